From an optimization exercise on the open Yosys and OpenROAD flow, aimed at small area, a short achievable clock period and few clock cycles per item; shortcuts taken in it are not production practice. At most, simulation tests tie the RTL to the original design; equivalence was not proved. Order is by start time. A run may have started before the one above it ended, and the first run may already hold edits. Some runs may be left out. An edit can pass the tests and still lose a function that they never use. For run 2, only the layout was checked, not whether the RTL still works.

--- design.v ---
module oncore_xtea (
    input  wire        clk,
    input  wire        rst_n,         
    input  wire [2:0]  kop,           
    input  wire [2:0]  kaddr,         
    input  wire [31:0] kdata,
    input  wire [2:0]  kraddr,        
    output wire [31:0] krdata,
    output wire        old_valid,
    input  wire        start,
    input  wire        decrypt,       
    input  wire [1:0]  method,
    input  wire        ksel,          
    input  wire [7:0]  cpr,           
    input  wire        allow_noenc,
    input  wire [63:0] din,           
    output wire        ready,
    output reg         done,
    output reg         err,
    output wire [63:0] dout
);
    localparam [2:0] KOP_NONE   = 3'd0;
    localparam [2:0] KOP_WRITE  = 3'd1;
    localparam [2:0] KOP_ROTATE = 3'd2;
    localparam [2:0] KOP_COMMIT = 3'd3;
    localparam [2:0] KOP_OVALID = 3'd4;
    localparam [31:0] DELTA = 32'h9E3779B9;
    reg [31:0] cur_key [0:3];
    reg [31:0] old_key [0:3];
    reg        old_valid_r;
    integer j;
    always @(posedge clk) begin
        if (!rst_n) begin
            for (j = 0; j < 4; j = j + 1) begin
                cur_key[j] <= 32'd0;
                old_key[j] <= 32'd0;
            end
            old_valid_r <= 1'b0;
        end else if (ready && !start) begin
            case (kop)
                KOP_WRITE: begin
                    if (kaddr[2])
                        old_key[kaddr[1:0]] <= kdata;
                    else
                        cur_key[kaddr[1:0]] <= kdata;
                end
                KOP_ROTATE: begin
                    for (j = 0; j < 4; j = j + 1)
                        old_key[j] <= cur_key[j];
                    cur_key[3]  <= kdata;
                    old_valid_r <= 1'b1;
                end
                KOP_COMMIT: old_valid_r <= 1'b0;
                KOP_OVALID: old_valid_r <= kdata[0];
                default: ;
            endcase
        end
    end
    assign krdata    = kraddr[2] ? old_key[kraddr[1:0]] : cur_key[kraddr[1:0]];
    assign old_valid = old_valid_r;
    reg        busy;
    reg        dec_r;
    reg        ksel_r;
    reg [31:0] v0, v1, sum;
    reg [9:0]  cnt;
    assign ready = !busy;
    assign dout  = {v0, v1};
    function [31:0] key_word;
        input       use_old;
        input [1:0] idx;
        begin
            key_word = use_old ? old_key[idx] : cur_key[idx];
        end
    endfunction
    function [31:0] mix;
        input [31:0] v;
        begin
            mix = ((v << 4) ^ (v >> 5)) + v;
        end
    endfunction
    wire [8:0]  cpr_n    = (cpr == 8'd0) ? 9'd256 : {1'b0, cpr};
    wire [9:0]  n_cycles = method * cpr_n;
    wire [31:0] dec_sum0 = DELTA * n_cycles;
    wire [31:0] e_sum1 = sum + DELTA;
    wire [31:0] e_v0   = v0 + (mix(v1) ^ (sum + key_word(ksel_r, sum[1:0])));
    wire [31:0] e_v1   = v1 + (mix(e_v0) ^ (e_sum1 + key_word(ksel_r, e_sum1[12:11])));
    wire [31:0] d_sum1 = sum - DELTA;
    wire [31:0] d_v1   = v1 - (mix(v0) ^ (sum + key_word(ksel_r, sum[12:11])));
    wire [31:0] d_v0   = v0 - (mix(d_v1) ^ (d_sum1 + key_word(ksel_r, d_sum1[1:0])));
    wire bad_param = (method == 2'd0) ? !allow_noenc : (ksel && !old_valid_r);
    always @(posedge clk) begin
        if (!rst_n) begin
            busy <= 1'b0;
            done <= 1'b0;
            err  <= 1'b0;
        end else begin
            done <= 1'b0;
            if (busy) begin
                if (dec_r) begin
                    v0  <= d_v0;
                    v1  <= d_v1;
                    sum <= d_sum1;
                end else begin
                    v0  <= e_v0;
                    v1  <= e_v1;
                    sum <= e_sum1;
                end
                cnt <= cnt - 10'd1;
                if (cnt == 10'd1) begin
                    busy <= 1'b0;
                    done <= 1'b1;
                end
            end else if (start) begin
                err    <= bad_param;
                dec_r  <= decrypt;
                ksel_r <= ksel;
                v0     <= din[63:32];
                v1     <= din[31:0];
                sum    <= decrypt ? dec_sum0 : 32'd0;
                cnt    <= n_cycles;
                if (bad_param || method == 2'd0)
                    done <= 1'b1;
                else
                    busy <= 1'b1;
            end
        end
    end
endmodule
--- run.sh ---
#!/bin/bash
# synth_recipe.tcl (not shown) runs the flow's synth.tcl, then flattens the netlist and writes it again
# the make line also repeats each setting of config.mk as NAME=value (left out here)
make -C /OpenROAD-flow-scripts/flow DESIGN_CONFIG=/design/flow/config.mk WORK_HOME=/design/flow/orfs CLKGATE_MAP_FILE= SYNTH_SCRIPT=/design/flow/synth_recipe.tcl finish
--- config.mk ---
export PLATFORM = sky130hd
export DESIGN_NAME = oncore_xtea
export DESIGN_NICKNAME = oncore_xtea
export VERILOG_FILES = /design/flow/design.v
export SDC_FILE = /design/flow/constraint.sdc
export NUM_CORES = 4
export LEC_CHECK = 0
export CAP_MARGIN = 20
export CORE_MARGIN = 2
export CORE_UTILIZATION = 40
export SLEW_MARGIN = 20
--- constraint.sdc ---
create_clock -name core_clock -period 12.0 [get_ports {clk}]
set_input_delay 2.4000 -clock core_clock [delete_from_list [all_inputs] [get_ports {clk}]]
set_output_delay 2.4000 -clock core_clock [all_outputs]
set_load 0.01 [all_outputs]
==> out/metrics.cfg, run 1 <==
[hold_path]
hp-class = reg2reg
worstHoldStart = err$_SDFFE_PN0P_
hold_end = err$_SDFFE_PN0P_
hold_depth = 2

[synth]
ys.flop_type = edfxtp_1
synth_cells = 4867
synth_nets = 5559
ys_async_sr_fraction_pct = 0
synth_area_leaders = edfxtp_1, mux4_2, ha_1
synth_top_area_cell = edfxtp_1
synth_edf_count = 364
seq_area_frac_synth_pct = 22.37
avgSynthCellArea_sq_um = 10.18
yosys_warnings = 1
yosys.cell_types.count = 88
synth_area_sq_mm = 0.04957
synth_top_area_share_pct = 22.05
synth-seq-cells = 372

[detailed_routing]
viasPerCell = 6.237
drc = 0
wl_microns = 189800
drt_first_pass_iters = 5
wl_per_cell_microns = 28.26
first_iter_violations = 4362
antenna_left = 0
vias = 41900

[critical_path]
arrival_ns = 11.93
reg2reg_to = v1[31]$_DFFE_PP_
setup.worst_path.class = reg2reg
critPathMaxStageDelay_ns = 0.72
reg2reg_depth = 41
cp_max_fo = 17
critPathRequiredTime_ns = 12.45
cp_slowest_cell = a2111oi_0
crit_top_cell = a21oi_1
endpoint_kind = flop
start_kind = flop
r2r_slack_ns = 0.52

[die]
core_sq_mm = 0.1233
num_rows = 129
dieWidth_microns = 356.0
initial_utilization_pct = 40.20
top_level_ports = 221
die_h_microns = 356.0
die_area_sq_mm = 0.1268

[sta]
skew_ns = 0.06434
rsz0062_at_grt = no
slew_headroom_pct = 24.75
finalSetupViolCount = 0
drv_slew = 0
tightest_slew_ns = 1.125
hold_ws_ns = 0.4946
fin_crit_sh_pct = 95.68
fmax_mhz = 87.10
hold_violations = 0
fin_setup_tns_ns = 0
fin_crit_ns = 11.48

[clock_network]
cts.path.max_buffers = 3
path_clk_slew_ns = 0.07
h-tree-depth = 2
cts_buffers = 49
cts_root_buf = clkbuf_16
cts_sinks = 372
cts_hold_buf = 0
cts_tree = built
clkLatencyLatePin_ns = 0.68

[placement]
hpwlAfterDp_microns = 145300
placed_cells = 6628
gp_congestion = 0.9855
portBuffers = 220

[grt]
use_met3_pct = 6.458
antenna_found_initial = 9
grt_pass1_vias = 40690
met1_usage_pct = 39.64
grtUsageTotal_pct = 29.12
grt_use_met2_pct = 46.11
gr-max-usage-layer = met2
grt_max_degree = 103
grt_pass1_wl_microns = 273800
gr-total-overflow = 0

[cells_and_area]
final_cell_mix = ha_1, xnor2_1, a21oi_1
diodes = 0
mostFrequentLayoutCell = ha_1
layout-drive-gt1-share_pct = 14.37
num-nets-final = 5738
final_cells = 6717
post-route-util_pct = 45.00
syn_to_final_growth_pct = 11.95

[job]
max_cap_violations = 0

[run_status]
outcome = timing/DRC/antenna clean

## worst max-delay path by stage
stage,from,endpoint,slack [ns],cells past startpoint
CTS,flop,v1[31]$_DFFE_PP_,0.09,39
global route,flop,v1[31]$_DFFE_PP_,0.02,42
floorplan,flop,v0[31]$_DFFE_PP_,2.13,49
detailed placement,flop,v1[31]$_DFFE_PP_,0.11,40
finish,flop,v1[31]$_DFFE_PP_,0.52,41
global placement,flop,v1[31]$_DFFE_PP_,0.21,41
## critical path: cells and delay by family (launching register included)
family | cells | cell delay, ns
flip-flops | 1 | 0.57
buffers and inverters | 2 | 0.53
AO/OA/AOI/OAI | 19 | 4.74
AND/OR/NAND/NOR | 5 | 0.98
XOR/XNOR | 9 | 2.28
adder cells (fa/ha/maj) | 4 | 1.27
multiplexers | 2 | 0.88
## cells by family after synthesis
group | count (synthesis) | synth area share (%)
compound gates | 1294 | 17.28
xor+xnor | 673 | 12.05
fa+ha+maj | 571 | 15.91
buf+inv | 433 | 3.312
flops | 372 | 22.37
mux | 520 | 18.99
simple gates | 1004 | 10.09
## synth_stat cells (16+ instances only)
cell      count
a211oi_1     29
a21o_1      237
a21oi_1     387
a22o_1      131
a31oi_1      34
and2_1      127
and3_1       27
and4_1       16
buf_1        48
clkbuf_1    140
edfxtp_1    364
fa_1         99
ha_1        472
inv_1       235
mux2_2      162
mux2i_1      38
mux4_2      320
nand2_1     208
nand2b_1     54
nand3_1      62
nand4_1      31
nor2_1      279
nor2b_1      90
nor3_1       49
o21a_1       36
o21ai_0     208
o21bai_1     44
o22ai_1      18
o31ai_1      18
or3_1        20
xnor2_1     425
xor2_1      242
## registers in the layout, indices dropped and copies added (netlist names), named ones only
register	flops
cur_key	128
v1	32
busy	1
done	1
cnt	10
old_key	128
v0	32
dec_r	1
ksel_r	1
err	1
sum	32
old_valid_r	1
## cell type report
cell class                      count  area [sq um]
Fill cell                       11690         67820
Multi-Input combinational cell   4062         36990
Timing Repair Buffer              324          3003
Clock buffer                       55          1249
Tap cell                         1637          2048
Clock inverter                     30         205.2
Sequential cell                   372         11100
Inverter                          237         892.1
## timing repair
action,in CTS,in global routing
endpoints found under the setup margin,0,5
gates resized for setup,0,8
setup buffers,0,3
## layer usage
layer	wire (microns)	vias up
li1	-	18750
met3	19100	304
met2	85490	2075
met1	79010	20760
met5	101	-
met4	6113	16
## metrics by stage
step	setup slack, ns	cell area [sq um]
5_1_grt	0.01867	55490
3_3_place_gp	0.2111	53940
6_report	0.5186	55490
3_5_place_dp	0.1144	53940
2_1_floorplan	2.134	49570
4_1_cts	0.09272	55400
Testbench counts, summed over its fixed seeds: cycles 123,880, items 2,400.
Power of run 1 is not shown: default switching activity piles up to over one toggle a cycle in this logic, so the estimate is an artifact.
==> inputs of run 2 (changes only) <==
==> design.v (replaced) <==
module oncore_xtea (
    input  wire        clk,
    input  wire        rst_n,         
    input  wire [2:0]  kop,           
    input  wire [2:0]  kaddr,         
    input  wire [31:0] kdata,
    input  wire [2:0]  kraddr,        
    output wire [31:0] krdata,
    output wire        old_valid,
    input  wire        start,
    input  wire        decrypt,       
    input  wire [1:0]  method,
    input  wire        ksel,          
    input  wire [7:0]  cpr,           
    input  wire        allow_noenc,
    input  wire [63:0] din,           
    output wire        ready,
    output reg         done,
    output reg         err,
    output wire [63:0] dout
);
    localparam [2:0] KOP_NONE   = 3'd0;
    localparam [2:0] KOP_WRITE  = 3'd1;
    localparam [2:0] KOP_ROTATE = 3'd2;
    localparam [2:0] KOP_COMMIT = 3'd3;
    localparam [2:0] KOP_OVALID = 3'd4;
    localparam [31:0] DELTA  = 32'h9E3779B9;
    localparam [31:0] NDELTA = 32'h61C88647;     
    reg [31:0] cur_key [0:3];
    reg [31:0] old_key [0:3];
    reg        old_valid_r;
    wire [31:0] kd    = kdata & {32{rst_n}};
    wire        kacc  = ready & !start;
    wire        k_wr  = kacc & (kop == KOP_WRITE);
    wire        k_rot = kacc & (kop == KOP_ROTATE);
    integer j;
    always @(posedge clk) begin
        for (j = 0; j < 4; j = j + 1) begin
            if (!rst_n || (k_wr && kaddr == {1'b0, j[1:0]}) || (k_rot && j == 3))
                cur_key[j] <= kd;
            if (!rst_n || (k_wr && kaddr == {1'b1, j[1:0]}) || k_rot)
                old_key[j] <= (k_rot && rst_n) ? cur_key[j] : kd;
        end
    end
    always @(posedge clk) begin
        if (!rst_n)
            old_valid_r <= 1'b0;
        else if (kacc) begin
            case (kop)
                KOP_ROTATE: old_valid_r <= 1'b1;
                KOP_COMMIT: old_valid_r <= 1'b0;
                KOP_OVALID: old_valid_r <= kdata[0];
                default: ;
            endcase
        end
    end
    assign krdata    = kraddr[2] ? old_key[kraddr[1:0]] : cur_key[kraddr[1:0]];
    assign old_valid = old_valid_r;
    reg        run;           
    reg        skl;           
    reg [1:0]  pre;           
    reg        q;             
    reg        dec_r;
    reg        ksel_r;
    reg [9:0]  cnt;           
    reg [31:0] ra, rb;        
    reg [31:0] s;             
    reg [31:0] sk;            
    wire busy   = run | skl | (pre != 2'd0);
    assign ready = !busy;
    wire accept = start & !busy;
    wire [8:0] cpr_n     = (cpr == 8'd0) ? 9'd256 : {1'b0, cpr};
    wire [9:0] n_cycles  = (method[0] ? {1'b0, cpr_n} : 10'd0) + (method[1] ? {cpr_n, 1'b0} : 10'd0);
    wire       bad_param = (method == 2'd0) ? !allow_noenc : (ksel && !old_valid_r);
    wire       good      = !bad_param && (method != 2'd0);
    wire last = run & !q & (cnt == 10'd1);
    reg [31:0] c16;           
    wire [3:0] digit = (pre == 2'd1) ? {2'b00, cnt[9:8]} :
                       (pre == 2'd2) ? cnt[7:4] : cnt[3:0];
    always @* begin
        case (digit)
            4'd0: c16 = 32'h00000000;
            4'd1: c16 = 32'h9E3779B9;
            4'd2: c16 = 32'h3C6EF372;
            4'd3: c16 = 32'hDAA66D2B;
            4'd4: c16 = 32'h78DDE6E4;
            4'd5: c16 = 32'h1715609D;
            4'd6: c16 = 32'hB54CDA56;
            4'd7: c16 = 32'h5384540F;
            4'd8: c16 = 32'hF1BBCDC8;
            4'd9: c16 = 32'h8FF34781;
            4'd10: c16 = 32'h2E2AC13A;
            4'd11: c16 = 32'hCC623AF3;
            4'd12: c16 = 32'h6A99B4AC;
            4'd13: c16 = 32'h08D12E65;
            4'd14: c16 = 32'hA708A81E;
            4'd15: c16 = 32'h454021D7;
            default: c16 = 32'h0;
        endcase
    end
    wire        horner = (pre != 2'd0);
    wire [31:0] s_a    = horner ? {s[27:0], 4'd0} : s;
    wire [31:0] s_b    = horner ? c16 : (q ? 32'd0 : (dec_r ? NDELTA : DELTA));
    wire [31:0] s_nx   = s_a + s_b;
    wire [1:0]  idx  = (q ^ dec_r) ? s[12:11] : s[1:0];
    wire [2:0]  kidx = {ksel_r, idx};
    reg  [31:0] kw;
    always @* begin
        case (kidx)
            3'd0: kw = cur_key[0];
            3'd1: kw = cur_key[1];
            3'd2: kw = cur_key[2];
            3'd3: kw = cur_key[3];
            3'd4: kw = old_key[0];
            3'd5: kw = old_key[1];
            3'd6: kw = old_key[2];
            default: kw = old_key[3];
        endcase
    end
    wire [31:0] sk_nx = (s + kw) ^ {32{dec_r}};
    wire [31:0] mix_a = ((ra << 4) ^ (ra >> 5)) + ra;
    wire [32:0] na_w  = {rb, dec_r} + {mix_a ^ sk, dec_r};
    wire [31:0] na    = na_w[32:1];
    assign dout = dec_r ? {ra, rb} : {rb, ra};
    always @(posedge clk) begin
        sk <= sk_nx;
        s  <= accept ? 32'd0 : s_nx;
        q  <= (skl | run) & !q;
        if (accept) begin
            dec_r  <= decrypt;
            ksel_r <= ksel;
            cnt    <= n_cycles;
            ra     <= decrypt ? din[63:32] : din[31:0];
            rb     <= decrypt ? din[31:0]  : din[63:32];
        end else if (run) begin
            ra <= na;
            rb <= ra;
            if (!q)
                cnt <= cnt - 10'd1;
        end
    end
    always @(posedge clk) begin
        if (!rst_n) begin
            run  <= 1'b0;
            skl  <= 1'b0;
            pre  <= 2'd0;
            done <= 1'b0;
            err  <= 1'b0;
        end else begin
            done <= last;
            if (accept) begin
                err  <= bad_param;
                done <= !good;
                pre  <= (good && decrypt) ? 2'd1 : 2'd0;
                skl  <= good && !decrypt;
            end else begin
                if (pre != 2'd0)
                    pre <= pre + 2'd1;
                skl <= (pre == 2'd3);
                run <= skl | (run & !last);
            end
        end
    end
endmodule
--- a/config.mk
+++ b/config.mk
@@ -7,2 +7,3 @@
 export LEC_CHECK = 0
+export ABC_CLOCK_PERIOD_IN_PS = 6000
 export CAP_MARGIN = 20
@@ -10,2 +11,3 @@
 export CORE_UTILIZATION = 40
+export SETUP_SLACK_MARGIN = 5
 export SLEW_MARGIN = 20
==> run 2 against run 1 <==
Effect of this change:
- still clean
- sequential cell count rose by 32
- via count fell by 47%
- worst setup slack better by 4.6 ns
- fmax grew 67%
- critical path depth shrank 36
==> out/metrics.cfg, run 2 <==
[run_status]
outcome = timing/DRC/antenna clean

[die]
dieWidth_microns = 270.2  ; -24%
num_rows = 97  ; -25%
die_h_microns = 270.2  ; -24%
initial_utilization_pct = 40.40  ; +0.21 points
core_sq_mm = 0.07015  ; -43%
die_area_sq_mm = 0.07300  ; -42%
top_level_ports = 221  ; unchanged

[sta]
skew_ns = 0.03423  ; -0.03010 ns
hold_ws_ns = 0.4355  ; -0.05913 ns
rsz0062_at_grt = no
finalSetupViolCount = 0  ; unchanged
slew_headroom_pct = 31.64  ; +6.9 points
fin_crit_sh_pct = 57.27  ; -38 points
tightest_slew_ns = 1.022  ; -0.1037 ns
fmax_mhz = 145.5  ; +67%
drv_slew = 0  ; unchanged
fin_setup_tns_ns = 0  ; unchanged
fin_crit_ns = 6.872  ; -4.609 ns
hold_violations = 0  ; unchanged

[cells_and_area]
post-route-util_pct = 47.22  ; +2.2 points
final_cell_mix = edfxtp_1, a21oi_1, nand2_1
mostFrequentLayoutCell = edfxtp_1
num-nets-final = 3199  ; -44%
multi_input_area_sq_mm = 0.01636  ; -56%
layout-drive-gt1-share_pct = 12.01  ; -2.4 points
final.fill_count = 6485  ; -45%
final_cells = 3897  ; -42%
ff_latch_area_sq_mm = 0.01141  ; +2.8%
syn_to_final_growth_pct = 16.87
top_regs = cur_key (128), old_key (128)

[grt]
gr-total-overflow = 0  ; unchanged
grt_pass1_wl_microns = 127800  ; -53%
grt_max_degree = 110  ; +6.8%
grt_pass1_vias = 22150  ; -46%
antenna_found_initial = 2  ; -7
grtUsageTotal_pct = 22.09  ; -7.0 points

[clock_network]
cts_root_buf = clkbuf_16
path_clk_slew_ns = 0.06  ; about the same
cts_buffers = 48  ; -2.0%
cts.path.max_buffers = 3  ; unchanged
cts_sinks = 404  ; +8.6%
clkLatencyLatePin_ns = 0.61  ; -0.07 ns
cts_tree = built
h-tree-depth = 2  ; unchanged
cts_hold_buf = 0  ; unchanged

[synth]
synthMuxAreaShare_pct = 13.98  ; -5.0 points
ys.flop_type = edfxtp_1
synth_top_area_share_pct = 35.17  ; +13 points
yosysMostFrequentCell = edfxtp_1
synthAdderAreaFrac_pct = 7.196  ; -8.7 points
seq_area_frac_synth_pct = 40.26  ; +18 points
synth_nets = 3047  ; -45%
synth_area_leaders = edfxtp_1, ha_1, mux4_2
synth_cells = 2766  ; -43%
synth_edf_count = 332  ; -8.8%
yosys.cell_types.count = 78  ; -11%
synthXorXnorAreaFrac_pct = 6.878  ; -5.2 points
synth_top_area_cell = edfxtp_1
avgSynthCellArea_sq_um = 10.25  ; +0.61%
synth_commonest_cells = edfxtp_1, a21oi_1, nand2_1, nor2b_1, o21ai_0
synth_compound_area_share_pct = 15.86  ; -1.4 points
yosys_warnings = 3  ; +2
synth_area_sq_mm = 0.02834  ; -43%
synth-simple-area-share_pct = 13.30  ; +3.2 points
synth-seq-cells = 404  ; +8.6%
ys_async_sr_fraction_pct = 0  ; unchanged
synth_comb_area_leader = compound AO/OA/AOI/OAI gates

[critical_path]
cp_max_fo = 23  ; +6
start_kind = primary input
worstSetupStartpoint = kraddr[0]
arrival_ns = 4.47  ; -7.46 ns
setup.worst_path.class = in2out
endpoint_kind = primary output
critPathRequiredTime_ns = 9.60  ; -2.85 ns
r2r_start = dec_r$_DFFE_PP_

[detailed_routing]
wl_microns = 83030  ; -56%
wl_per_cell_microns = 21.31  ; -25%
drc = 0  ; unchanged
antenna_left = 0  ; unchanged
vias = 22100  ; -47%
viasPerCell = 5.670  ; -9.1%
drt_first_pass_iters = 7  ; +2
first_iter_violations = 1804  ; -59%

[placement]
placed_cells = 3807  ; -43%
gp_congestion = 0.9045  ; -8.2%
hpwlAfterDp_microns = 56260  ; -61%
portBuffers = 220  ; unchanged

[hold_path]
worstHoldStart = q$_DFF_P_
hp-class = reg2reg

[job]
max_cap_violations = 0  ; unchanged

[run 2: cell types whose count changed in the layout (fill, tap and decap cells not counted), sizes merged, moves of 64 or more]
| cell | change |
|---|---|
| xor2 | -160 |
| inv | -196 |
| mux4 | -240 |
| ha | -317 |
| fa | -94 |
| a22o | -128 |
| buf | -70 |
| a21oi | -74 |
| nor2 | -121 |
| xnor2 | -288 |
| dfxtp | +64 |
| a21o | -187 |
| nor2b | +97 |
[run 2: final timing paths]
check / slack, ns / depth (start not counted) / to
worst max-delay path: 5.13 / 5 / krdata[4]
worst min-delay path: 0.44 / 1 / q$_DFF_P_
worst max register to register: 5.49 / 23 / sk[25]$_DFF_P_
worst min register to register: 0.44 / 1 / q$_DFF_P_
[run 2: cell type report]
| cell class | instances | share of cell area (%) |
|---|---|---|
| multi-input cells | 2171 | 49.39 |
| repair buffers | 253 | 7.551 |
| well taps | 940 | 3.551 |
| diodes | 1 | 0.007555 |
| clock buffers | 58 | 3.740 |
| clock inverters | 30 | 0.8574 |
| flip-flops and latches | 404 | 34.45 |
| inverters | 40 | 0.4533 |
[run 2: cells by family after synthesis]
family | count (synthesis)
AOI/OAI and AO/OA | 743
xor gates and xnor gates | 221
adders and majority gates | 160
buffers and inverters | 191
DFF | 404
muxes | 280
and+or+nand+nor | 767
[run 2: through the flow]
stage,worst slack (ns),cell area [sq um]
2_1_floorplan,5.434,28340
3_3_place_gp,4.454,31540
3_5_place_dp,4.418,31540
4_1_cts,5.021,33110
5_1_grt,5.043,33120
6_report,5.128,33120
[run 2: repair_timing]
item	in CTS	in global routing
endpoints found under the setup margin	23	4
resized for setup	5	2
cloned	1	0
setup buffers	0	0
[run 2: critical path, stage by stage]
cell and delay, ns:
buf_6 0.30, bufbuf_16 0.43, mux4_2 0.52, mux2_2 0.31
clkdlybuf4s50_1 0.49
[run 2: metal layers]
layer / up-vias / wire length [microns] / GRT usage [%]
met2: 707 / 40490 / 38.34
met1: 10720 / 35950 / 28.76
met4: 2 / 2006 / 6.136
met3: 143 / 4564 / 3.076
li1: 10520 / - / -
met5: - / 18 / 0
Power of run 2 is left out for the same reason.
==> inputs of run 3 (changes only) <==
--- a/design.v
+++ b/design.v
@@ -59,5 +59,4 @@
     reg        run;           
+    reg        pre;           
     reg        skl;           
-    reg [1:0]  pre;           
-    reg        q;             
     reg        dec_r;
@@ -67,4 +66,4 @@
     reg [31:0] s;             
-    reg [31:0] sk;            
-    wire busy   = run | skl | (pre != 2'd0);
+    reg [31:0] sk1;           
+    wire busy   = run | pre | skl;
     assign ready = !busy;
@@ -75,55 +74,79 @@
     wire       good      = !bad_param && (method != 2'd0);
-    wire last = run & !q & (cnt == 10'd1);
-    reg [31:0] c16;           
-    wire [3:0] digit = (pre == 2'd1) ? {2'b00, cnt[9:8]} :
-                       (pre == 2'd2) ? cnt[7:4] : cnt[3:0];
+    wire last = run & (cnt == 10'd1);
+    reg  [31:0] c32;          
+    wire [4:0]  digit = pre ? cnt[4:0] : n_cycles[9:5];
     always @* begin
         case (digit)
-            4'd0: c16 = 32'h00000000;
-            4'd1: c16 = 32'h9E3779B9;
-            4'd2: c16 = 32'h3C6EF372;
-            4'd3: c16 = 32'hDAA66D2B;
-            4'd4: c16 = 32'h78DDE6E4;
-            4'd5: c16 = 32'h1715609D;
-            4'd6: c16 = 32'hB54CDA56;
-            4'd7: c16 = 32'h5384540F;
-            4'd8: c16 = 32'hF1BBCDC8;
-            4'd9: c16 = 32'h8FF34781;
-            4'd10: c16 = 32'h2E2AC13A;
-            4'd11: c16 = 32'hCC623AF3;
-            4'd12: c16 = 32'h6A99B4AC;
-            4'd13: c16 = 32'h08D12E65;
-            4'd14: c16 = 32'hA708A81E;
-            4'd15: c16 = 32'h454021D7;
-            default: c16 = 32'h0;
+            5'd0: c32 = 32'h00000000;
+            5'd1: c32 = 32'h9E3779B9;
+            5'd2: c32 = 32'h3C6EF372;
+            5'd3: c32 = 32'hDAA66D2B;
+            5'd4: c32 = 32'h78DDE6E4;
+            5'd5: c32 = 32'h1715609D;
+            5'd6: c32 = 32'hB54CDA56;
+            5'd7: c32 = 32'h5384540F;
+            5'd8: c32 = 32'hF1BBCDC8;
+            5'd9: c32 = 32'h8FF34781;
+            5'd10: c32 = 32'h2E2AC13A;
+            5'd11: c32 = 32'hCC623AF3;
+            5'd12: c32 = 32'h6A99B4AC;
+            5'd13: c32 = 32'h08D12E65;
+            5'd14: c32 = 32'hA708A81E;
+            5'd15: c32 = 32'h454021D7;
+            5'd16: c32 = 32'hE3779B90;
+            5'd17: c32 = 32'h81AF1549;
+            5'd18: c32 = 32'h1FE68F02;
+            5'd19: c32 = 32'hBE1E08BB;
+            5'd20: c32 = 32'h5C558274;
+            5'd21: c32 = 32'hFA8CFC2D;
+            5'd22: c32 = 32'h98C475E6;
+            5'd23: c32 = 32'h36FBEF9F;
+            5'd24: c32 = 32'hD5336958;
+            5'd25: c32 = 32'h736AE311;
+            5'd26: c32 = 32'h11A25CCA;
+            5'd27: c32 = 32'hAFD9D683;
+            5'd28: c32 = 32'h4E11503C;
+            5'd29: c32 = 32'hEC48C9F5;
+            5'd30: c32 = 32'h8A8043AE;
+            5'd31: c32 = 32'h28B7BD67;
+            default: c32 = 32'h0;
         endcase
     end
-    wire        horner = (pre != 2'd0);
-    wire [31:0] s_a    = horner ? {s[27:0], 4'd0} : s;
-    wire [31:0] s_b    = horner ? c16 : (q ? 32'd0 : (dec_r ? NDELTA : DELTA));
-    wire [31:0] s_nx   = s_a + s_b;
-    wire [1:0]  idx  = (q ^ dec_r) ? s[12:11] : s[1:0];
-    wire [2:0]  kidx = {ksel_r, idx};
-    reg  [31:0] kw;
-    always @* begin
-        case (kidx)
-            3'd0: kw = cur_key[0];
-            3'd1: kw = cur_key[1];
-            3'd2: kw = cur_key[2];
-            3'd3: kw = cur_key[3];
-            3'd4: kw = old_key[0];
-            3'd5: kw = old_key[1];
-            3'd6: kw = old_key[2];
-            default: kw = old_key[3];
-        endcase
-    end
-    wire [31:0] sk_nx = (s + kw) ^ {32{dec_r}};
-    wire [31:0] mix_a = ((ra << 4) ^ (ra >> 5)) + ra;
-    wire [32:0] na_w  = {rb, dec_r} + {mix_a ^ sk, dec_r};
-    wire [31:0] na    = na_w[32:1];
+    wire [31:0] s_nx = (pre ? {s[26:0], 5'd0} : s) + (pre ? c32 : (dec_r ? NDELTA : DELTA));
+    function [31:0] kpick;
+        input [2:0] sel;
+        begin
+            case (sel)
+                3'd0: kpick = cur_key[0];
+                3'd1: kpick = cur_key[1];
+                3'd2: kpick = cur_key[2];
+                3'd3: kpick = cur_key[3];
+                3'd4: kpick = old_key[0];
+                3'd5: kpick = old_key[1];
+                3'd6: kpick = old_key[2];
+                default: kpick = old_key[3];
+            endcase
+        end
+    endfunction
+    wire [1:0]  idx1   = dec_r ? s[12:11] : s[1:0];
+    wire [1:0]  idx2   = dec_r ? s[1:0]   : s[12:11];
+    wire [2:0]  sel1   = accept ? {ksel, 2'b00} : {ksel_r, idx1};
+    wire [31:0] s1     = accept ? 32'd0 : s;
+    wire        inv1   = !accept & dec_r;
+    wire [31:0] sk1_nx = (s1 + kpick(sel1)) ^ {32{inv1}};
+    wire [31:0] sk2    = (s + kpick({ksel_r, idx2})) ^ {32{dec_r}};
+    function [31:0] mix;
+        input [31:0] v;
+        begin
+            mix = ((v << 4) ^ (v >> 5)) + v;
+        end
+    endfunction
+    wire [32:0] nb_w = {rb, dec_r} + {mix(ra) ^ sk1, dec_r};
+    wire [31:0] nb   = nb_w[32:1];
+    wire [32:0] na_w = {ra, dec_r} + {mix(nb) ^ sk2, dec_r};
+    wire [31:0] na   = na_w[32:1];
     assign dout = dec_r ? {ra, rb} : {rb, ra};
     always @(posedge clk) begin
-        sk <= sk_nx;
-        s  <= accept ? 32'd0 : s_nx;
-        q  <= (skl | run) & !q;
+        sk1 <= sk1_nx;
+        s   <= accept ? (decrypt ? c32 : DELTA) : s_nx;
         if (accept) begin
@@ -135,6 +158,5 @@
         end else if (run) begin
-            ra <= na;
-            rb <= ra;
-            if (!q)
-                cnt <= cnt - 10'd1;
+            ra  <= na;
+            rb  <= nb;
+            cnt <= cnt - 10'd1;
         end
@@ -144,4 +166,4 @@
             run  <= 1'b0;
+            pre  <= 1'b0;
             skl  <= 1'b0;
-            pre  <= 2'd0;
             done <= 1'b0;
@@ -150,2 +172,4 @@
             done <= last;
+            pre  <= accept & good & decrypt;
+            skl  <= pre;
             if (accept) begin
@@ -153,9 +177,5 @@
                 done <= !good;
-                pre  <= (good && decrypt) ? 2'd1 : 2'd0;
-                skl  <= good && !decrypt;
+                run  <= good & !decrypt;
             end else begin
-                if (pre != 2'd0)
-                    pre <= pre + 2'd1;
-                skl <= (pre == 2'd3);
-                run <= skl | (run & !last);
+                run  <= skl | (run & !last);
             end
--- a/config.mk
+++ b/config.mk
@@ -7,3 +7,2 @@
 export LEC_CHECK = 0
-export ABC_CLOCK_PERIOD_IN_PS = 6000
 export CAP_MARGIN = 20
==> run 3 against run 2 <==
Effect of this change:
- sequential share of layout area decreased by 9.8 points
- fmax decreased by 20%
- hold slack improved by 0.056 ns
- worst setup slack got worse by 1.7 ns
- count of clock-buffer cells in the layout increased by 16
- non-clock buffer count increased by 299
- synthesized area increased by 28%
- cell area increased by 39%
- critical path depth increased by 33
- core utilization increased by 4.0 points
- clock skew increased by 0.00083 ns
- first-iteration DRC count increased by 110%
==> out/metrics.cfg, run 3 <==
[run_status]
outcome = timing/DRC/antenna clean

[placement]
hpwlAfterDp_microns = 92060  ; +64%
gp_congestion = 0.9711  ; +7.4%
portBuffers = 220  ; unchanged

[sta]
drv_slew = 0  ; unchanged
fin_crit_ns = 8.593  ; +1.720 ns
fmax_mhz = 116.4  ; -20%
slew_headroom_pct = 30.62  ; -1.0 points
tightest_slew_ns = 1.041  ; +0.01914 ns
skew_ns = 0.03506  ; +0.0008259 ns
fin_crit_sh_pct = 71.61  ; +14 points
finalSetupViolCount = 0  ; unchanged
rsz0062_at_grt = yes
hold_violations = 0  ; unchanged
hold_ws_ns = 0.4910  ; +0.05555 ns
fin_setup_tns_ns = 0  ; unchanged

[synth]
ys.flop_type = edfxtp_1
synth_commonest_cells = a21oi_1, nand2_1, edfxtp_1, xnor2_1, ha_1
yosysMostFrequentCell = a21oi_1
synth_edf_count = 332  ; unchanged
ys_async_sr_fraction_pct = 0  ; unchanged
yosys.cell_types.count = 83  ; +6.4%
seq_area_frac_synth_pct = 31.38  ; -8.9 points
synth_area_leaders = edfxtp_1, ha_1, xnor2_1
synth-seq-cells = 402  ; -0.50%
avgSynthCellArea_sq_um = 9.126  ; -11%
synth_area_sq_mm = 0.03624  ; +28%
synth_top_area_cell = edfxtp_1
synth_top_area_share_pct = 27.51  ; -7.7 points
synth_cells = 3971  ; +44%
synth_nets = 4342  ; +43%
yosys_warnings = 3  ; unchanged

[clock_network]
cts.path.max_buffers = 3  ; unchanged
clkLatencyLatePin_ns = 0.64  ; +0.03 ns
cts_sinks = 402  ; -0.50%
cts_tree = built
path_clk_slew_ns = 0.06  ; about the same
h-tree-depth = 2  ; unchanged
cts_root_buf = clkbuf_16
cts_hold_buf = 0  ; unchanged
cts_buffers = 51  ; +6.3%

[critical_path]
crit_top_cell = a21o_1
reg2reg_to = ra[31]$_DFFE_PP_
critPathMaxStageDelay_ns = 0.54  ; +0.02 ns
r2r_slack_ns = 3.41  ; -2.08 ns
cp_num_buf_inv = 1  ; -2
critPathRequiredTime_ns = 12.46  ; +2.86 ns
cp_slowest_cell = xnor2_1
r2r_start = ra[5]$_DFFE_PP_
start_kind = flop
endpoint_kind = flop
setup.worst_path.class = reg2reg
crit_family = compound AO/OA/AOI/OAI gates
cp_max_fo = 6  ; -74%
arrival_ns = 9.05  ; +4.58 ns
reg2reg_depth = 38  ; +65%

[die]
die_h_microns = 305  ; +13%
die_area_sq_mm = 0.09303  ; +27%
initial_utilization_pct = 40.32  ; -0.080 points
core_sq_mm = 0.08987  ; +28%
dieWidth_microns = 305  ; +13%
num_rows = 110  ; +13%
top_level_ports = 221  ; unchanged

[hold_path]
worstHoldStart = err$_SDFFE_PN0P_
hold_end = err$_SDFFE_PN0P_
hold_depth = 2  ; +1
hp-class = reg2reg

[detailed_routing]
first_iter_violations = 3852  ; +110%
wl_per_cell_microns = 24.81  ; +16%
wl_microns = 138500  ; +67%
antenna_left = 0  ; unchanged
drt_first_pass_iters = 7  ; unchanged
drc = 0  ; unchanged
viasPerCell = 6.170  ; +8.8%
vias = 34460  ; +56%

[grt]
grt_pass1_vias = 32680  ; +48%
grt_pass1_wl_microns = 203000  ; +59%
gr-total-overflow = 0  ; unchanged
grtUsageTotal_pct = 28.31  ; +6.2 points
grt_max_degree = 106  ; -3.6%
antenna_found_initial = 3  ; +1

[cells_and_area]
syn_to_final_growth_pct = 27.08
top_regs = cur_key (128), old_key (128)
mostFrequentLayoutCell = a21oi_1
final_cell_mix = a21oi_1, nand2_1, edfxtp_1
num-nets-final = 4735  ; +48%
layout-drive-gt1-share_pct = 22.60  ; +11 points

[job]
max_cap_violations = 0  ; unchanged

-- run 3: worst min-delay path, stage by stage (launching register included) --
cell	delay, ns
dfxtp_1	0.31
nor2_1	0.09
a311oi_1	0.04
-- run 3: cell type report --
| cell class | instances | area [sq um] |
|---|---|---|
| inverter | 86 | 337.8 |
| multi-input combinational | 3271 | 26220 |
| clock buffer | 74 | 1403 |
| tap | 1176 | 1471 |
| fill | 8104 | 43820 |
| timing repair buffer | 552 | 5000 |
| clock inverter | 22 | 242.7 |
| sequential | 402 | 11370 |
| antenna | 1 | 2.502 |
-- run 3: repair_timing --
| action | 4_1_cts | 5_1_grt |
|---|---|---|
| setup buffers | 187 | 72 |
| endpoints found under the setup margin | 88 | 52 |
| gates cloned | 8 | 4 |
| pin swaps | 169 | 145 |
| resized for setup | 296 | 176 |
-- run 3: per-stage QoR --
| step | worst slack, ns | instance area (sq um) | cells | utilization, % |
|---|---|---|---|---|
| after floorplan | 3.939 | 36710 | 3971 | - |
| after global placement | 2.668 | 40070 | 5216 | 44.59 |
| after detailed placement | 2.590 | 40070 | 5216 | 44.59 |
| after CTS | 3.546 | 44560 | 5507 | 49.58 |
| after global routing | 2.922 | 46050 | 5583 | 51.24 |
| final | 3.407 | 46050 | 5584 | 51.24 |
-- run 3: metal layers --
metal / GRT usage [%] / routed length (microns) / share of wire (%)
met1: 37.92 / 56810 / 41
met2: 45.02 / 62200 / 45
met3: 4.582 / 12540 / 9.1
met4: 12.49 / 6954 / 5.0
met5: 0 / 18 / 0.013
-- run 3: cells by family after synthesis --
kind of cell | after synthesis | share of synthesized area, %
AND/OR/NAND/NOR | 1131 | 15.20
multiplexers | 254 | 9.708
flip-flops | 402 | 31.38
AO/OA/AOI/OAI | 1246 | 22.35
buffers and inverters | 302 | 3.204
adder cells (fa/ha/maj) | 250 | 8.797
XOR/XNOR | 386 | 9.366
-- run 3: how the worst max path moves through the flow --
| stage | end | depth (start not counted) | start |
|---|---|---|---|
| finish | ra[31]$_DFFE_PP_ | 38 | ra[5]$_DFFE_PP_ |
| detailed placement | ra[31]$_DFFE_PP_ | 37 | ra[5]$_DFFE_PP_ |
| floorplan | ra[31]$_DFFE_PP_ | 42 | ra[6]$_DFFE_PP_ |
| CTS | ra[31]$_DFFE_PP_ | 44 | ra[1]$_DFFE_PP_ |
| global placement | ra[31]$_DFFE_PP_ | 37 | ra[5]$_DFFE_PP_ |
| global route | ra[31]$_DFFE_PP_ | 42 | ra[5]$_DFFE_PP_ |
Testbench counts for the RTL of run 3, summed over its fixed seeds: cycles 126,306, items 2,400.
Power of run 3 is left out for the same reason.
==> inputs of run 4 (changes only) <==
--- a/config.mk
+++ b/config.mk
@@ -10,3 +10,3 @@
 export CORE_UTILIZATION = 40
-export SETUP_SLACK_MARGIN = 5
+export SETUP_SLACK_MARGIN = 4
 export SLEW_MARGIN = 20
==> run 4 against run 3 <==
Effect of this change:
- core utilization is 2.1 points lower
- critical path depth is 2 higher
- global-route usage is 0.88 points lower
- synthesized cell count stayed put
- count of clock-buffer cells in the layout is 13 lower
- sequential share of layout area is 1.1 points higher
- cell area is 4.2% lower
- die area stayed put
- highest routed layer is now met4
- fmax is 2.0% lower
- routed wire length is 3.4% lower
- first-iteration DRC count is 7.6% lower
- register-to-register slack worse by 0.18 ns
==> out/metrics.cfg, run 4 <==
[die]
top_level_ports = 221  ; unchanged
die_area_sq_mm = 0.09303  ; unchanged
core_sq_mm = 0.08987  ; unchanged
die_h_microns = 305  ; unchanged
dieWidth_microns = 305  ; unchanged
initial_utilization_pct = 40.32  ; unchanged
num_rows = 110  ; unchanged

[critical_path]
critPathMaxStageDelay_ns = 0.54  ; about the same
worstSetupStartpoint = ra[9]$_DFFE_PP_
cp_max_fo = 6  ; unchanged
reg2reg_depth = 40  ; +5.3%
cp_slowest_cell = edfxtp_1
arrival_ns = 9.27  ; +0.22 ns
start_kind = flop
r2r_start = ra[9]$_DFFE_PP_
endpoint_kind = flop
reg2reg_to = ra[31]$_DFFE_PP_
crit_top_cell = xnor2_1
setup.worst_path.class = reg2reg
critPathRequiredTime_ns = 12.50  ; +0.04 ns
r2r_slack_ns = 3.23  ; -0.18 ns

[sta]
fin_crit_ns = 8.772  ; +0.1795 ns
fin_setup_tns_ns = 0  ; unchanged
fmax_mhz = 114.0  ; -2.0%
slew_headroom_pct = 24.53  ; -6.1 points
skew_ns = 0.04341  ; +0.008353 ns
drv_slew = 0  ; unchanged
fin_crit_sh_pct = 73.10  ; +1.5 points
rsz0062_at_grt = yes
tightest_slew_ns = 1.132  ; +0.09125 ns
finalSetupViolCount = 0  ; unchanged
hold_violations = 0  ; unchanged

[grt]
grt_pass1_vias = 31790  ; -2.7%
grt_max_degree = 162  ; +53%
gr-total-overflow = 0  ; unchanged
antenna_found_initial = 0  ; -3
grt_pass1_wl_microns = 197200  ; -2.9%
grtUsageTotal_pct = 27.42  ; -0.88 points

[synth]
synth_top_area_share_pct = 27.51  ; unchanged
yosys.cell_types.count = 83  ; unchanged
synth_area_leaders = edfxtp_1, ha_1, xnor2_1
synth_top_area_cell = edfxtp_1
ys.flop_type = edfxtp_1
synth_area_sq_mm = 0.03624  ; unchanged
synth_edf_count = 332  ; unchanged
yosys_warnings = 3  ; unchanged
synth_nets = 4342  ; unchanged
synth_cells = 3971  ; unchanged
synth-seq-cells = 402  ; unchanged
synth_commonest_cells = a21oi_1, nand2_1, edfxtp_1, xnor2_1, ha_1
avgSynthCellArea_sq_um = 9.126  ; unchanged
seq_area_frac_synth_pct = 31.38  ; unchanged
yosysMostFrequentCell = a21oi_1
ys_async_sr_fraction_pct = 0  ; unchanged

[detailed_routing]
first_iter_violations = 3558  ; -7.6%
viasPerCell = 6.126  ; -0.71%
drt_first_pass_iters = 8  ; +1
wl_microns = 133900  ; -3.4%
wl_per_cell_microns = 24.54  ; -1.1%
vias = 33420  ; -3.0%
antenna_left = 0  ; unchanged
drc = 0  ; unchanged

[clock_network]
path_clk_slew_ns = 0.08  ; +0.02 ns
cts_buffers = 50  ; -2.0%
cts.path.max_buffers = 3  ; unchanged
h-tree-depth = 2  ; unchanged
cts_root_buf = clkbuf_16
cts_sinks = 402  ; unchanged
clkLatencyLatePin_ns = 0.64  ; about the same
cts_tree = built

[run_status]
outcome = timing/DRC/antenna clean

[cells_and_area]
syn_to_final_growth_pct = 21.80
top_regs = cur_key (128), old_key (128)
num-nets-final = 4610  ; -2.6%
diodes = 0  ; -1
multi_input_area_sq_mm = 0.02544  ; -3.0%
ff_latch_area_sq_mm = 0.01137  ; unchanged
final.fill_count = 8301  ; +2.4%
layout-drive-gt1-share_pct = 17.83  ; -4.8 points
final_cell_mix = a21oi_1, nand2_1, edfxtp_1
mostFrequentLayoutCell = a21oi_1

[placement]
portBuffers = 220  ; unchanged
gp_congestion = 0.9727  ; +0.16%
hpwlAfterDp_microns = 91420  ; -0.70%

[hold_path]
hold_depth = 2  ; unchanged
hold_end = err$_SDFFE_PN0P_
hp-class = reg2reg
worstHoldStart = err$_SDFFE_PN0P_

[job]
max_cap_violations = 0  ; unchanged

-- run 4: metrics by stage --
step | worst slack [ns] | area [sq um] | std cells | utilization (%) | hold slack, ns
finish | 3.228 | 44140 | 5455 | 49.12 | 0.5080
global route | 2.903 | 44140 | 5455 | 49.12 | 0.5416
CTS | 3.528 | 43140 | 5410 | 48.00 | 0.5044
detailed placement | 1.991 | 39830 | 5216 | 44.32 | 0.4973
global placement | 2.029 | 39830 | 5216 | 44.32 | 0.4826
floorplan | 3.923 | 36370 | 3971 | - | 0.4640
-- run 4: final cells by class --
| class | count | share of cell area [%] |
|---|---|---|
| repair inverters | 1 | 0.01701 |
| repair buffers | 429 | 8.690 |
| well taps | 1176 | 3.333 |
| flip-flops and latches | 402 | 25.77 |
| clock inverters | 31 | 0.8447 |
| multi-input cells | 3269 | 57.64 |
| inverters | 86 | 0.7540 |
| clock buffers | 61 | 2.954 |
-- run 4: worst max-delay path by stage --
| stage | to | slack (ns) | depth (start not counted) |
|---|---|---|---|
| after floorplan | ra[31]$_DFFE_PP_ | 3.92 | 42 |
| after global placement | ra[31]$_DFFE_PP_ | 2.03 | 38 |
| after detailed placement | ra[31]$_DFFE_PP_ | 1.99 | 38 |
| after CTS | ra[31]$_DFFE_PP_ | 3.53 | 43 |
| after global routing | ra[31]$_DFFE_PP_ | 2.90 | 41 |
| final | ra[31]$_DFFE_PP_ | 3.23 | 40 |
-- run 4: cell families after synthesis --
family,share of synthesized area (%)
flops,31.38
compound gates,22.35
xor+xnor,9.366
simple gates,15.20
buf+inv,3.204
mux,9.708
fa+ha+maj,8.797
-- run 4: critical path: cells and delay by family (launching register included) --
| kind | cells | cell delay, ns |
|---|---|---|
| simple gates | 11 | 1.59 |
| compound gates | 17 | 3.34 |
| fa+ha+maj | 4 | 1.53 |
| xor+xnor | 8 | 1.67 |
| flops | 1 | 0.54 |
-- run 4: repair_timing --
action	CTS	global route
gates cloned	1	3
setup endpoints to repair	40	31
pin swaps	123	108
setup buffers	101	42
resized for setup	182	123
hold buffers	0	0
-- run 4: metal layers --
metal  global-route usage [%]  routed length [microns]  vias up
li1                         -                        -    15430
met1                    37.15                    55580    15960
met2                    43.74                    60190     1727
met3                    4.096                    11990      307
met4                    11.32                     6106        0
met5                        0                        0        -
Power of run 4 is left out for the same reason.
==> inputs of run 5 (changes only) <==
--- a/config.mk
+++ b/config.mk
@@ -10,3 +10,4 @@
 export CORE_UTILIZATION = 40
-export SETUP_SLACK_MARGIN = 4
+export CTS_BUF_LIST = sky130_fd_sc_hd__clkbuf_4 sky130_fd_sc_hd__clkbuf_8
+export SETUP_SLACK_MARGIN = 3
 export SLEW_MARGIN = 20
==> run 5 against run 4 <==
Effect of this change:
- final cell count is 0.13% higher
- via count is 0.48% lower
- non-clock buffer count shrank 42
- highest routed layer is now met5
- critical path type is now in2reg
- die area stayed put
- worst setup slack better by 0.0070 ns
- cell area down 2.4%
- register-to-register slack improved by 0.03 ns
- hold slack worse by 0.0090 ns
- sequential cell count unchanged
- global-route usage decreased by 0.32 points
- first-iteration DRC count is 2.8% higher
==> out/metrics.cfg, run 5 <==
[critical_path]
reg2reg_to = ra[30]$_DFFE_PP_
critPathMaxStageDelay_ns = 0.69  ; +0.15 ns
setup.worst_path.class = in2reg
cp_max_fo = 49  ; +43
crit_path_cell_trace = clkdlybuf4s50_1 -> nand2_4 -> inv_2 -> nor2_1 -> a21o_2 -> buf_4 -> nor2_2 -> a221oi_1 -> o22ai_1 -> o21a_1 -> ha_1 -> o21ai_0 -> a21oi_1 -> nor2_1 -> o41ai_1 -> o311ai_0 -> o211ai_1 -> a31o_2 -> a31o_2 -> a221o_1 -> a21oi_1 -> xnor2_1
start_kind = primary input
r2r_start = ra[5]$_DFFE_PP_
cp_slowest_cell = a21o_2
reg2reg_depth = 36  ; -10%
endpoint_kind = flop
arrival_ns = 9.40  ; +0.13 ns
r2r_slack_ns = 3.26  ; +0.03 ns
critPathRequiredTime_ns = 12.63  ; +0.13 ns

[grt]
grtUsageTotal_pct = 27.10  ; -0.32 points
gr-total-overflow = 0  ; unchanged
grt_pass1_vias = 31380  ; -1.3%
grt_pass1_wl_microns = 194000  ; -1.6%
grt_max_degree = 162  ; unchanged
antenna_found_initial = 4  ; +4

[hold_path]
hold_depth = 2  ; unchanged
hp-class = reg2reg
hold_end = run$_SDFF_PN0_
worstHoldStart = skl$_SDFF_PN0_

[synth]
synth_top_area_cell = edfxtp_1
seq_area_frac_synth_pct = 31.38  ; unchanged
synth-simple-area-share_pct = 15.20  ; unchanged
synth_compound_area_share_pct = 22.35  ; unchanged
synth-seq-cells = 402  ; unchanged
yosysMostFrequentCell = a21oi_1
synth_area_leaders = edfxtp_1, ha_1, xnor2_1
synth_commonest_cells = a21oi_1, nand2_1, edfxtp_1, xnor2_1, ha_1
ys_async_sr_fraction_pct = 0  ; unchanged
yosys_warnings = 3  ; unchanged
ys.flop_type = edfxtp_1
synth_top_area_share_pct = 27.51  ; unchanged
synth_cells = 3971  ; unchanged
synth_area_sq_mm = 0.03624  ; unchanged
synthMuxAreaShare_pct = 9.708  ; unchanged
synthXorXnorAreaFrac_pct = 9.366  ; unchanged
synth_edf_count = 332  ; unchanged
synthAdderAreaFrac_pct = 8.797  ; unchanged
synth_nets = 4342  ; unchanged
yosys.cell_types.count = 83  ; unchanged
avgSynthCellArea_sq_um = 9.126  ; unchanged
synth_comb_area_leader = compound AO/OA/AOI/OAI gates

[sta]
finalSetupViolCount = 0  ; unchanged
fin_crit_ns = 8.765  ; -0.007020 ns
rsz0062_at_grt = yes
tightest_slew_ns = 1.112  ; -0.02044 ns
fin_crit_sh_pct = 73.04  ; about the same
skew_ns = 0.03909  ; -0.004323 ns
drv_slew = 0  ; unchanged
hold_violations = 0  ; unchanged
slew_headroom_pct = 25.90  ; +1.4 points
final.setup.worst_slack_ns = 3.235  ; +0.007020 ns
fin_setup_tns_ns = 0  ; unchanged
fmax_mhz = 114.1  ; about the same

[cells_and_area]
final_cell_mix = a21oi_1, nand2_1, edfxtp_1
top_regs = cur_key (128), old_key (128)
final.fill_count = 8503  ; +2.4%
post-route-util_pct = 47.91  ; -1.2 points
final_cells = 5462  ; +0.13%
num-nets-final = 4594  ; -0.35%
mostFrequentLayoutCell = a21oi_1
syn_to_final_growth_pct = 18.82
layout-drive-gt1-share_pct = 15.87  ; -2.0 points

[placement]
placed_cells = 5212  ; -0.077%
gp_congestion = 0.9218  ; -5.2%
pre_cts_ws_ns = 2.067  ; +0.07676 ns
portBuffers = 220  ; unchanged
hpwlAfterDp_microns = 91390  ; about the same

[detailed_routing]
wl_microns = 131400  ; -1.9%
antenna_left = 0  ; unchanged
drc = 0  ; unchanged
wl_per_cell_microns = 24.05  ; -2.0%
viasPerCell = 6.089  ; -0.61%
drt_first_pass_iters = 10  ; +2
vias = 33260  ; -0.48%
first_iter_violations = 3656  ; +2.8%

[clock_network]
cts.path.max_buffers = 3  ; unchanged
cts_sinks = 402  ; unchanged
cts_root_buf = clkbuf_8
h-tree-depth = 3  ; +1
cts_buffers = 78  ; +56%
path_clk_slew_ns = 0.05  ; -0.03 ns
clkLatencyLatePin_ns = 0.73  ; +0.09 ns
cts_tree = built

[die]
num_rows = 110  ; unchanged
dieWidth_microns = 305  ; unchanged
core_sq_mm = 0.08987  ; unchanged
die_h_microns = 305  ; unchanged
top_level_ports = 221  ; unchanged
die_area_sq_mm = 0.09303  ; unchanged
initial_utilization_pct = 40.32  ; unchanged

[job]
max_cap_violations = 0  ; unchanged

[run_status]
outcome = timing/DRC/antenna clean

-- run 5: layout make-up --
type	count	area, sq um	share of cell area [%]
repair inverters	1	7.507	0.01743
repair buffers	387	3475	8.069
diodes	2	5.005	0.01162
flip-flops and latches	402	11370	26.41
clock inverters	33	299.0	0.6944
multi-input cells	3267	24760	57.50
well taps	1176	1471	3.417
inverters	86	330.3	0.7671
clock buffers	108	1343	3.118
-- run 5: what timing repair did --
item                                    CTS  global route
gates cloned                              1             0
hold buffers                              0             0
setup buffers                            39            67
pin swaps                                23            91
resized for setup                        63           130
endpoints found under the setup margin   11            18
-- run 5: through the flow --
step / hold slack (ns) / instance area [sq um]
6_report: 0.4990 / 43060
5_1_grt: 0.5197 / 43060
4_1_cts: 0.4948 / 41920
3_5_place_dp: 0.4798 / 39670
3_3_place_gp: 0.4843 / 39670
2_1_floorplan: 0.4640 / 36240
-- run 5: critical path: cells and delay by family --
family                     cells  cell delay, ns
adders and majority gates      1            0.36
xor gates and xnor gates       1            0.17
buffers and inverters          3            1.33
and+or+nand+nor                4            1.03
AOI/OAI and AO/OA             13            4.06
-- run 5: per-layer routing --
metal | part of all wire (%) | wire, microns | global-route usage [%] | vias to the layer above
li1 | - | - | - | 15380
met1 | 43 | 55930 | 37.05 | 15970
met2 | 45 | 59230 | 42.86 | 1582
met3 | 7.9 | 10320 | 3.838 | 315
met4 | 4.5 | 5860 | 11.44 | 4
met5 | 0.016 | 21 | 0 | -
-- run 5: cell families (layout without fill, tap and decap cells) --
logic type,Yosys count,after routing
compound gates,1246,1246
simple gates,1131,1131
flops,402,402
xor+xnor,386,386
buf+inv,302,615
mux,254,254
fa+ha+maj,250,250
other cells,0,2
-- run 5: how the worst max path moves through the flow --
stage	startpoint	endpoint	cells after the start
floorplan	ra[13]$_DFFE_PP_	ra[31]$_DFFE_PP_	40
global route	ra[5]$_DFFE_PP_	ra[31]$_DFFE_PP_	42
detailed placement	ra[0]$_DFFE_PP_	ra[31]$_DFFE_PP_	37
finish	start	sk1[31]$_DFF_P_	22
CTS	ra[13]$_DFFE_PP_	ra[31]$_DFFE_PP_	42
global placement	ra[13]$_DFFE_PP_	ra[31]$_DFFE_PP_	40
Power of run 5 is left out for the same reason.
==> inputs of run 6 (changes only) <==
==> flow/run.sh (new file) <==
#!/bin/bash
# The standard layout, with the input and output ports buffered by the
# small sky130_fd_sc_hd__buf_2 instead of the flow's default delay buffer.
set -euo pipefail
bash standard.sh "BUFFER_PORTS_ARGS=-buffer_cell sky130_fd_sc_hd__buf_2" finish > standard_flow.log 2>&1
==> standard.sh (new file) <==
#!/bin/bash
# synth_recipe.tcl (not shown) runs the flow's synth.tcl, then flattens the netlist and writes it again
# the make line also repeats each setting of config.mk as NAME=value (left out here)
make -C /OpenROAD-flow-scripts/flow DESIGN_CONFIG=/design/flow/config.mk WORK_HOME=/design/flow/orfs CLKGATE_MAP_FILE= SYNTH_SCRIPT=/design/flow/synth_recipe.tcl "${@:-finish}"
--- a/config.mk
+++ b/config.mk
@@ -10,3 +10,2 @@
 export CORE_UTILIZATION = 40
-export CTS_BUF_LIST = sky130_fd_sc_hd__clkbuf_4 sky130_fd_sc_hd__clkbuf_8
 export SETUP_SLACK_MARGIN = 3
removed: run.sh
==> run 6 against run 5 <==
Effect of this change:
- register-to-register slack lost 0.27 ns
- synthesized cell count is the same
- synthesized area is the same
- count of clock-buffer cells in the layout shrank 40
- via count shrank 0.37%
- non-clock buffer count shrank 23
- critical path depth grew 3
- critical endpoint is now ra[31]$_DFFE_PP_
- highest routed layer unchanged
==> out/metrics.cfg, run 6 <==
[run_status]
outcome = timing/DRC/antenna clean

[critical_path]
critPathMaxStageDelay_ns = 0.70  ; about the same
reg2reg_to = ra[31]$_DFFE_PP_
arrival_ns = 9.49  ; +0.09 ns
setup.worst_path.class = reg2reg
crit_family = compound AO/OA/AOI/OAI gates
reg2reg_depth = 25  ; -31%
crit_top_cell = buf_4
r2r_start = ksel_r$_DFFE_PP_
cp_max_fo = 19  ; -61%
endpoint_kind = flop
cp_slowest_cell = inv_1
start_kind = flop
r2r_slack_ns = 2.99  ; -0.27 ns
critPathRequiredTime_ns = 12.48  ; -0.15 ns
cp_num_buf_inv = 4  ; +1

[cells_and_area]
layout-drive-gt1-share_pct = 18.86  ; +3.0 points
multi_input_area_sq_mm = 0.02453  ; -0.93%
mostFrequentLayoutCell = a21oi_1
final_cell_mix = a21oi_1, nand2_1, edfxtp_1
top_regs = cur_key (128), old_key (128)
ff_latch_area_sq_mm = 0.01137  ; unchanged
final.fill_count = 8658  ; +1.8%
syn_to_final_growth_pct = 14.56
num-nets-final = 4541  ; -1.2%

[sta]
hold_violations = 0  ; unchanged
fin_crit_sh_pct = 75.09  ; +2.0 points
fin_setup_tns_ns = 0  ; unchanged
fin_crit_ns = 9.010  ; +0.2452 ns
drv_slew = 0  ; unchanged
tightest_slew_ns = 1.130  ; +0.01800 ns
final.setup.worst_slack_ns = 2.990  ; -0.2452 ns
rsz0062_at_grt = yes
fmax_mhz = 111.0  ; -2.7%
skew_ns = 0.02138  ; -0.01771 ns
finalSetupViolCount = 0  ; unchanged
slew_headroom_pct = 24.12  ; -1.8 points

[synth]
synth_nets = 4342  ; unchanged
ys.flop_type = edfxtp_1
synth_top_area_cell = edfxtp_1
synth_commonest_cells = a21oi_1, nand2_1, edfxtp_1, xnor2_1, ha_1
synth_area_sq_mm = 0.03624  ; unchanged
yosysMostFrequentCell = a21oi_1
synth_area_leaders = edfxtp_1, ha_1, xnor2_1
synth_edf_count = 332  ; unchanged
synth_cells = 3971  ; unchanged
seq_area_frac_synth_pct = 31.38  ; unchanged
synth-seq-cells = 402  ; unchanged
yosys.cell_types.count = 83  ; unchanged
synth_top_area_share_pct = 27.51  ; unchanged
avgSynthCellArea_sq_um = 9.126  ; unchanged
yosys_warnings = 3  ; unchanged
ys_async_sr_fraction_pct = 0  ; unchanged

[hold_path]
hold_end = err$_SDFFE_PN0P_
hold_depth = 2  ; unchanged
worstHoldStart = err$_SDFFE_PN0P_
hp-class = reg2reg

[die]
dieWidth_microns = 305  ; unchanged
die_area_sq_mm = 0.09303  ; unchanged
die_h_microns = 305  ; unchanged
num_rows = 110  ; unchanged
top_level_ports = 221  ; unchanged
initial_utilization_pct = 40.32  ; unchanged
core_sq_mm = 0.08987  ; unchanged

[grt]
grt_pass1_wl_microns = 194500  ; +0.28%
grtUsageTotal_pct = 27.16  ; +0.057 points
grt_pass1_vias = 31200  ; -0.58%
antenna_found_initial = 5  ; +1
grt_max_degree = 162  ; unchanged
gr-total-overflow = 0  ; unchanged

[clock_network]
cts_sinks = 402  ; unchanged
cts_tree = built
cts_buffers = 49  ; -37%
cts_root_buf = clkbuf_16
h-tree-depth = 2  ; -1
cts.path.max_buffers = 3  ; unchanged
path_clk_slew_ns = 0.07  ; +0.02 ns
clkLatencyLatePin_ns = 0.64  ; -0.09 ns

[placement]
pre_cts_ws_ns = 2.285  ; +0.2174 ns
portBuffers = 220  ; unchanged
gp_congestion = 0.9482  ; +2.9%
hpwlAfterDp_microns = 91470  ; about the same

[detailed_routing]
first_iter_violations = 3478  ; -4.9%
drc = 0  ; unchanged
antenna_left = 0  ; unchanged
drt_first_pass_iters = 7  ; -3
wl_microns = 131500  ; about the same
vias = 33140  ; -0.37%
viasPerCell = 6.150  ; +1.0%
wl_per_cell_microns = 24.40  ; +1.5%

[job]
max_cap_violations = 0  ; unchanged

## run 6: cell counts after synthesis
No cell type changed its count.
## run 6: kinds of logic (layout without fill, tap and decap cells)
logic type,after synthesis,after routing,share of synthesized area [%]
other cells,0,2,0
fa+ha+maj,250,250,8.797
compound gates,1246,1246,22.35
flops,402,402,31.38
mux,254,254,9.708
xor+xnor,386,386,9.366
buf+inv,302,541,3.204
simple gates,1131,1131,15.20
## run 6: cell type report
type,instances,area share (%)
Multi-Input combinational cell,3267,59.08
Sequential cell,402,27.39
Timing Repair Buffer,364,5.343
Tap cell,1176,3.544
Clock buffer,68,3.384
Inverter,86,0.7775
Clock inverter,23,0.4671
Antenna cell,2,0.01205
## run 6: worst min-delay path, cell delays in order, from the launching register on
cell and delay, ns:
dfxtp_1 0.31, nor2_1 0.10, a311oi_1 0.04
## run 6: per-stage QoR
stage	instances	instance area, sq um	utilization (%)	hold WS (ns)
global placement	5211	38600	42.95	0.4819
finish	5388	41520	46.20	0.4920
global route	5387	41520	46.19	0.5255
CTS	5329	40630	45.21	0.4910
floorplan	3971	36240	-	0.4640
detailed placement	5211	38600	42.95	0.4823
## run 6: how the worst max path moves through the flow
| stage | startpoint | endpoint | cells past startpoint |
|---|---|---|---|
| after floorplan | ra[13]$_DFFE_PP_ | ra[31]$_DFFE_PP_ | 40 |
| after global placement | ra[13]$_DFFE_PP_ | ra[31]$_DFFE_PP_ | 40 |
| after detailed placement | ra[13]$_DFFE_PP_ | ra[31]$_DFFE_PP_ | 40 |
| after CTS | ra[13]$_DFFE_PP_ | ra[31]$_DFFE_PP_ | 42 |
| after global routing | ra[6]$_DFFE_PP_ | ra[31]$_DFFE_PP_ | 40 |
| final | ksel_r$_DFFE_PP_ | ra[31]$_DFFE_PP_ | 25 |
## run 6: what timing repair did
action | 4_1_cts | 5_1_grt
pin swaps | 18 | 68
endpoints found under the setup margin | 7 | 11
gates resized for setup | 39 | 110
setup buffers | 27 | 57
hold buffers | 0 | 0
## run 6: routing by layer
| metal | part of all wire [%] | global-route usage (%) | routed length (microns) |
|---|---|---|---|
| met2 | 46 | 43.35 | 59840 |
| met5 | 0.011 | 0 | 15 |
| met3 | 8.5 | 3.623 | 11190 |
| met1 | 42 | 37.05 | 54710 |
| met4 | 4.3 | 11.19 | 5715 |
Power of run 6 is left out for the same reason.
==> inputs of run 7 (changes only) <==
==> run.sh (new file) <==
#!/bin/bash
# synth_recipe.tcl (not shown) runs the flow's synth.tcl, then flattens the netlist and writes it again
# the make line also repeats each setting of config.mk as NAME=value (left out here)
make -C /OpenROAD-flow-scripts/flow DESIGN_CONFIG=/design/flow/config.mk WORK_HOME=/design/flow/orfs CLKGATE_MAP_FILE= SYNTH_SCRIPT=/design/flow/synth_recipe.tcl finish
removed: flow/run.sh
removed: standard.sh
==> run 7 against run 6 <==
Effect of this change:
- still clean on timing, DRC and antenna
- die area stayed put
- worst setup slack better by 0.26 ns
- non-clock buffer count is 19 higher
- critical path type unchanged
==> out/metrics.cfg, run 7 <==
[clock_network]
cts_root_buf = clkbuf_16
cts_hold_buf = 0  ; unchanged
cts_tree = built
cts.path.max_buffers = 3  ; unchanged
clkLatencyLatePin_ns = 0.65  ; about the same
h-tree-depth = 2  ; unchanged
path_clk_slew_ns = 0.06  ; about the same
cts_sinks = 402  ; unchanged
cts_buffers = 51  ; +4.1%

[synth]
synth_commonest_cells = a21oi_1, nand2_1, edfxtp_1, xnor2_1, ha_1
synth_top_area_share_pct = 27.51  ; unchanged
avgSynthCellArea_sq_um = 9.126  ; unchanged
yosys.cell_types.count = 83  ; unchanged
synth_nets = 4342  ; unchanged
ys_async_sr_fraction_pct = 0  ; unchanged
yosys_warnings = 3  ; unchanged
synth_area_leaders = edfxtp_1, ha_1, xnor2_1
synth_top_area_cell = edfxtp_1
synth_area_sq_mm = 0.03624  ; unchanged
seq_area_frac_synth_pct = 31.38  ; unchanged
synth_cells = 3971  ; unchanged
synth-seq-cells = 402  ; unchanged
ys.flop_type = edfxtp_1
synth_edf_count = 332  ; unchanged
yosysMostFrequentCell = a21oi_1

[grt]
grt_max_degree = 162  ; unchanged
grt_pass1_vias = 30990  ; -0.68%
grtUsageTotal_pct = 26.90  ; -0.26 points
antenna_found_initial = 2  ; -3
grt_pass1_wl_microns = 193200  ; -0.65%
gr-total-overflow = 0  ; unchanged

[detailed_routing]
wl_per_cell_microns = 24.17  ; -0.95%
antenna_left = 0  ; unchanged
first_iter_violations = 3548  ; +2.0%
drt_first_pass_iters = 9  ; +2
viasPerCell = 6.114  ; -0.58%
wl_microns = 130800  ; -0.51%
drc = 0  ; unchanged
vias = 33090  ; -0.14%

[critical_path]
critPathMaxStageDelay_ns = 0.52  ; -0.18 ns
setup.worst_path.class = reg2reg
cp_num_cells = 38  ; +52%
arrival_ns = 9.25  ; -0.24 ns
reg2reg_depth = 38  ; +52%
critPathRequiredTime_ns = 12.49  ; about the same
cp_max_fo = 5  ; -14
crit_top_cell = a21o_1
start_kind = flop
endpoint_kind = flop
cp_num_buf_inv = 1  ; -3
crit_family = compound AO/OA/AOI/OAI gates
cp_slowest_cell = edfxtp_1

[cells_and_area]
final_cell_mix = a21oi_1, nand2_1, edfxtp_1
multi_input_area_sq_mm = 0.02472  ; +0.79%
syn_to_final_growth_pct = 18.67
ff_latch_area_sq_mm = 0.01137  ; unchanged
fin_area_sq_mm = 0.04301  ; +3.6%
mostFrequentLayoutCell = a21oi_1
top_regs = cur_key (128), old_key (128)
num-nets-final = 4563  ; +0.48%
post-route-util_pct = 47.85  ; +1.7 points
layout-drive-gt1-share_pct = 14.55  ; -4.3 points
final.fill_count = 8464  ; -2.2%

[job]
max_cap_violations = 0  ; unchanged

[run_status]
outcome = timing/DRC/antenna clean

[hold_path]
hp-class = reg2reg
hold_depth = 2  ; unchanged

[die]
num_rows = 110  ; unchanged
initial_utilization_pct = 40.32  ; unchanged
die_h_microns = 305  ; unchanged
core_sq_mm = 0.08987  ; unchanged
die_area_sq_mm = 0.09303  ; unchanged
top_level_ports = 221  ; unchanged
dieWidth_microns = 305  ; unchanged

[sta]
fin_crit_sh_pct = 72.96  ; -2.1 points
finalSetupViolCount = 0  ; unchanged
tightest_slew_ns = 1.091  ; -0.03875 ns
hold_ws_ns = 0.4977  ; +0.005671 ns
hold_violations = 0  ; unchanged
fin_setup_tns_ns = 0  ; unchanged
fin_crit_ns = 8.755  ; -0.2554 ns
slew_headroom_pct = 27.28  ; +3.2 points
rsz0062_at_grt = yes
drv_slew = 0  ; unchanged
fmax_mhz = 114.2  ; +2.9%
skew_ns = 0.03784  ; +0.01646 ns

[placement]
place_area_sq_mm = 0.03967  ; +2.8%
gp_congestion = 0.9218  ; -2.8%
portBuffers = 220  ; unchanged
hpwlAfterDp_microns = 91390  ; about the same

[run 7: timing repair]
action / in CTS / in global routing
setup buffers: 33 / 69
gates cloned: 1 / 0
pin swaps: 15 / 87
gates resized for setup: 53 / 132
endpoints found under the setup margin: 12 / 21
[run 7: cell type report]
type,instances,share of cell area [%]
multi-input cells,3267,57.48
inverters,86,0.7680
clock inverters,27,0.5557
well taps,1176,3.421
repair buffers,383,8.062
clock buffers,69,3.244
diodes,1,0.005819
repair inverters,1,0.01746
flip-flops and latches,402,26.44
[run 7: kinds of logic after synthesis]
group	count (synthesis)	share of synthesized area (%)
adder cells (fa/ha/maj)	250	8.797
AO/OA/AOI/OAI	1246	22.35
AND/OR/NAND/NOR	1131	15.20
buffers and inverters	302	3.204
flip-flops	402	31.38
multiplexers	254	9.708
XOR/XNOR	386	9.366
[run 7: final timing paths]
check / from / slack [ns] / endpoint
worst min register to register: err$_SDFFE_PN0P_ / 0.50 / err$_SDFFE_PN0P_
worst max register to register: ra[1]$_DFFE_PP_ / 3.25 / ra[31]$_DFFE_PP_
worst max-delay path: ra[1]$_DFFE_PP_ / 3.25 / ra[31]$_DFFE_PP_
worst min-delay path: err$_SDFFE_PN0P_ / 0.50 / err$_SDFFE_PN0P_
[run 7: tightest hold or removal path, delay by kind of cell, from the launching register on]
kind	cells	cell delay, ns
compound gates	1	0.04
flops	1	0.31
simple gates	1	0.10
[run 7: routing by layer]
layer | track usage (%) | part of all wire, %
met5 | 0 | 0.0054
met4 | 10.37 | 4.1
met3 | 3.303 | 8.5
met2 | 42.77 | 45
met1 | 37.30 | 42
[run 7: metrics by stage]
stage	setup slack, ns	instances
2_1_floorplan	3.486	3971
3_3_place_gp	2.096	5212
3_5_place_dp	2.067	5212
4_1_cts	2.964	5342
5_1_grt	2.867	5412
6_report	3.245	5412
Power of run 7 is left out for the same reason.
==> inputs of run 8 (changes only) <==
==> flow/run.sh (new file) <==
#!/bin/bash
# The standard layout, with the input and output ports buffered by the
# small sky130_fd_sc_hd__buf_2 instead of the flow's default delay buffer.
set -euo pipefail
bash standard.sh "BUFFER_PORTS_ARGS=-buffer_cell sky130_fd_sc_hd__buf_2" finish > standard_flow.log 2>&1
==> standard.sh (new file) <==
#!/bin/bash
# synth_recipe.tcl (not shown) runs the flow's synth.tcl, then flattens the netlist and writes it again
# the make line also repeats each setting of config.mk as NAME=value (left out here)
make -C /OpenROAD-flow-scripts/flow DESIGN_CONFIG=/design/flow/config.mk WORK_HOME=/design/flow/orfs CLKGATE_MAP_FILE= SYNTH_SCRIPT=/design/flow/synth_recipe.tcl "${@:-finish}"
--- a/config.mk
+++ b/config.mk
@@ -9,3 +9,4 @@
 export CORE_MARGIN = 2
-export CORE_UTILIZATION = 40
+export CORE_UTILIZATION = 60
+export PLACE_DENSITY = 0.75
 export SETUP_SLACK_MARGIN = 3
removed: run.sh
==> run 8 against run 7 <==
Effect of this change:
- still clean
- synthesized cell count stayed put
- count of clock-buffer cells in the layout is 10 lower
- non-clock buffer count is 42 lower
- critical path type unchanged
- largest cell class unchanged
==> out/metrics.cfg, run 8 <==
[synth]
synthAdderAreaFrac_pct = 8.797  ; unchanged
synth_top_area_cell = edfxtp_1
synth_compound_area_share_pct = 22.35  ; unchanged
synth_area_leaders = edfxtp_1, ha_1, xnor2_1
synthMuxAreaShare_pct = 9.708  ; unchanged
synth_commonest_cells = a21oi_1, nand2_1, edfxtp_1, xnor2_1, ha_1
synth_nets = 4342  ; unchanged
synth_area_sq_mm = 0.03624  ; unchanged
yosys_warnings = 3  ; unchanged
synth_edf_count = 332  ; unchanged
ys.flop_type = edfxtp_1
yosysMostFrequentCell = a21oi_1
synth-simple-area-share_pct = 15.20  ; unchanged
avgSynthCellArea_sq_um = 9.126  ; unchanged
ys_async_sr_fraction_pct = 0  ; unchanged
yosys.cell_types.count = 83  ; unchanged
synth_cells = 3971  ; unchanged
synth-seq-cells = 402  ; unchanged
synth_top_area_share_pct = 27.51  ; unchanged
seq_area_frac_synth_pct = 31.38  ; unchanged
synthXorXnorAreaFrac_pct = 9.366  ; unchanged
synth_comb_area_leader = compound AO/OA/AOI/OAI gates

[critical_path]
setup.worst_path.class = reg2reg
r2r_slack_ns = 3.18  ; -0.07 ns
start_kind = flop
reg2reg_to = ra[31]$_DFFE_PP_
r2r_start = s[1]$_DFF_P_
critPathRequiredTime_ns = 12.45  ; -0.04 ns
crit_family = compound AO/OA/AOI/OAI gates
cp_max_fo = 29  ; +24
crit_path_cell_trace = nand2_1 -> o2bb2ai_2 -> buf_4 -> and2_1 -> a222oi_1 -> a41oi_1 -> ha_1 -> and3_1 -> a221o_1 -> o311ai_0 -> a211oi_1 -> o21a_1 -> o41ai_1 -> o21ai_0 -> xnor2_1 -> ha_1 -> a21o_1 -> a41oi_4 -> o21ai_2 -> o41ai_4 -> a21oi_1 -> and3_1 -> o41a_1 -> nor3_1
arrival_ns = 9.27  ; +0.02 ns
cp_num_buf_inv = 1  ; unchanged
endpoint_kind = flop
reg2reg_depth = 24  ; -37%
cp_slowest_cell = dfxtp_1
critPathMaxStageDelay_ns = 0.78  ; +0.26 ns

[grt]
grtUsageTotal_pct = 37.47  ; +11 points
grt_max_degree = 162  ; unchanged
antenna_found_initial = 1  ; -1
grt_pass1_vias = 31100  ; +0.37%
gr-total-overflow = 0  ; unchanged
grt_pass1_wl_microns = 181700  ; -6.0%

[sta]
fin_crit_sh_pct = 73.53  ; +0.57 points
fmax_mhz = 113.3  ; -0.78%
skew_ns = 0.01998  ; -0.01786 ns
slew_headroom_pct = 18.17  ; -9.1 points
tightest_slew_ns = 1.227  ; +0.1366 ns
hold_violations = 0  ; unchanged
rsz0062_at_grt = yes
finalSetupViolCount = 0  ; unchanged
fin_crit_ns = 8.824  ; +0.06866 ns
drv_slew = 0  ; unchanged
fin_setup_tns_ns = 0  ; unchanged

[die]
dieWidth_microns = 249.8  ; -18%
die_h_microns = 249.8  ; -18%
initial_utilization_pct = 60.38  ; +20 points
num_rows = 90  ; -18%
die_area_sq_mm = 0.06238  ; -33%
core_sq_mm = 0.06002  ; -33%
top_level_ports = 221  ; unchanged

[cells_and_area]
mostFrequentLayoutCell = a21oi_1
num-nets-final = 4518  ; -0.99%
top_regs = cur_key (128), old_key (128)
syn_to_final_growth_pct = 12.70
final.fill_count = 4817  ; -43%
layout-drive-gt1-share_pct = 18.14  ; +3.6 points
final_cell_mix = a21oi_1, nand2_1, edfxtp_1
diodes = 0  ; -1

[placement]
portBuffers = 220  ; unchanged
gp_congestion = 0.9690  ; +5.1%
hpwlAfterDp_microns = 85710  ; -6.2%

[detailed_routing]
wl_microns = 121200  ; -7.4%
viasPerCell = 6.725  ; +10%
antenna_left = 0  ; unchanged
vias = 33390  ; +0.90%
wl_per_cell_microns = 24.41  ; +0.99%
first_iter_violations = 4091  ; +15%
drc = 0  ; unchanged
drt_first_pass_iters = 10  ; +1

[clock_network]
h-tree-depth = 2  ; unchanged
path_clk_slew_ns = 0.06  ; about the same
cts_root_buf = clkbuf_16
cts.path.max_buffers = 3  ; unchanged
cts_buffers = 48  ; -5.9%
cts_sinks = 402  ; unchanged
clkLatencyLatePin_ns = 0.62  ; -0.03 ns
cts_tree = built

[run_status]
outcome = timing/DRC/antenna clean

[hold_path]
worstHoldStart = err$_SDFFE_PN0P_
hold_end = err$_SDFFE_PN0P_
hp-class = reg2reg
hold_depth = 2  ; unchanged

[job]
max_cap_violations = 0  ; unchanged

[run 8: cell count changes in the layout (fill, tap and decap cells not counted), sizes merged, moves of 2 or more]
cell	before	now
clkinv	22	14
bufinv	1	8
inv	85	87
clkdlybuf4s50	214	0
buf	168	341
clkbuf	69	59
[run 8: cell type report]
class	instances	area (sq um)	area share (%)
inverter	86	326.6	0.7995
timing repair buffer	341	2029	4.969
timing repair inverter	1	5.005	0.01225
tap	782	978.4	2.396
multi-input combinational	3267	24500	59.99
sequential	402	11370	27.84
clock inverter	27	387.9	0.9496
clock buffer	59	1242	3.042
[run 8: stage by stage]
step                      worst slack, ns  utilization, %  cells  area [sq um]  hold WS (ns)
after floorplan                     3.486               -   3971         36240        0.4640
after global placement              2.451           63.39   4811         38050        0.4806
after detailed placement            2.240           63.39   4811         38050        0.4899
after CTS                           3.001           66.97   4934         40190        0.4942
after global routing                2.765           68.05   4965         40840        0.5299
final                               3.176           68.05   4965         40840        0.4937
[run 8: worst max-delay path by stage]
stage,endpoint,slack (ns),depth (start not counted),start
2_1_floorplan,ra[31]$_DFFE_PP_,3.49,40,ra[13]$_DFFE_PP_
3_3_place_gp,ra[31]$_DFFE_PP_,2.45,40,ra[11]$_DFFE_PP_
3_5_place_dp,ra[31]$_DFFE_PP_,2.24,40,ra[11]$_DFFE_PP_
4_1_cts,ra[31]$_DFFE_PP_,3.00,42,ra[0]$_DFFE_PP_
5_1_grt,ra[31]$_DFFE_PP_,2.76,40,ra[7]$_DFFE_PP_
6_report,ra[31]$_DFFE_PP_,3.18,24,s[1]$_DFF_P_
[run 8: what timing repair did]
| item | 4_1_cts | 5_1_grt |
|---|---|---|
| pin swaps | 22 | 50 |
| setup buffers | 37 | 30 |
| endpoints found under the setup margin | 6 | 16 |
| cloned | 0 | 1 |
| gates resized for setup | 43 | 94 |
| hold buffers | 0 | 0 |
[run 8: cells by family (layout without fill, tap and decap cells)]
kind of cell             count (synthesis)  in the layout
adder cells (fa/ha/maj)                250            250
AO/OA/AOI/OAI                         1246           1246
multiplexers                           254            254
buffers and inverters                  302            514
XOR/XNOR                               386            386
flip-flops                             402            402
AND/OR/NAND/NOR                       1131           1131
[run 8: metal layers]
metal	share of wire, %	vias to the layer above	track usage (%)
li1	-	15230	-
met1	40	15660	50.48
met2	44	2061	58.91
met3	10	438	5.820
met4	5.6	2	18.61
met5	0.0099	-	0
[run 8: worst reg2reg max path, delay by kind of cell (launching register included)]
family / cells / cell delay (ns)
xor gates and xnor gates: 1 / 0.35
AOI/OAI and AO/OA: 15 / 4.70
adders and majority gates: 2 / 0.78
DFF: 1 / 0.78
and+or+nand+nor: 5 / 1.54
buffers and inverters: 1 / 0.51
Power of run 8 is left out for the same reason.
==> inputs of run 9 (changes only) <==
==> run.sh (new file) <==
#!/bin/bash
# synth_recipe.tcl (not shown) runs the flow's synth.tcl, then flattens the netlist and writes it again
# the make line also repeats each setting of config.mk as NAME=value (left out here)
make -C /OpenROAD-flow-scripts/flow DESIGN_CONFIG=/design/flow/config.mk WORK_HOME=/design/flow/orfs CLKGATE_MAP_FILE= SYNTH_SCRIPT=/design/flow/synth_recipe.tcl finish
--- a/config.mk
+++ b/config.mk
@@ -7,6 +7,6 @@
 export LEC_CHECK = 0
+export ABC_AREA = 1
 export CAP_MARGIN = 20
 export CORE_MARGIN = 2
-export CORE_UTILIZATION = 60
-export PLACE_DENSITY = 0.75
+export CORE_UTILIZATION = 40
 export SETUP_SLACK_MARGIN = 3
removed: flow/run.sh
removed: standard.sh
==> run 9 against run 8 <==
Effect of this change:
- synthesized area up 0.73%
- cell area up 1.8%
- clock skew up 0.021 ns
- still clean
- critical path depth down 15
- fmax up 0.35%
- first-iteration DRC count up 8.4%
- worst setup slack better by 0.031 ns
- sequential cell count unchanged
==> out/metrics.cfg, run 9 <==
[sta]
fin_setup_tns_ns = 0  ; unchanged
rsz0062_at_grt = yes
slew_headroom_pct = 25.68  ; +7.5 points
skew_ns = 0.04075  ; +0.02078 ns
fin_crit_ns = 8.792  ; -0.03124 ns
tightest_slew_ns = 1.115  ; -0.1126 ns
drv_slew = 0  ; unchanged
finalSetupViolCount = 0  ; unchanged
hold_violations = 0  ; unchanged
final.setup.worst_slack_ns = 3.208  ; +0.03124 ns
fin_crit_sh_pct = 73.27  ; -0.26 points
fmax_mhz = 113.7  ; +0.35%

[synth]
yosys.cell_types.count = 63  ; -24%
yosys_warnings = 3  ; unchanged
seq_area_frac_synth_pct = 31.15  ; -0.23 points
synth_top_area_cell = edfxtp_1
synth_nets = 5448  ; +25%
synth-seq-cells = 402  ; unchanged
yosysMostFrequentCell = nand2_1
ys.flop_type = edfxtp_1
synth_top_area_share_pct = 27.31  ; -0.20 points
synth_edf_count = 332  ; unchanged
ys_async_sr_fraction_pct = 0  ; unchanged
synth_area_sq_mm = 0.03651  ; +0.73%
avgSynthCellArea_sq_um = 7.190  ; -21%
synth_commonest_cells = nand2_1, inv_1, o21ai_0, a21oi_1, edfxtp_1
synth_cells = 5077  ; +28%
synth_area_leaders = edfxtp_1, nand2_1, ha_1

[cells_and_area]
ff_latch_area_sq_mm = 0.01137  ; about the same
mostFrequentLayoutCell = nand2_1
final_cell_mix = nand2_1, inv_1, o21ai_0
syn_to_final_growth_pct = 13.86
layout-drive-gt1-share_pct = 4.102  ; -14 points
top_regs = cur_key (128), old_key (128)
final.fill_count = 9086  ; +89%
num-nets-final = 5571  ; +23%
diodes = 0  ; unchanged
multi_input_area_sq_mm = 0.02190  ; -11%

[clock_network]
h-tree-depth = 2  ; unchanged
cts.path.max_buffers = 3  ; unchanged
clkLatencyLatePin_ns = 0.64  ; +0.02 ns
cts_tree = built
cts_buffers = 50  ; +4.2%
cts_setup_buffers = 0  ; -100%
path_clk_slew_ns = 0.06  ; about the same
cts_sinks = 402  ; unchanged
cts_root_buf = clkbuf_16

[die]
die_h_microns = 306.1  ; +23%
initial_utilization_pct = 40.43  ; -20 points
die_area_sq_mm = 0.09369  ; +50%
top_level_ports = 221  ; unchanged
num_rows = 110  ; +22%
core_sq_mm = 0.09029  ; +50%
dieWidth_microns = 306.1  ; +23%

[detailed_routing]
first_iter_violations = 4434  ; +8.4%
drt_first_pass_iters = 8  ; -2
viasPerCell = 5.802  ; -14%
antenna_left = 0  ; unchanged
wl_microns = 142200  ; +17%
vias = 37230  ; +12%
wl_per_cell_microns = 22.17  ; -9.2%
drc = 0  ; unchanged

[placement]
portBuffers = 220  ; unchanged
hpwlAfterDp_microns = 103800  ; +21%
pre_cts_ws_ns = 3.194  ; +0.9537 ns
gp_congestion = 0.9640  ; -0.52%

[grt]
met1_usage_pct = 39.19  ; -11 points
grtUsageTotal_pct = 29.45  ; -8.0 points
antenna_found_initial = 1  ; unchanged
grt_use_met2_pct = 48.46  ; -10 points
grt_pass1_vias = 35750  ; +15%
use_met3_pct = 4.286  ; -1.5 points
grt_pass1_wl_microns = 213400  ; +17%
gr-max-usage-layer = met2
gr-total-overflow = 0  ; unchanged
grt_max_degree = 97  ; -40%

[critical_path]
cp_max_fo = 28  ; -3.4%
arrival_ns = 6.39  ; -2.88 ns
crit_family = buffers and inverters
crit_path_cell_trace = clkdlybuf4s50_1 -> inv_1 -> nor2_4 -> buf_4 -> inv_1 -> o22ai_1 -> o221ai_1 -> o21ai_0 -> clkdlybuf4s50_1
critPathMaxStageDelay_ns = 1.00  ; +0.22 ns
critPathRequiredTime_ns = 9.60  ; -2.85 ns
start_kind = primary input
setup.worst_path.class = in2out
cp_num_buf_inv = 5  ; +4
endpoint_kind = primary output
cp_slowest_cell = clkdlybuf4s50_1

[hold_path]
hp-class = reg2reg

[job]
max_cap_violations = 0  ; unchanged

[run_status]
outcome = timing/DRC/antenna clean

[run 9: cell count changes in the layout (fill, tap and decap cells not counted), sizes merged, moves of 141 or more]
cell / delta
buf: -290
clkdlybuf4s50: +218
inv: +603
nand2: +832
nor2b: -188
o21ai: +287
o22ai: +141
[run 9: path summary, 6_finish.rpt]
| kind | slack [ns] | to | start | cells after the start |
|---|---|---|---|---|
| worst min register to register | 0.55 | err$_SDFFE_PN0P_ | err$_SDFFE_PN0P_ | 1 |
| worst max register to register | 3.37 | ra[28]$_DFFE_PP_ | ra[9]$_DFFE_PP_ | 38 |
| worst max-delay path | 3.21 | krdata[9] | kraddr[0] | 9 |
| worst min-delay path | 0.55 | err$_SDFFE_PN0P_ | err$_SDFFE_PN0P_ | 1 |
[run 9: layout make-up]
cell class / instances / area share (%)
Sequential cell: 402 / 27.36
Multi-Input combinational cell: 3789 / 52.68
Clock buffer: 71 / 3.320
Clock inverter: 22 / 0.7164
Tap cell: 1176 / 3.540
Timing Repair Buffer: 269 / 6.165
Inverter: 688 / 6.219
[run 9: through the flow]
stage / hold slack, ns / instance area [sq um] / instances / util, %
3_5_place_dp: 0.5351 / 39880 / 6324 / 44.17
2_1_floorplan: 0.5455 / 36510 / 5077 / -
6_report: 0.5518 / 41570 / 6417 / 46.04
3_3_place_gp: 0.5239 / 39880 / 6324 / 44.17
5_1_grt: 0.5866 / 41570 / 6417 / 46.04
4_1_cts: 0.5494 / 41550 / 6417 / 46.03
[run 9: kinds of logic after synthesis]
family | count (synthesis) | synth area share [%]
AND/OR/NAND/NOR | 1832 | 20.31
AO/OA/AOI/OAI | 1367 | 22.24
buffers and inverters | 886 | 9.312
flip-flops | 402 | 31.15
XOR/XNOR | 338 | 8.192
adder cells (fa/ha/maj) | 250 | 8.733
multiplexers | 2 | 0.05484
[run 9: routing by layer]
metal | vias to the layer above | wire length [microns]
met5 | - | 13
li1 | 17660 | -
met3 | 345 | 12980
met1 | 17250 | 59300
met2 | 1976 | 64150
met4 | 2 | 5801
[run 9: repair_timing]
| action | 4_1_cts | 5_1_grt |
|---|---|---|
| hold endpoints to repair | 0 | 0 |
| hold buffers | 0 | 0 |
| setup endpoints to repair | 0 | 8 |
| gates resized for setup | 0 | 3 |
Power of run 9 is left out for the same reason.
==> inputs of run 10 (changes only) <==
==> flow/run.sh (new file) <==
#!/bin/bash
# The standard layout, with the input and output ports buffered by the
# small sky130_fd_sc_hd__buf_2 instead of the flow's default delay buffer.
set -euo pipefail
bash standard.sh "BUFFER_PORTS_ARGS=-buffer_cell sky130_fd_sc_hd__buf_2" finish > standard_flow.log 2>&1
==> standard.sh (new file) <==
#!/bin/bash
# synth_recipe.tcl (not shown) runs the flow's synth.tcl, then flattens the netlist and writes it again
# the make line also repeats each setting of config.mk as NAME=value (left out here)
make -C /OpenROAD-flow-scripts/flow DESIGN_CONFIG=/design/flow/config.mk WORK_HOME=/design/flow/orfs CLKGATE_MAP_FILE= SYNTH_SCRIPT=/design/flow/synth_recipe.tcl "${@:-finish}"
removed: run.sh
==> run 10 against run 9 <==
Effect of this change:
- sequential share of layout area rose by 0.70 points
- highest routed layer unchanged
- core utilization fell by 1.2 points
- hold slack improved by 0.0014 ns
- critical path type is now reg2reg
==> out/metrics.cfg, run 10 <==
[clock_network]
cts_buffers = 52  ; +4.0%
path_clk_slew_ns = 0.06  ; about the same
cts_root_buf = clkbuf_16
cts_tree = built
cts_hold_buf = 0  ; unchanged
cts_sinks = 402  ; unchanged
h-tree-depth = 2  ; unchanged
cts.path.max_buffers = 3  ; unchanged
clkLatencyLatePin_ns = 0.66  ; +0.02 ns

[synth]
yosys_warnings = 3  ; unchanged
seq_area_frac_synth_pct = 31.15  ; unchanged
ys_async_sr_fraction_pct = 0  ; unchanged
synth_cells = 5077  ; unchanged
synth_area_sq_mm = 0.03651  ; unchanged
synth_top_area_cell = edfxtp_1
yosys.cell_types.count = 63  ; unchanged
ys.flop_type = edfxtp_1
synth_top_area_share_pct = 27.31  ; unchanged
yosysMostFrequentCell = nand2_1
synth_nets = 5448  ; unchanged
synth-seq-cells = 402  ; unchanged
avgSynthCellArea_sq_um = 7.190  ; unchanged
synth_edf_count = 332  ; unchanged
synth_area_leaders = edfxtp_1, nand2_1, ha_1
synth_commonest_cells = nand2_1, inv_1, o21ai_0, a21oi_1, edfxtp_1

[critical_path]
setup.worst_path.class = reg2reg
critPathRequiredTime_ns = 12.38  ; +2.78 ns
crit_top_cell = a21oi_1
start_kind = flop
cp_max_fo = 5  ; -82%
cp_slowest_cell = edfxtp_1
critPathMaxStageDelay_ns = 0.53  ; -0.47 ns
endpoint_kind = flop
arrival_ns = 8.81  ; +2.42 ns

[cells_and_area]
final_cell_mix = nand2_1, inv_1, o21ai_0
layout-drive-gt1-share_pct = 8.281  ; +4.2 points
top_regs = cur_key (128), old_key (128)
num-nets-final = 5569  ; -0.036%
syn_to_final_growth_pct = 11.01
mostFrequentLayoutCell = nand2_1

[grt]
gr-total-overflow = 0  ; unchanged
grt_pass1_wl_microns = 214900  ; +0.73%
grt_max_degree = 76  ; -22%
antenna_found_initial = 1  ; unchanged
grtUsageTotal_pct = 29.88  ; +0.43 points
grt_pass1_vias = 35160  ; -1.6%

[detailed_routing]
vias = 37400  ; +0.44%
drc = 0  ; unchanged
viasPerCell = 5.827  ; +0.43%
wl_per_cell_microns = 22.51  ; +1.6%
drt_first_pass_iters = 6  ; -2
first_iter_violations = 4348  ; -1.9%
wl_microns = 144500  ; +1.6%
antenna_left = 0  ; unchanged

[sta]
skew_ns = 0.04533  ; +0.004575 ns
hold_violations = 0  ; unchanged
fmax_mhz = 118.7  ; +4.3%
finalSetupViolCount = 0  ; unchanged
fin_crit_sh_pct = 70.22  ; -3.0 points
rsz0062_at_grt = no
fin_crit_ns = 8.427  ; -0.3657 ns
fin_setup_tns_ns = 0  ; unchanged
slew_headroom_pct = 26.81  ; +1.1 points
drv_slew = 0  ; unchanged
tightest_slew_ns = 1.094  ; -0.02081 ns

[die]
dieWidth_microns = 306.1  ; unchanged
die_h_microns = 306.1  ; unchanged
core_sq_mm = 0.09029  ; unchanged
top_level_ports = 221  ; unchanged
num_rows = 110  ; unchanged
initial_utilization_pct = 40.43  ; unchanged
die_area_sq_mm = 0.09369  ; unchanged

[placement]
portBuffers = 220  ; unchanged
gp_congestion = 0.9828  ; +2.0%
hpwlAfterDp_microns = 104800  ; +0.94%

[job]
max_cap_violations = 0  ; unchanged

[hold_path]
hp-class = reg2reg

[run_status]
outcome = timing/DRC/antenna clean

[run 10: changes by cell type in the layout (fill, tap and decap cells not counted), moves of 2 or more]
cell / delta
buf_2: +218
clkdlybuf4s50_1: -218
clkinv_1: +6
clkbuf_1: -5
clkbuf_8: -5
buf_4: -4
clkinv_2: +4
clkbuf_16: +2
inv_4: -2
o21ai_1: -2
[run 10: metrics by stage]
stage                     cells  worst slack [ns]  utilization (%)  hold WS (ns)  cell area [sq um]
after global routing       6417             3.041            44.88        0.5886              40520
after floorplan            5077             5.108                -        0.5455              36510
after global placement     6320             3.367            42.93        0.5299              38760
after CTS                  6417             3.353            44.84        0.5434              40480
after detailed placement   6320             3.373            42.93        0.5285              38760
final                      6418             3.573            44.88        0.5532              40520
[run 10: repair_timing]
item                                    4_1_cts  5_1_grt
setup buffers                                 0        0
resized for setup                             0        5
endpoints found under the setup margin        0        8
[run 10: metal layers]
layer | track usage [%] | vias to the layer above | wire length [microns]
met5 | 0 | - | 11
met4 | 10.01 | 2 | 5216
met3 | 4.127 | 325 | 13330
met2 | 48.88 | 1953 | 65140
met1 | 40.58 | 17460 | 60790
li1 | - | 17660 | -
[run 10: cell families (layout without fill, tap and decap cells)]
kind of cell / Yosys count / in the layout / synth area share, %
compound gates: 1367 / 1367 / 22.24
fa+ha+maj: 250 / 250 / 8.733
other cells: 0 / 1 / 0
flops: 402 / 402 / 31.15
xor+xnor: 338 / 338 / 8.192
buf+inv: 886 / 1050 / 9.312
simple gates: 1832 / 1832 / 20.31
mux: 2 / 2 / 0.05484
[run 10: layout make-up]
class	instances	area, sq um
inverters	688	2585
diodes	1	2.502
well taps	1176	1471
multi-input cells	3789	21920
clock buffers	63	1343
clock inverters	34	385.4
flip-flops and latches	402	11370
fillers	9371	49760
repair buffers	265	1441
[run 10: worst paths after layout]
path | from | to | slack [ns] | cells past startpoint
min reg2reg | err$_SDFFE_PN0P_ | err$_SDFFE_PN0P_ | 0.55 | 1
max | ra[9]$_DFFE_PP_ | ra[29]$_DFFE_PP_ | 3.57 | 38
max reg2reg | ra[9]$_DFFE_PP_ | ra[29]$_DFFE_PP_ | 3.57 | 38
min | err$_SDFFE_PN0P_ | err$_SDFFE_PN0P_ | 0.55 | 1
[run 10: worst max-delay path, delay by kind of cell (launching register included)]
family / cells / cell delay (ns)
adders and majority gates: 4 / 1.55
DFF: 1 / 0.53
AOI/OAI and AO/OA: 17 / 3.40
buffers and inverters: 1 / 0.09
xor gates and xnor gates: 6 / 1.22
and+or+nand+nor: 10 / 1.41
Power of run 10 is left out for the same reason.
==> inputs of run 11 (changes only) <==
==> run.sh (new file) <==
#!/bin/bash
# synth_recipe.tcl (not shown) runs the flow's synth.tcl, then flattens the netlist and writes it again
# the make line also repeats each setting of config.mk as NAME=value (left out here)
make -C /OpenROAD-flow-scripts/flow DESIGN_CONFIG=/design/flow/config.mk WORK_HOME=/design/flow/orfs CLKGATE_MAP_FILE= SYNTH_SCRIPT=/design/flow/synth_recipe.tcl finish
--- a/config.mk
+++ b/config.mk
@@ -11,3 +11,3 @@
 export CORE_UTILIZATION = 40
-export SETUP_SLACK_MARGIN = 3
+export SETUP_SLACK_MARGIN = 4
 export SLEW_MARGIN = 20
removed: flow/run.sh
removed: standard.sh
==> run 11 against run 10 <==
Effect of this change:
- still clean
- sequential cell count is the same
- global-route usage shrank 0.35 points
- hold slack gained 0.0017 ns
- core utilization grew 1.8 points
- register-to-register slack gained 0.76 ns
- die area is the same
- largest cell class unchanged
- count of clock-buffer cells in the layout grew 8
- fmax grew 6.2%
==> out/metrics.cfg, run 11 <==
[die]
num_rows = 110  ; unchanged
die_h_microns = 306.1  ; unchanged
initial_utilization_pct = 40.43  ; unchanged
dieWidth_microns = 306.1  ; unchanged
top_level_ports = 221  ; unchanged
core_sq_mm = 0.09029  ; unchanged
die_area_sq_mm = 0.09369  ; unchanged

[grt]
gr-max-usage-layer = met2
grt_pass1_wl_microns = 213900  ; -0.48%
met1_usage_pct = 39.21  ; -1.4 points
grt_pass1_vias = 35770  ; +1.7%
antenna_found_initial = 0  ; -1
grt_use_met2_pct = 48.72  ; -0.16 points
use_met3_pct = 4.396  ; +0.27 points
grtUsageTotal_pct = 29.53  ; -0.35 points
gr-total-overflow = 0  ; unchanged
grt_max_degree = 97  ; +28%

[sta]
finalSetupViolCount = 0  ; unchanged
hold_violations = 0  ; unchanged
skew_ns = 0.04013  ; -0.005201 ns
drv_slew = 0  ; unchanged
fin_crit_sh_pct = 66.13  ; -4.1 points
tightest_slew_ns = 1.129  ; +0.03463 ns
rsz0062_at_grt = yes
fmax_mhz = 126.0  ; +6.2%
slew_headroom_pct = 24.68  ; -2.1 points
fin_setup_tns_ns = 0  ; unchanged
hold_ws_ns = 0.5548  ; +0.001651 ns
fin_crit_ns = 7.935  ; -0.4913 ns

[critical_path]
crit_family = buffers and inverters
start_kind = primary input
endpoint_kind = primary output
crit_top_cell = inv_1
crit_path_cell_trace = clkdlybuf4s15_2 -> inv_1 -> nor2_4 -> buf_6 -> inv_1 -> o22ai_1 -> o221ai_1 -> o21ai_0 -> clkdlybuf4s50_1
cp_slowest_cell = clkdlybuf4s50_1
arrival_ns = 5.54  ; -3.27 ns
setup.worst_path.class = in2out
critPathRequiredTime_ns = 9.60  ; -2.78 ns
cp_num_buf_inv = 5  ; +4
cp_max_fo = 28  ; +23
critPathMaxStageDelay_ns = 0.63  ; +0.10 ns

[detailed_routing]
vias = 37340  ; -0.14%
first_iter_violations = 4281  ; -1.5%
drt_first_pass_iters = 7  ; +1
wl_per_cell_microns = 22.18  ; -1.5%
wl_microns = 143000  ; -1.1%
drc = 0  ; unchanged
antenna_left = 0  ; unchanged
viasPerCell = 5.793  ; -0.58%

[synth]
yosysMostFrequentCell = nand2_1
synth_top_area_cell = edfxtp_1
synth-seq-cells = 402  ; unchanged
synth-simple-area-share_pct = 20.31  ; unchanged
synth_compound_area_share_pct = 22.24  ; unchanged
synth_commonest_cells = nand2_1, inv_1, o21ai_0, a21oi_1, edfxtp_1
ys.flop_type = edfxtp_1
synth_area_sq_mm = 0.03651  ; unchanged
yosys_warnings = 3  ; unchanged
synth_nets = 5448  ; unchanged
ys_async_sr_fraction_pct = 0  ; unchanged
synth_area_leaders = edfxtp_1, nand2_1, ha_1
synthXorXnorAreaFrac_pct = 8.192  ; unchanged
synthMuxAreaShare_pct = 0.05484  ; unchanged
synth_cells = 5077  ; unchanged
synth_top_area_share_pct = 27.31  ; unchanged
seq_area_frac_synth_pct = 31.15  ; unchanged
synthAdderAreaFrac_pct = 8.733  ; unchanged
yosys.cell_types.count = 63  ; unchanged
synth_edf_count = 332  ; unchanged
synth_comb_area_leader = compound AO/OA/AOI/OAI gates
avgSynthCellArea_sq_um = 7.190  ; unchanged

[cells_and_area]
top_regs = cur_key (128), old_key (128)
post-route-util_pct = 46.69  ; +1.8 points
final.fill_count = 9036  ; -3.6%
syn_to_final_growth_pct = 15.47
layout-drive-gt1-share_pct = 5.674  ; -2.6 points
mostFrequentLayoutCell = nand2_1
final_cell_mix = nand2_1, inv_1, o21ai_0
diodes = 0  ; -1
num-nets-final = 5600  ; +0.56%

[clock_network]
cts_tree = built
cts_sinks = 402  ; unchanged
path_clk_slew_ns = 0.06  ; about the same
cts.path.max_buffers = 3  ; unchanged
cts_root_buf = clkbuf_16
cts_buffers = 50  ; -3.8%
clkLatencyLatePin_ns = 0.65  ; about the same
cts_hold_buf = 0  ; unchanged
h-tree-depth = 2  ; unchanged

[run_status]
outcome = timing/DRC/antenna clean

[placement]
gp_congestion = 0.9640  ; -1.9%
hpwlAfterDp_microns = 103800  ; -0.93%
portBuffers = 220  ; unchanged

[job]
max_cap_violations = 0  ; unchanged

[hold_path]
hp-class = reg2reg

run 11: cell counts after synthesis:
Identical to the previous run, type by type.
run 11: worst paths after layout:
kind	start	endpoint	slack, ns	depth (start not counted)
max	kraddr[0]	krdata[9]	4.06	9
min reg2reg	err$_SDFFE_PN0P_	err$_SDFFE_PN0P_	0.55	1
max reg2reg	ra[1]$_DFFE_PP_	ra[28]$_DFFE_PP_	4.33	40
min	err$_SDFFE_PN0P_	err$_SDFFE_PN0P_	0.55	1
run 11: what timing repair did:
action                                 in CTS  in global routing
gates resized for setup                    19                 71
pin swaps                                   1                  6
setup buffers                               2                 26
setup endpoints to repair                  47                 40
endpoints found under the hold margin       0                  0
gates cloned                                1                  0
run 11: final cells by class:
cell class                 instances  area, sq um  area share, %
clock buffer                      71         1380          3.274
clock inverter                    22        297.8         0.7064
inverter                         688         2590          6.144
multi-input combinational       3790        22260          52.81
sequential                       402        11370          26.98
tap                             1176         1471          3.491
timing repair buffer             297         2783          6.601
run 11: kinds of logic after synthesis:
kind of cell / count (synthesis)
AND/OR/NAND/NOR: 1832
buffers and inverters: 886
flip-flops: 402
AO/OA/AOI/OAI: 1367
XOR/XNOR: 338
adder cells (fa/ha/maj): 250
multiplexers: 2
run 11: per-stage QoR:
step	setup WS, ns	area (sq um)	std cells
3_3_place_gp	3.195	39880	6324
2_1_floorplan	5.108	36510	5077
3_5_place_dp	3.194	39880	6324
4_1_cts	3.916	41650	6420
6_report	4.065	42150	6446
5_1_grt	3.859	42150	6446
run 11: metal layers:
metal / routed length [microns] / up-vias
li1: - / 17720
met1: 59560 / 17330
met2: 64710 / 1921
met3: 12820 / 373
met4: 5866 / 0
met5: 0 / -
Power of run 11 is left out for the same reason.
==> inputs of run 12 (changes only) <==
==> flow/run.sh (new file) <==
#!/bin/bash
# The standard layout, with the input and output ports buffered by the
# small sky130_fd_sc_hd__buf_2 instead of the flow's default delay buffer.
set -euo pipefail
bash standard.sh "BUFFER_PORTS_ARGS=-buffer_cell sky130_fd_sc_hd__buf_2" finish > standard_flow.log 2>&1
==> standard.sh (new file) <==
#!/bin/bash
# synth_recipe.tcl (not shown) runs the flow's synth.tcl, then flattens the netlist and writes it again
# the make line also repeats each setting of config.mk as NAME=value (left out here)
make -C /OpenROAD-flow-scripts/flow DESIGN_CONFIG=/design/flow/config.mk WORK_HOME=/design/flow/orfs CLKGATE_MAP_FILE= SYNTH_SCRIPT=/design/flow/synth_recipe.tcl "${@:-finish}"
--- a/config.mk
+++ b/config.mk
@@ -11,3 +11,3 @@
 export CORE_UTILIZATION = 40
-export SETUP_SLACK_MARGIN = 4
+export SETUP_SLACK_MARGIN = 5
 export SLEW_MARGIN = 20
removed: run.sh
==> run 12 against run 11 <==
Effect of this change:
- synthesized area unchanged
- largest cell class unchanged
- core utilization up 3.2 points
- first-iteration DRC count is 3.0% higher
- highest routed layer is now met5
==> out/metrics.cfg, run 12 <==
[run_status]
outcome = timing/DRC/antenna clean

[detailed_routing]
vias = 38820  ; +4.0%
viasPerCell = 5.853  ; +1.0%
drc = 0  ; unchanged
first_iter_violations = 4410  ; +3.0%
antenna_left = 0  ; unchanged
wl_per_cell_microns = 22.66  ; +2.2%
drt_first_pass_iters = 7  ; unchanged
wl_microns = 150300  ; +5.1%

[sta]
finalSetupViolCount = 0  ; unchanged
fin_setup_tns_ns = 0  ; unchanged
drv_slew = 0  ; unchanged
hold_violations = 0  ; unchanged
skew_ns = 0.05196  ; +0.01183 ns
fin_crit_sh_pct = 59.30  ; -6.8 points
rsz0062_at_grt = yes
tightest_slew_ns = 1.096  ; -0.03272 ns
fin_crit_ns = 7.117  ; -0.8187 ns
fmax_mhz = 140.5  ; +12%
slew_headroom_pct = 26.68  ; +2.0 points

[clock_network]
cts_sinks = 402  ; unchanged
cts.path.max_buffers = 3  ; unchanged
cts_root_buf = clkbuf_16
cts_hold_buf = 0  ; unchanged
clkLatencyLatePin_ns = 0.66  ; about the same
path_clk_slew_ns = 0.06  ; about the same
cts_buffers = 52  ; +4.0%
h-tree-depth = 2  ; unchanged
cts_tree = built

[critical_path]
cp_num_buf_inv = 5  ; unchanged
setup.worst_path.class = reg2reg
reg2reg_to = ra[31]$_DFFE_PP_
endpoint_kind = flop
arrival_ns = 7.50  ; +1.96 ns
cp_max_fo = 6  ; -79%
cp_slowest_cell = edfxtp_1
r2r_slack_ns = 4.88  ; +0.55 ns
r2r_start = ra[6]$_DFFE_PP_
start_kind = flop
critPathMaxStageDelay_ns = 0.55  ; -0.08 ns
crit_family = compound AO/OA/AOI/OAI gates
critPathRequiredTime_ns = 12.39  ; +2.79 ns
crit_top_cell = nand2_1
reg2reg_depth = 39  ; -2.5%

[synth]
yosys.cell_types.count = 63  ; unchanged
synth_top_area_share_pct = 27.31  ; unchanged
synth-seq-cells = 402  ; unchanged
synth_edf_count = 332  ; unchanged
synth_nets = 5448  ; unchanged
synth_commonest_cells = nand2_1, inv_1, o21ai_0, a21oi_1, edfxtp_1
synth_cells = 5077  ; unchanged
ys.flop_type = edfxtp_1
yosys_warnings = 3  ; unchanged
seq_area_frac_synth_pct = 31.15  ; unchanged
synth_area_sq_mm = 0.03651  ; unchanged
synth_top_area_cell = edfxtp_1
avgSynthCellArea_sq_um = 7.190  ; unchanged
yosysMostFrequentCell = nand2_1
synth_area_leaders = edfxtp_1, nand2_1, ha_1
ys_async_sr_fraction_pct = 0  ; unchanged

[placement]
portBuffers = 220  ; unchanged
gp_congestion = 0.9828  ; +2.0%
hpwlAfterDp_microns = 104800  ; +0.94%

[hold_path]
worstHoldStart = err$_SDFFE_PN0P_
hp-class = reg2reg
hold_depth = 1  ; unchanged
hold_end = err$_SDFFE_PN0P_

[cells_and_area]
layout-drive-gt1-share_pct = 18.96  ; +13 points
syn_to_final_growth_pct = 23.31
mostFrequentLayoutCell = nand2_1
final.fill_count = 8875  ; -1.8%
top_regs = cur_key (128), old_key (128)
num-nets-final = 5783  ; +3.3%
final_cell_mix = nand2_1, inv_1, o21ai_0

[die]
num_rows = 110  ; unchanged
die_area_sq_mm = 0.09369  ; unchanged
core_sq_mm = 0.09029  ; unchanged
top_level_ports = 221  ; unchanged
initial_utilization_pct = 40.43  ; unchanged
dieWidth_microns = 306.1  ; unchanged
die_h_microns = 306.1  ; unchanged

[grt]
met1_usage_pct = 41.13  ; +1.9 points
use_met3_pct = 4.334  ; -0.062 points
antenna_found_initial = 1  ; +1
grt_use_met2_pct = 49.78  ; +1.1 points
gr-total-overflow = 0  ; unchanged
grt_pass1_wl_microns = 219300  ; +2.5%
grtUsageTotal_pct = 30.48  ; +0.95 points
grt_max_degree = 76  ; -22%
gr-max-usage-layer = met2
grt_pass1_vias = 35900  ; +0.36%

[job]
max_cap_violations = 0  ; unchanged

run 12: cell counts after synthesis:
No cell type changed its count.
run 12: worst max-delay path by stage:
| stage | end | cells past startpoint | from | slack [ns] |
|---|---|---|---|---|
| 5_1_grt | ra[31]$_DFFE_PP_ | 40 | ra[6]$_DFFE_PP_ | 4.61 |
| 4_1_cts | ra[29]$_DFFE_PP_ | 40 | ra[0]$_DFFE_PP_ | 4.93 |
| 2_1_floorplan | cur_key[0][0]$_DFFE_PP_ | 5 | start | 5.11 |
| 3_5_place_dp | ra[29]$_DFFE_PP_ | 38 | ra[9]$_DFFE_PP_ | 3.37 |
| 3_3_place_gp | ra[29]$_DFFE_PP_ | 38 | ra[9]$_DFFE_PP_ | 3.37 |
| 6_report | ra[31]$_DFFE_PP_ | 39 | ra[6]$_DFFE_PP_ | 4.88 |
run 12: logic make-up (layout without fill, tap and decap cells):
kind of cell / Yosys count / in the layout / share of synthesized area [%]
other: 0 / 1 / 0
AND/OR/NAND/NOR: 1832 / 1832 / 20.31
multiplexers: 2 / 2 / 0.05484
XOR/XNOR: 338 / 338 / 8.192
flip-flops: 402 / 402 / 31.15
adder cells (fa/ha/maj): 250 / 250 / 8.733
buffers and inverters: 886 / 1264 / 9.312
AO/OA/AOI/OAI: 1367 / 1367 / 22.24
run 12: what timing repair did:
action | CTS | global route
endpoints found under the setup margin | 60 | 56
resized for setup | 229 | 406
setup buffers | 97 | 115
gates cloned | 1 | 1
endpoints found under the hold margin | 0 | 0
pin swaps | 69 | 208
run 12: worst reg2reg max path, delay by kind of cell, from the launching register on:
family	cells	cell delay [ns]
buffers and inverters	5	0.39
flip-flops	1	0.55
XOR/XNOR	4	0.75
AO/OA/AOI/OAI	13	2.38
adder cells (fa/ha/maj)	4	1.43
AND/OR/NAND/NOR	13	1.41
run 12: cell type report:
type / instances / area [sq um] / share of cell area, %
multi-input combinational: 3789 / 24570 / 54.58
sequential: 402 / 11370 / 25.26
timing repair buffer: 477 / 3231 / 7.177
inverter: 688 / 2628 / 5.837
tap: 1176 / 1471 / 3.269
clock buffer: 63 / 1343 / 2.982
clock inverter: 34 / 385.4 / 0.8561
timing repair inverter: 2 / 15.01 / 0.03335
antenna: 1 / 2.502 / 0.005559
run 12: per-stage QoR:
stage	worst slack, ns	hold slack (ns)	area [sq um]	cells	utilization, %
floorplan	5.108	0.5455	36510	5077	-
global placement	3.367	0.5299	38760	6320	42.93
detailed placement	3.373	0.5285	38760	6320	42.93
CTS	4.931	0.5434	42280	6515	46.82
global route	4.611	0.5886	45010	6631	49.86
finish	4.883	0.5556	45020	6632	49.86
run 12: layer usage:
metal	vias up	part of all wire, %
li1	18080	-
met1	18270	41
met2	2093	45
met3	373	9.4
met4	2	4.2
met5	-	0.0087
Power of run 12 is left out for the same reason.
==> inputs of run 13 (changes only) <==
--- a/config.mk
+++ b/config.mk
@@ -11,3 +11,3 @@
 export CORE_UTILIZATION = 40
-export SETUP_SLACK_MARGIN = 5
+export SETUP_SLACK_MARGIN = 4
 export SLEW_MARGIN = 20
==> run 13 against run 12 <==
Effect of this change:
- hold slack got worse by 0.0062 ns
- routed wire length decreased by 3.1%
- worst setup slack got worse by 0.53 ns
- critical endpoint is now ra[30]$_DFFE_PP_
- die area unchanged
- core utilization down 4.1 points
- non-clock buffer count decreased by 176
==> out/metrics.cfg, run 13 <==
[synth]
synth_edf_count = 332  ; unchanged
synth_top_area_cell = edfxtp_1
synth_commonest_cells = nand2_1, inv_1, o21ai_0, a21oi_1, edfxtp_1
synth_area_sq_mm = 0.03651  ; unchanged
synth_nets = 5448  ; unchanged
avgSynthCellArea_sq_um = 7.190  ; unchanged
ys_async_sr_fraction_pct = 0  ; unchanged
yosys.cell_types.count = 63  ; unchanged
synth-seq-cells = 402  ; unchanged
synth_top_area_share_pct = 27.31  ; unchanged
yosysMostFrequentCell = nand2_1
synth_area_leaders = edfxtp_1, nand2_1, ha_1
seq_area_frac_synth_pct = 31.15  ; unchanged
yosys_warnings = 3  ; unchanged
synth_cells = 5077  ; unchanged
ys.flop_type = edfxtp_1

[grt]
grt_pass1_wl_microns = 215000  ; -2.0%
grt_max_degree = 76  ; unchanged
antenna_found_initial = 1  ; unchanged
grtUsageTotal_pct = 29.91  ; -0.58 points
gr-total-overflow = 0  ; unchanged
grt_pass1_vias = 35180  ; -2.0%

[placement]
portBuffers = 220  ; unchanged
place_area_sq_mm = 0.03876  ; unchanged
hpwlAfterDp_microns = 104800  ; unchanged
pre_cts_ws_ns = 3.373  ; unchanged
gp_congestion = 0.9828  ; unchanged
placed_cells = 6320  ; unchanged

[detailed_routing]
antenna_left = 0  ; unchanged
wl_microns = 145600  ; -3.1%
viasPerCell = 5.817  ; -0.62%
drt_first_pass_iters = 6  ; -1
drc = 0  ; unchanged
vias = 37540  ; -3.3%
first_iter_violations = 4646  ; +5.4%
wl_per_cell_microns = 22.56  ; -0.44%

[critical_path]
r2r_start = ra[1]$_DFFE_PP_
cp_slowest_cell = edfxtp_1
arrival_ns = 8.03  ; +0.53 ns
r2r_slack_ns = 4.35  ; -0.53 ns
critPathMaxStageDelay_ns = 0.50  ; -0.05 ns
crit_top_cell = nand2_1
reg2reg_depth = 41  ; +5.1%
start_kind = flop
setup.worst_path.class = reg2reg
reg2reg_to = ra[30]$_DFFE_PP_
critPathRequiredTime_ns = 12.39  ; about the same
endpoint_kind = flop
cp_max_fo = 5  ; -1

[sta]
fin_crit_sh_pct = 63.73  ; +4.4 points
finalSetupViolCount = 0  ; unchanged
rsz0062_at_grt = yes
fin_setup_tns_ns = 0  ; unchanged
fmax_mhz = 130.8  ; -6.9%
hold_violations = 0  ; unchanged
drv_slew = 0  ; unchanged
skew_ns = 0.04770  ; -0.004255 ns
final.setup.worst_slack_ns = 4.353  ; -0.5307 ns
tightest_slew_ns = 1.095  ; -0.001007 ns
fin_crit_ns = 7.647  ; +0.5307 ns
slew_headroom_pct = 26.75  ; +0.067 points

[clock_network]
path_clk_slew_ns = 0.06  ; about the same
cts_root_buf = clkbuf_16
clkLatencyLatePin_ns = 0.66  ; about the same
cts_tree = built
cts_hold_buf = 0  ; unchanged
cts_buffers = 52  ; unchanged
h-tree-depth = 2  ; unchanged
cts_sinks = 402  ; unchanged
cts.path.max_buffers = 3  ; unchanged

[die]
initial_utilization_pct = 40.43  ; unchanged
num_rows = 110  ; unchanged
core_sq_mm = 0.09029  ; unchanged
top_level_ports = 221  ; unchanged
dieWidth_microns = 306.1  ; unchanged
die_area_sq_mm = 0.09369  ; unchanged
die_h_microns = 306.1  ; unchanged

[cells_and_area]
diodes = 0  ; -1
final_cell_mix = nand2_1, inv_1, o21ai_0
top_regs = cur_key (128), old_key (128)
final_cells = 6453  ; -2.7%
fin_area_sq_mm = 0.04128  ; -8.3%
num-nets-final = 5605  ; -3.1%
syn_to_final_growth_pct = 13.09
layout-drive-gt1-share_pct = 10.10  ; -8.9 points
mostFrequentLayoutCell = nand2_1

[hold_path]
hp-class = reg2reg
worstHoldStart = err$_SDFFE_PN0P_
hold_end = err$_SDFFE_PN0P_
hold_depth = 1  ; unchanged

[run_status]
outcome = timing/DRC/antenna clean

[job]
max_cap_violations = 0  ; unchanged

run 13: cell counts after synthesis:
No cell type changed its count.
run 13: how the worst max path moves through the flow:
stage	startpoint	endpoint	slack [ns]	cells after the start
6_report	ra[1]$_DFFE_PP_	ra[30]$_DFFE_PP_	4.35	41
5_1_grt	ra[1]$_DFFE_PP_	ra[28]$_DFFE_PP_	3.93	37
4_1_cts	ra[10]$_DFFE_PP_	ra[29]$_DFFE_PP_	3.95	41
3_5_place_dp	ra[9]$_DFFE_PP_	ra[29]$_DFFE_PP_	3.37	38
3_3_place_gp	ra[9]$_DFFE_PP_	ra[29]$_DFFE_PP_	3.37	38
2_1_floorplan	start	cur_key[0][0]$_DFFE_PP_	5.11	5
run 13: timing repair:
action,4_1_cts,5_1_grt
pin swaps,0,11
endpoints found under the setup margin,14,16
resized for setup,10,92
endpoints found under the hold margin,0,0
setup buffers,4,32
run 13: logic make-up (layout without fill, tap and decap cells):
group / Yosys count / in the layout / share of synthesized area [%]
flip-flops: 402 / 402 / 31.15
AO/OA/AOI/OAI: 1367 / 1367 / 22.24
XOR/XNOR: 338 / 338 / 8.192
multiplexers: 2 / 2 / 0.05484
adder cells (fa/ha/maj): 250 / 250 / 8.733
buffers and inverters: 886 / 1086 / 9.312
AND/OR/NAND/NOR: 1832 / 1832 / 20.31
run 13: critical path: cells and delay by family (launching register included):
| kind | cells | cell delay, ns |
|---|---|---|
| compound gates | 11 | 2.04 |
| fa+ha+maj | 4 | 1.41 |
| flops | 1 | 0.50 |
| simple gates | 18 | 2.38 |
| xor+xnor | 5 | 0.89 |
| buf+inv | 3 | 0.18 |
run 13: layout make-up:
cell class,instances,area [sq um]
multi-input cells,3789,22390
inverters,688,2591
repair buffers,301,1735
clock buffers,63,1343
flip-flops and latches,402,11370
well taps,1176,1471
clock inverters,34,385.4
fillers,9315,49000
run 13: routing by layer:
metal  vias up  part of all wire (%)  GRT usage [%]  routed length, microns
li1      17730                     -              -                       -
met1     17620                    42          40.59                   61200
met2      1863                    45          48.91                   65840
met3       327                   9.1          4.154                   13270
met4         2                   3.6          10.08                    5248
met5         -                0.0076              0                      11
run 13: through the flow:
step | hold WS, ns | utilization, %
2_1_floorplan | 0.5455 | -
6_report | 0.5494 | 45.72
3_3_place_gp | 0.5299 | 42.93
4_1_cts | 0.5434 | 44.94
3_5_place_dp | 0.5285 | 42.93
5_1_grt | 0.5886 | 45.72
Power of run 13 is left out for the same reason.
==> inputs of run 14 (changes only) <==
--- a/config.mk
+++ b/config.mk
@@ -11,3 +11,3 @@
 export CORE_UTILIZATION = 40
-export SETUP_SLACK_MARGIN = 4
+export SETUP_SLACK_MARGIN = 4.5
 export SLEW_MARGIN = 20
==> run 14 against run 13 <==
Effect of this change:
- still clean
- via count up 1.0%
- first-iteration DRC count is 9.9% lower
- critical path depth down 32
- count of clock-buffer cells in the layout is the same
- global-route usage is 0.13 points higher
- cell area up 3.2%
- critical endpoint is now krdata[9]
- highest routed layer unchanged
==> out/metrics.cfg, run 14 <==
[cells_and_area]
ff_latch_area_sq_mm = 0.01137  ; unchanged
post-route-util_pct = 47.17  ; +1.4 points
diodes = 0  ; unchanged
multi_input_area_sq_mm = 0.02319  ; +3.6%
mostFrequentLayoutCell = nand2_1
syn_to_final_growth_pct = 16.66
num-nets-final = 5668  ; +1.1%
top_regs = cur_key (128), old_key (128)
final_cells = 6516  ; +0.98%
final_cell_mix = nand2_1, inv_1, o21ai_0
layout-drive-gt1-share_pct = 13.69  ; +3.6 points
final.fill_count = 9173  ; -1.5%

[synth]
synth_area_leaders = edfxtp_1, nand2_1, ha_1
yosys.cell_types.count = 63  ; unchanged
synth-seq-cells = 402  ; unchanged
ys.flop_type = edfxtp_1
yosysMostFrequentCell = nand2_1
seq_area_frac_synth_pct = 31.15  ; unchanged
synth_top_area_cell = edfxtp_1
synth_commonest_cells = nand2_1, inv_1, o21ai_0, a21oi_1, edfxtp_1
synth_area_sq_mm = 0.03651  ; unchanged
avgSynthCellArea_sq_um = 7.190  ; unchanged
ys_async_sr_fraction_pct = 0  ; unchanged
yosys_warnings = 3  ; unchanged
synth_cells = 5077  ; unchanged
synth_edf_count = 332  ; unchanged
synth_top_area_share_pct = 27.31  ; unchanged
synth_nets = 5448  ; unchanged

[detailed_routing]
antenna_left = 0  ; unchanged
highest_layer = met5
drt_first_pass_iters = 6  ; unchanged
wl_per_cell_microns = 22.56  ; about the same
wl_microns = 147000  ; +0.99%
wl_met2_microns = 66500  ; +1.0%
wl_met1_microns = 61170  ; about the same
vias = 37930  ; +1.0%
drc = 0  ; unchanged
wl_met3_microns = 13650  ; +2.9%
viasPerCell = 5.821  ; about the same
first_iter_violations = 4188  ; -9.9%

[sta]
rsz0062_at_grt = yes
fin_crit_ns = 7.346  ; -0.3017 ns
skew_ns = 0.05171  ; +0.004009 ns
fin_crit_sh_pct = 61.21  ; -2.5 points
hold_ws_ns = 0.5518  ; +0.002393 ns
hold_violations = 0  ; unchanged
finalSetupViolCount = 0  ; unchanged
fmax_mhz = 136.1  ; +4.1%
drv_slew = 0  ; unchanged
slew_headroom_pct = 25.66  ; -1.1 points
tightest_slew_ns = 1.111  ; +0.01629 ns
fin_setup_tns_ns = 0  ; unchanged

[grt]
grt_max_degree = 76  ; unchanged
grtUsageTotal_pct = 30.04  ; +0.13 points
grt_pass1_wl_microns = 216100  ; +0.48%
antenna_found_initial = 1  ; unchanged
gr-total-overflow = 0  ; unchanged
grt_pass1_vias = 35400  ; +0.62%

[clock_network]
h-tree-depth = 2  ; unchanged
cts_tree = built
cts_buffers = 52  ; unchanged
clkLatencyLatePin_ns = 0.66  ; about the same
cts.path.max_buffers = 3  ; unchanged
cts_hold_buf = 0  ; unchanged
path_clk_slew_ns = 0.05  ; about the same
cts_root_buf = clkbuf_16
cts_sinks = 402  ; unchanged

[critical_path]
crit_path_cell_trace = buf_2 -> inv_1 -> nor2_4 -> buf_6 -> inv_1 -> o22ai_1 -> o221ai_1 -> o21ai_0 -> buf_2
arrival_ns = 4.95  ; -3.08 ns
critPathMaxStageDelay_ns = 0.47  ; -0.03 ns
cp_max_fo = 49  ; +44
critPathRequiredTime_ns = 9.60  ; -2.79 ns
endpoint_kind = primary output
setup.worst_path.class = in2out
cp_slowest_cell = buf_6
start_kind = primary input

[job]
max_cap_violations = 0  ; unchanged

[die]
num_rows = 110  ; unchanged
die_area_sq_mm = 0.09369  ; unchanged
core_sq_mm = 0.09029  ; unchanged
die_h_microns = 306.1  ; unchanged
initial_utilization_pct = 40.43  ; unchanged
dieWidth_microns = 306.1  ; unchanged
top_level_ports = 221  ; unchanged

[placement]
portBuffers = 220  ; unchanged
gp_congestion = 0.9828  ; unchanged
placed_cells = 6320  ; unchanged
hpwlAfterDp_microns = 104800  ; unchanged

[hold_path]
hp-class = reg2reg

[run_status]
outcome = timing/DRC/antenna clean

==> run 14: cell counts after synthesis <==
Identical to the previous run, type by type.
==> run 14: logic make-up (layout without fill, tap and decap cells) <==
| family | Yosys count | count (layout) | share of synthesized area (%) |
|---|---|---|---|
| flip-flops | 402 | 402 | 31.15 |
| AO/OA/AOI/OAI | 1367 | 1367 | 22.24 |
| buffers and inverters | 886 | 1149 | 9.312 |
| XOR/XNOR | 338 | 338 | 8.192 |
| multiplexers | 2 | 2 | 0.05484 |
| AND/OR/NAND/NOR | 1832 | 1832 | 20.31 |
| adder cells (fa/ha/maj) | 250 | 250 | 8.733 |
==> run 14: what timing repair did <==
| action | CTS | global route |
|---|---|---|
| pin swaps | 8 | 76 |
| setup endpoints to repair | 20 | 39 |
| setup buffers | 30 | 69 |
| resized for setup | 58 | 245 |
==> run 14: final timing paths <==
path / start / end / slack [ns] / depth (start not counted)
max: kraddr[0] / krdata[9] / 4.65 / 9
min: err$_SDFFE_PN0P_ / err$_SDFFE_PN0P_ / 0.55 / 1
max reg2reg: ra[0]$_DFFE_PP_ / ra[31]$_DFFE_PP_ / 4.72 / 44
min reg2reg: err$_SDFFE_PN0P_ / err$_SDFFE_PN0P_ / 0.55 / 1
==> run 14: through the flow <==
stage / worst slack (ns) / cell area, sq um
final: 4.654 / 42590
after global routing: 4.280 / 42590
after CTS: 4.448 / 40980
after detailed placement: 3.373 / 38760
after global placement: 3.367 / 38760
after floorplan: 5.108 / 36510
==> run 14: per-layer routing <==
layer | vias up | GRT usage (%)
li1 | 17860 | -
met1 | 17750 | 40.64
met2 | 1974 | 49.24
met3 | 345 | 4.272
met4 | 2 | 10.02
met5 | - | 0
==> run 14: final cells by class <==
cell class,instances,area share (%)
multi-input combinational,3789,54.44
clock buffer,63,3.152
clock inverter,34,0.9049
sequential,402,26.70
tap,1176,3.455
inverter,688,6.114
timing repair buffer,364,5.232
==> run 14: worst max-delay path: cells and delay by family <==
kind | cells | cell delay, ns
buffers and inverters | 5 | 1.75
AO/OA/AOI/OAI | 3 | 0.64
AND/OR/NAND/NOR | 1 | 0.11
Power of run 14 is left out for the same reason.

static timing again, ports no longer ideal:
No port has a modelled driver above. Below, the same layouts with a new extraction and two added sets of constraints.
Step 1 sets driving cells, clkbuf_16 on the clock port and buf_2 on the other inputs (assumed; they add their load-dependent delay and slew).
Step 2, shift: input delay + t, output delay - t, t = (earliest + latest rising clock arrival at the registers) / 2. This alone moves slack from input paths to output paths.
Slacks: ideal / step 1 / step 2; pairs: ideal / step 1.
run | t, ns | setup slack, ns | worst setup path after step 2 | clock arrival spread, ns
run 1 | 0.731 | 0.519 / 0.519 / 0.519 | register to register | 0.064 / 0.064
run 2 | 0.655 | 5.128 / 5.081 / 5.081 | input to output | 0.034 / 0.034
run 3 | 0.690 | 3.407 / 3.407 / 3.407 | register to register | 0.035 / 0.035
run 4 | 0.688 | 3.228 / 3.228 / 3.228 | register to register | 0.044 / 0.044
run 5 | 0.776 | 3.235 / 3.260 / 2.506 | input to register | 0.039 / 0.039
run 6 | 0.695 | 2.990 / 2.990 / 2.793 | input to register | 0.024 / 0.024
run 7 | 0.699 | 3.245 / 3.245 / 2.853 | input to register | 0.039 / 0.039
run 8 | 0.673 | 3.176 / 3.176 / 2.569 | input to register | 0.020 / 0.020
run 9 | 0.694 | 3.208 / 3.170 / 3.170 | input to output | 0.041 / 0.041
run 10 | 0.702 | 3.573 / 3.573 / 3.573 | register to register | 0.049 / 0.049
run 11 | 0.696 | 4.065 / 4.030 / 4.001 | input to register | 0.042 / 0.041
run 12 | 0.705 | 4.883 / 4.883 / 4.581 | input to register | 0.057 / 0.056
run 13 | 0.703 | 4.353 / 4.353 / 3.989 | input to register | 0.051 / 0.051
run 14 | 0.699 | 4.654 / 4.631 / 4.261 | input to register | 0.057 / 0.057
After both steps setup and hold are still met in every run listed. The setup slack of run 5, which loses most, moves by +0.025 ns with the drivers and by -0.729 ns with both steps.
